This is an optimization exercise on Yosys and OpenROAD, whose aim is small area, a short achievable clock period and few clock cycles, not a production implementation.
RTL that was checked went through simulation tests only; none was proved equivalent to the original.
The runs stand in the order in which they began. Some may have run side by side, so a run need not build on the results above it, and the first need not be the original design.
Some runs may be left out. An edit can pass the tests and still lose a function that they never use.
For runs 2 and 3, only the layout was checked, not whether the RTL still works.
Power is estimated from default activity; no workload was simulated.

### design/flow/design.v
module spc (
    input  wire        clk,
    input  wire        rst,         
    input  wire        h_req,       
    input  wire        h_we,        
    input  wire        h_wide,      
    input  wire [14:0] h_addr,      
    input  wire [31:0] h_wdata,
    output reg         h_ack,       
    output reg         h_err,       
    output reg  [31:0] h_rdata      
);
    localparam PAY_SIZE = 32;
    localparam TX_SIZE  = 50;
    localparam RX_SIZE  = 50;
    localparam FS_IDLE     = 3'd0;
    localparam FS_DECODED  = 3'd5;
    localparam FS_REJECTED = 3'd6;
    localparam E_TREAD   = 4'd2;
    localparam E_HEX     = 4'd3;
    localparam E_VERSION = 4'd4;
    localparam E_LENCHK  = 4'd5;
    localparam E_FCS     = 4'd6;
    localparam E_TOOBIG  = 4'd7;
    function is_hex(input [7:0] c);
        is_hex = (c >= 8'h30 && c <= 8'h39) ||
                 (c >= 8'h41 && c <= 8'h46) ||
                 (c >= 8'h61 && c <= 8'h66);
    endfunction
    function [3:0] hex_val(input [7:0] c);
        if (c >= 8'h30 && c <= 8'h39)      hex_val = c[3:0];
        else if (c >= 8'h41 && c <= 8'h46) hex_val = c[3:0] + 4'd9;
        else if (c >= 8'h61 && c <= 8'h66) hex_val = c[3:0] + 4'd9;
        else                               hex_val = 4'd0;
    endfunction
    function [7:0] hex_char(input [3:0] n);
        if (n <= 4'd9) hex_char = 8'h30 + {4'd0, n};
        else           hex_char = 8'h37 + {4'd0, n};
    endfunction
    function [15:0] lchk(input [11:0] len);
        reg [5:0] s;
        begin
            s = {2'b0, len[11:8]} + {2'b0, len[7:4]} + {2'b0, len[3:0]};
            lchk = {(4'd0 - s[3:0]), 12'd0};
        end
    endfunction
    function [15:0] lfield(input [11:0] len);
        lfield = lchk(len) | {4'd0, len};
    endfunction
    reg [31:0] opa;
    reg [31:0] res;
    reg [7:0]  req_addr;
    reg [7:0]  req_func;
    reg [15:0] req_plen;
    reg [15:0] tx_flen;
    reg [15:0] rxlen;
    reg [15:0] fcs_acc;
    reg [31:0] rsp_hdr;
    reg [15:0] rsp_lfield;
    reg        rsp_vinv;
    reg        rsp_soibad;
    reg [15:0] rsp_rxfcs;
    reg [15:0] rsp_calcfcs;
    reg [2:0]  fstate;
    reg [3:0]  ferr;
    reg        cinv;
    reg        txvalid;
    reg        cmderr;
    reg [7:0]  paybuf [0:PAY_SIZE-1];
    reg [7:0]  txbuf  [13:TX_SIZE-1];    
    reg [7:0]  rxbuf  [0:RX_SIZE-1];
    reg [7:0]  tx_addr;
    reg [7:0]  tx_func;
    reg [5:0]  tx_p;
    wire nn = (fstate == FS_DECODED) && (rsp_hdr[31:24] != 8'h00);
    wire [31:0] status = {20'd0, ferr, cmderr, txvalid, nn, cinv, fstate, 1'b0};
    reg        bbusy;         
    reg [5:0]  bidx;
    reg [15:0] bacc;          
    reg [5:0]  sp;
    reg        s_soibad;      
    reg        s_hbad;        
    reg [47:0] s_hdr;         
    reg [15:0] s_acc;         
    reg        s_pbad;        
    reg [15:0] s_fcs;         
    reg        pbusy;         
    wire in_regs = (h_addr[14:12] == 3'd0) && (h_addr[11:0] <= 12'h030) &&
                   (h_addr[1:0] == 2'b00);
    wire in_bufs = (h_addr[14:12] >= 3'd1) && (h_addr[14:12] <= 3'd5);
    wire bus_err = in_regs ? !h_wide : (in_bufs ? h_wide : 1'b1);
    wire [3:0]  reg_idx = h_addr[5:2];
    wire is_pay = (h_addr[14:12] == 3'd1);
    wire is_tx  = (h_addr[14:13] == 2'b01);
    wire is_rx  = (h_addr[14:13] == 2'b10);
    wire pay_in = is_pay && (h_addr[11:5] == 7'd0);
    wire tx_in  = is_tx  && (h_addr[12:6] == 7'd0) && (h_addr[5:0] < TX_SIZE);
    wire rx_in  = is_rx  && (h_addr[12:6] == 7'd0) && (h_addr[5:0] < RX_SIZE);
    wire [7:0] op = h_wdata[7:0];
    wire       op_refused = (op == 8'h0E) || (op == 8'h0F) || (op >= 8'h12);
    wire       cmd_wr   = h_we && !bus_err && in_regs && (reg_idx == 4'd0);
    wire       parse_wr = cmd_wr && (op == 8'h11);
    wire [11:0] s_len   = s_hdr[11:0];
    wire [5:0]  avail   = (rxlen > RX_SIZE) ? RX_SIZE[5:0] : rxlen[5:0];
    wire        s_vinv  = s_soibad || s_hbad;
    wire        f_ver   = (s_hdr[47:44] != 4'd2);
    wire        f_lchk  = (lchk(s_len) != {s_hdr[15:12], 12'd0});
    wire        f_tread = (s_len != 12'd0) &&
                          ({1'b0, s_len} + 13'd18 > {7'd0, avail});
    wire        h_fail  = f_ver || s_vinv || f_lchk || f_tread;
    wire [6:0]  p_need  = {1'b0, s_len[5:0]} + 7'd17;
    wire        p_short = (rxlen < 16'd18);
    wire        p_ready = p_short ||
                          ((sp >= 6'd13) && (h_fail || ({1'b0, sp} >= p_need)));
    wire [15:0] s_calc  = 16'd0 - s_acc;
    wire stall_b = bbusy && ((cmd_wr) || is_pay ||
                             (is_tx && (h_addr[12:0] >= {7'd0, bidx})));
    wire stall_p = parse_wr && !p_ready;
    wire stall   = stall_b || stall_p;
    wire go      = h_req && !stall;
    wire wr_go   = go && h_we && !bus_err;
    wire [5:0] bpos    = bidx - 6'd13;
    wire [4:0] pay_ra  = bbusy ? bpos[4:0] : h_addr[4:0];
    wire [7:0] pay_rd  = paybuf[pay_ra];
    wire [5:0] rx_ra   = pbusy ? sp : h_addr[5:0];
    wire [7:0] rx_rd   = rxbuf[rx_ra];
    wire [15:0] tx_lf = lfield({6'd0, tx_p});
    reg [7:0] tx_rd;
    always @(*) begin
        case (h_addr[5:0])
            6'd0:  tx_rd = 8'h7E;
            6'd1:  tx_rd = 8'h32;
            6'd2:  tx_rd = 8'h30;
            6'd3:  tx_rd = hex_char(tx_addr[7:4]);
            6'd4:  tx_rd = hex_char(tx_addr[3:0]);
            6'd5:  tx_rd = 8'h34;
            6'd6:  tx_rd = 8'h36;
            6'd7:  tx_rd = hex_char(tx_func[7:4]);
            6'd8:  tx_rd = hex_char(tx_func[3:0]);
            6'd9:  tx_rd = hex_char(tx_lf[15:12]);
            6'd10: tx_rd = hex_char(tx_lf[11:8]);
            6'd11: tx_rd = hex_char(tx_lf[7:4]);
            6'd12: tx_rd = hex_char(tx_lf[3:0]);
            default: tx_rd = (h_addr[5:0] < TX_SIZE) ? txbuf[h_addr[5:0]] : 8'h00;
        endcase
    end
    reg [31:0] reg_rdata;
    always @(*) begin
        case (reg_idx)
            4'd1:    reg_rdata = status;
            4'd2:    reg_rdata = opa;
            4'd3:    reg_rdata = res;
            4'd4:    reg_rdata = {24'd0, req_addr};
            4'd5:    reg_rdata = {24'd0, req_func};
            4'd6:    reg_rdata = {16'd0, req_plen};
            4'd7:    reg_rdata = {16'd0, tx_flen};
            4'd8:    reg_rdata = {16'd0, rxlen};
            4'd9:    reg_rdata = {16'd0, fcs_acc};
            4'd10:   reg_rdata = rsp_hdr;
            4'd11:   reg_rdata = {14'd0, rsp_soibad, rsp_vinv, rsp_lfield};
            4'd12:   reg_rdata = {rsp_calcfcs, rsp_rxfcs};
            default: reg_rdata = 32'd0;
        endcase
    end
    reg [7:0] buf_rdata;
    always @(*) begin
        buf_rdata = 8'd0;
        if (pay_in)     buf_rdata = pay_rd;
        else if (tx_in) buf_rdata = tx_rd;
        else if (rx_in) buf_rdata = rx_rd;
    end
    always @(*) begin
        h_ack   = go;
        h_err   = bus_err;
        h_rdata = in_regs ? reg_rdata : {24'd0, buf_rdata};
    end
    wire [47:0] b_hdr  = {8'h20, tx_addr, 8'h46, tx_func, tx_lf};
    wire [15:0] b_fcs  = 16'd0 - bacc;
    wire [6:0]  b_plen = {1'b0, tx_p};
    reg  [7:0]  b_byte;
    always @(*) begin
        if (bidx <= 6'd12)
            b_byte = hex_char(b_hdr[(6'd12 - bidx) * 4 +: 4]);
        else if ({1'b0, bidx} <= 7'd12 + b_plen)
            b_byte = pay_rd;
        else if ({1'b0, bidx} <= 7'd16 + b_plen)
            b_byte = hex_char(b_fcs[(7'd16 + b_plen - {1'b0, bidx}) * 4 +: 4]);
        else
            b_byte = 8'h0D;
    end
    wire b_last = ({1'b0, bidx} >= 7'd17 + b_plen) || (bidx >= 6'd49);
    wire        host_rx  = wr_go && rx_in;
    wire        host_seq = host_rx && ((h_addr[5:0] == sp) || (h_addr[5:0] == 6'd0));
    wire        eng_step = pbusy && !p_ready && (sp < RX_SIZE);
    wire        pr_en    = host_seq || eng_step;
    wire [5:0]  pr_pos   = pbusy ? sp : h_addr[5:0];
    wire [7:0]  pr_byte  = pbusy ? rx_rd : h_wdata[7:0];
    wire        pr_hex   = is_hex(pr_byte);
    wire [6:0]  pr_lim   = (s_len[11:6] != 6'd0) ? 7'd127 : {1'b0, s_len[5:0]} + 7'd12;
    always @(posedge clk) begin
        if (wr_go && pay_in) paybuf[h_addr[4:0]] <= h_wdata[7:0];
        if (host_rx) rxbuf[h_addr[5:0]] <= h_wdata[7:0];
        if (bbusy && bidx >= 6'd13) txbuf[bidx] <= b_byte;
    end
    always @(posedge clk) begin
        if (bbusy) begin
            if (bidx <= 6'd12 || {1'b0, bidx} <= 7'd12 + b_plen)
                bacc <= bacc + {8'd0, b_byte};
            bidx <= bidx + 6'd1;
            if (b_last) bbusy <= 1'b0;
        end else if (wr_go && cmd_wr && op == 8'h10 && req_plen <= PAY_SIZE) begin
            bbusy   <= 1'b1;
            bidx    <= 6'd1;
            bacc    <= 16'd0;
            tx_addr <= req_addr;
            tx_func <= req_func;
            tx_p    <= req_plen[5:0];
        end
    end
    always @(posedge clk) begin
        if (rst) begin
            sp    <= 6'd0;
            pbusy <= 1'b0;
        end else begin
            pbusy <= stall_p && h_req;
            if (pr_en) begin
                sp <= pr_pos + 6'd1;
                if (pr_pos == 6'd0) begin
                    s_soibad <= (pr_byte != 8'h7E);
                    s_hbad   <= 1'b0;
                    s_acc    <= 16'd0;
                    s_pbad   <= 1'b0;
                end else if (pr_pos <= 6'd12) begin
                    s_hdr  <= {s_hdr[43:0], hex_val(pr_byte)};
                    s_acc  <= s_acc + {8'd0, pr_byte};
                    if (!pr_hex) s_hbad <= 1'b1;
                end else if ({1'b0, pr_pos} <= pr_lim) begin
                    s_acc  <= s_acc + {8'd0, pr_byte};
                    if (!pr_hex) s_pbad <= 1'b1;
                end else if ({1'b0, pr_pos} <= pr_lim + 7'd4) begin
                    s_fcs  <= {s_fcs[11:0], hex_val(pr_byte)};
                    if (!pr_hex) s_pbad <= 1'b1;
                end
            end else if (host_rx && h_addr[5:0] < sp) begin
                sp <= 6'd0;
            end
        end
    end
    always @(posedge clk) begin
        if (rst) begin
            opa         <= 32'd0;
            res         <= 32'd0;
            req_addr    <= 8'd0;
            req_func    <= 8'd0;
            req_plen    <= 16'd0;
            tx_flen     <= 16'd0;
            rxlen       <= 16'd0;
            fcs_acc     <= 16'd0;
            rsp_hdr     <= 32'd0;
            rsp_lfield  <= 16'd0;
            rsp_vinv    <= 1'b0;
            rsp_soibad  <= 1'b0;
            rsp_rxfcs   <= 16'd0;
            rsp_calcfcs <= 16'd0;
            fstate      <= FS_IDLE;
            ferr        <= 4'd0;
            cinv        <= 1'b0;
            txvalid     <= 1'b0;
            cmderr      <= 1'b0;
        end else if (wr_go && in_regs) begin
            case (reg_idx)
            4'd2: opa      <= h_wdata;
            4'd4: req_addr <= h_wdata[7:0];
            4'd5: req_func <= h_wdata[7:0];
            4'd6: req_plen <= h_wdata[15:0];
            4'd8: rxlen    <= h_wdata[15:0];
            4'd0: begin
                if (op_refused) begin
                    cmderr <= 1'b1;
                end else begin
                    cmderr <= 1'b0;
                    case (op)
                    8'h01: res <= {24'd0, hex_char(opa[3:0])};
                    8'h02: res <= {16'd0, hex_char(opa[7:4]), hex_char(opa[3:0])};
                    8'h03: res <= {hex_char(opa[15:12]), hex_char(opa[11:8]),
                                   hex_char(opa[7:4]), hex_char(opa[3:0])};
                    8'h04: begin
                        res <= {28'd0, hex_val(opa[7:0])};
                        if (!is_hex(opa[7:0])) cinv <= 1'b1;
                    end
                    8'h05: begin
                        res <= {24'd0, hex_val(opa[15:8]), hex_val(opa[7:0])};
                        if (!is_hex(opa[15:8]) || !is_hex(opa[7:0])) cinv <= 1'b1;
                    end
                    8'h06: begin
                        res <= {16'd0, hex_val(opa[31:24]), hex_val(opa[23:16]),
                                hex_val(opa[15:8]), hex_val(opa[7:0])};
                        if (!is_hex(opa[31:24]) || !is_hex(opa[23:16]) ||
                            !is_hex(opa[15:8])  || !is_hex(opa[7:0])) cinv <= 1'b1;
                    end
                    8'h07: cinv <= 1'b0;
                    8'h08: res <= {16'd0, lchk(opa[11:0])};
                    8'h09: res <= {16'd0, lfield(opa[11:0])};
                    8'h0A: res <= {31'd0, lchk(opa[11:0]) == {opa[15:12], 12'd0}};
                    8'h0B: fcs_acc <= 16'd0;
                    8'h0C: fcs_acc <= fcs_acc + {8'd0, opa[7:0]};
                    8'h0D: res <= {15'd0, {1'b0, ~fcs_acc} + 17'd1};
                    8'h10: begin
                        if (req_plen > PAY_SIZE) begin
                            txvalid <= 1'b0;
                            tx_flen <= 16'd0;
                            fstate  <= FS_REJECTED;
                            ferr    <= E_TOOBIG;
                        end else begin
                            txvalid <= 1'b1;
                            tx_flen <= {10'd0, req_plen[5:0]} + 16'd18;
                            fstate  <= FS_IDLE;
                            ferr    <= 4'd0;
                        end
                    end
                    8'h11: begin
                        rsp_rxfcs   <= 16'd0;
                        rsp_calcfcs <= 16'd0;
                        fstate      <= FS_REJECTED;
                        if (p_short) begin
                            rsp_hdr    <= 32'd0;
                            rsp_lfield <= 16'd0;
                            rsp_vinv   <= 1'b0;
                            rsp_soibad <= 1'b0;
                            ferr       <= E_TREAD;
                        end else begin
                            rsp_hdr    <= {s_hdr[23:16], s_hdr[31:24], s_hdr[39:32], s_hdr[47:40]};
                            rsp_lfield <= s_hdr[15:0];
                            rsp_vinv   <= s_vinv;
                            rsp_soibad <= s_soibad;
                            if (f_ver)       ferr <= E_VERSION;
                            else if (s_vinv) ferr <= E_HEX;
                            else if (f_lchk) ferr <= E_LENCHK;
                            else if (f_tread) ferr <= E_TREAD;
                            else if (s_pbad) ferr <= E_HEX;
                            else begin
                                rsp_rxfcs   <= s_fcs;
                                rsp_calcfcs <= s_calc;
                                if (s_fcs != s_calc) begin
                                    ferr <= E_FCS;
                                end else begin
                                    ferr   <= 4'd0;
                                    fstate <= FS_DECODED;
                                end
                            end
                        end
                    end
                    default: ;
                    endcase
                end
            end
            default: ;
            endcase
        end
    end
endmodule
### design/flow/run.sh
#!/bin/bash
# synth_recipe.tcl (not shown) runs the flow's synth.tcl, then flattens the netlist and writes it again
# the make line also repeats each setting of config.mk as NAME=value (left out here)
make -C /OpenROAD-flow-scripts/flow DESIGN_CONFIG=/design/flow/config.mk WORK_HOME=/design/flow/orfs CLKGATE_MAP_FILE= SYNTH_SCRIPT=/design/flow/synth_recipe.tcl finish
### design/flow/config.mk
export PLATFORM = sky130hd
export DESIGN_NAME = spc
export DESIGN_NICKNAME = spc
export VERILOG_FILES = /design/flow/design.v
export SDC_FILE = /design/flow/constraint.sdc
export NUM_CORES = 4
export LEC_CHECK = 0
export CAP_MARGIN = 20
export CORE_MARGIN = 2
export CORE_UTILIZATION = 40
export SLEW_MARGIN = 20
### design/flow/constraint.sdc
create_clock -name core_clock -period 10.0 [get_ports {clk}]
set_input_delay 2.0000 -clock core_clock [delete_from_list [all_inputs] [get_ports {clk}]]
set_output_delay 2.0000 -clock core_clock [all_outputs]
set_load 0.01 [all_outputs]
==> results.cfg, run 1 <==
[logic_synthesis]
ys_warn_count = 1
syn_nets = 5031
avgSynthCellArea_um2 = 12.77
synth_ff_type = edfxtp_1
ys_ff_latch = 1311
netlist_instances = 4811
yosys.cell_types.count = 90
synth_largest_area_cell = edfxtp_1
async_flop_share_pct = 0
yosys-top-cells-area = edfxtp_1, dfxtp_1, mux4_2
ys_seq_area_share_pct = 60.29
synth_top_area_share_pct = 52.73
mappedNetlistArea_um2 = 61450
synth_edf_count = 1079

[floorplan]
initial_utilization_pct = 40.36
core_area_um2 = 152300
placementRows = 143
die_x_um = 395.9
chipHeight_um = 395.9
die_area_um2 = 156800
top_level_ports = 86

[placed_design]
port_buffers = 85
gp_congestion = 0.9499
dpl.cell_count = 6761
hpwl_um = 132000

[clocking]
clockBufferDepth = 3
cts_tree = built
clockRootBuffer = clkbuf_16
cts_made_buffers = 141
clk-insertion-delay-late_ps = 780
cts_setup_buffers = 0
cts_num_sinks = 1311
htreeDepth = 4
ctsResizeCount = 0
postCtsHoldBufs = 0
clkTransAtPathRegs_ps = 60

[sta]
worst_slew_pin_slew_ps = 1268
hold_viol = 0
max_freq_mhz = 110.9
final_max_slew_viol_count = 0
setup_violations = 0
rsz0062_at_grt = false
max-slew-margin-rel_pct = 14.83
min_period_over_period_pct = 90.14
fin_crit_ps = 9014
timing.setup.tns_ps = 0
finClkSkew_ps = 27.87

[critical_path]
required_ps = 8000
cp-start-kind = flip-flop
end_kind = primary output
critPathKind = reg -> out
cp.arrival_ps = 7010
crit_fanout = 8

[route]
vias = 42430
dr.pass1.iters = 6
wl_per_cell_um = 27.52
vias_per_cell = 6.045
drtIter0Drc = 5467
drcViolationCount = 0
ant_nets = 0
drt-total-wl_um = 193200

[power]
total_leakage_power_nw = 22.80
p_sw_mw = 2.617
internal_power_mw = 8.933
ir_drop_mv = 0.1530
p_sw_share_pct = 22.66
power_mw = 11.55
combPwrFrac_pct = 5.0
power.density_nw_per_um2 = 166.2
power_frac_seq_pct = 50.8
p_clk_share_pct = 44.2

[job]
cap_violations = 0

[layout]
fill_cells = 13580
stdcell_count = 7019
register_area_um2 = 37050
multi_input_area_um2 = 23040
area_delta_synth_final_pct = 13.11
nets = 5097
drive_gt1_share_pct = 12.01

[grt]
grt_antenna_before_repair = 7
grt_max_degree = 93
grt_usage_pct = 24.14
grt_pass1_wl_um = 280200
grt-ovfl-total = 0
grt_pass1_vias = 40330

[run_status]
status = no timing/DRC/antenna violations

[hold_path]
hp-class = reg -> reg
-- per-stage QoR --
step	instance area [µm²]	util, %	setup WS [ps]	hold slack [ps]
global placement	64920	42.64	1464	433.6
detailed placement	64940	42.65	1501	434.7
finish	69500	45.65	986.1	444.0
floorplan	61450	-	110.6	427.3
global route	69500	45.65	854.5	454.8
CTS	69440	45.60	1215	441.6
-- worst paths after layout --
path         startpoint         to  slack (ps)  cells past startpoint
min reg2reg   s_hdr[43]  s_hdr[47]         440                      0
max            s_hdr[2]      h_ack         990                     15
max reg2reg     bidx[1]   bacc[13]        2180                     24
min           s_hdr[43]  s_hdr[47]         440                      0
-- synth_stat cells (47+ instances only) --
master    instances
mux4_2          163
o211ai_1         47
clkbuf_1        209
a22o_1           70
dfxtp_1         232
nor3_1           72
and2_1           49
a221oi_1         53
a211oi_1         61
a21oi_1         195
o21ai_0         153
nor2_1          362
ha_1            157
xnor2_1         110
edfxtp_1       1079
nand2_1         451
a22oi_1          93
nand3_1          78
nor2b_1          97
mux2i_1         103
o22ai_1          71
inv_1           137
-- routing by layer --
metal,part of all wire [%],global-route usage (%)
met4,2.2,6.036
met1,44,35.75
met5,0.018,0
met2,44,35.71
met3,10,5.528
-- power by group through the flow --
stage	registers [mW]	clock network [mW]	logic [mW]
after floorplan	5.99	0	0.307
after global placement	5.99	0	0.563
after detailed placement	5.99	0	0.568
after CTS	5.87	5.16	0.569
after global routing	5.87	5.38	0.610
final	5.87	5.10	0.579
-- layout make-up --
class,count,share of cell area (%)
Antenna cell,1,0.003600
Clock buffer,183,5.377
Clock inverter,71,1.095
Inverter,142,0.7669
Multi-Input combinational cell,3063,33.15
Sequential cell,1311,53.30
Tap cell,2030,3.654
Timing Repair Buffer,218,2.652
-- worst max-delay path, stage by stage, from the launching register on --
cell	delay, ps
edfxtp_1	610
inv_1	290
fa_1	540
ha_1	300
inv_1	60
fa_1	430
xnor2_1	170
xnor3_1	400
nor4_1	350
nand2_1	130
or2_2	300
nor3_1	680
o21ai_0	380
a21oi_1	760
nor3b_1	270
clkdlybuf4s50_1	570
-- registers in the layout (all words and copies together), names as in the netlist, 7 cells and up --
name and count:
paybuf 256, tx_flen 7, req_plen 16, rsp_hdr 32, bacc 16, txbuf 296
rxlen 16, rsp_rxfcs 16, req_addr 8, req_func 8, fcs_acc 16, tx_addr 8
s_fcs 16, opa 32, s_acc 16, s_hdr 48, rsp_calcfcs 16, rsp_lfield 16
rxbuf 400, res 30, tx_func 8
-- layout by cell type (no fill, tap or decap), types with 72 or more instances in the layout --
cell             netlist  layout
ha_1                 157     157
inv_1                137     136
edfxtp_1            1079    1079
a21oi_1              195     194
mux2i_1              103     100
mux4_2               163     163
o21ai_0              153     150
clkdlybuf4s50_1        0      72
nor2_1               362     346
xnor2_1              110     110
buf_4                  5     141
dfxtp_1              232     231
nand3_1               78      78
nor2b_1               97      97
clkbuf_16              0     142
nand2_1              451     451
a22oi_1               93      93
-- kinds of logic (layout without fill, tap and decap cells) --
group / count (synthesis) / in the layout / share of synthesized area [%]
compound gates: 1096 / 1096 / 12.36
mux: 276 / 276 / 7.846
xor+xnor: 163 / 163 / 2.503
simple gates: 1360 / 1360 / 10.64
flops: 1311 / 1311 / 60.29
fa+ha+maj: 168 / 168 / 3.555
buf+inv: 437 / 614 / 2.806
other cells: 0 / 1 / 0
Testbench counts, summed over its fixed seeds: cycles 33,029.
==> inputs of run 2 (changes only) <==
--- a/design/flow/design.v
+++ b/design/flow/design.v
@@ -52,7 +52,6 @@
     reg [7:0]  req_addr;
     reg [7:0]  req_func;
     reg [15:0] req_plen;
-    reg [15:0] tx_flen;
     reg [15:0] rxlen;
     reg [15:0] fcs_acc;
     reg [31:0] rsp_hdr;
@@ -72,18 +71,27 @@
     reg [7:0]  tx_addr;
     reg [7:0]  tx_func;
     reg [5:0]  tx_p;
+    wire [15:0] tx_lf   = lfield({6'd0, tx_p});
+    wire [15:0] tx_flen = txvalid ? {10'd0, tx_p} + 16'd18 : 16'd0;
     wire nn = (fstate == FS_DECODED) && (rsp_hdr[31:24] != 8'h00);
     wire [31:0] status = {20'd0, ferr, cmderr, txvalid, nn, cinv, fstate, 1'b0};
     reg        bbusy;         
     reg [5:0]  bidx;
+    reg [5:0]  bpcnt;         
+    reg [4:0]  bpidx;         
+    reg [2:0]  bfcnt;         
     reg [15:0] bacc;          
     reg [5:0]  sp;
     reg        s_soibad;      
     reg        s_hbad;        
+    reg        s_vbad;        
+    reg [3:0]  s_lsum;        
     reg [47:0] s_hdr;         
-    reg [15:0] s_acc;         
+    reg [15:0] s_nacc;        
     reg        s_pbad;        
     reg [15:0] s_fcs;         
+    reg [6:0]  s_pcnt;        
+    reg [2:0]  s_fcnt;        
     reg        pbusy;         
     wire in_regs = (h_addr[14:12] == 3'd0) && (h_addr[11:0] <= 12'h030) &&
                    (h_addr[1:0] == 2'b00);
@@ -101,30 +109,26 @@
     wire       cmd_wr   = h_we && !bus_err && in_regs && (reg_idx == 4'd0);
     wire       parse_wr = cmd_wr && (op == 8'h11);
     wire [11:0] s_len   = s_hdr[11:0];
-    wire [5:0]  avail   = (rxlen > RX_SIZE) ? RX_SIZE[5:0] : rxlen[5:0];
     wire        s_vinv  = s_soibad || s_hbad;
-    wire        f_ver   = (s_hdr[47:44] != 4'd2);
-    wire        f_lchk  = (lchk(s_len) != {s_hdr[15:12], 12'd0});
-    wire        f_tread = (s_len != 12'd0) &&
-                          ({1'b0, s_len} + 13'd18 > {7'd0, avail});
-    wire        h_fail  = f_ver || s_vinv || f_lchk || f_tread;
-    wire [6:0]  p_need  = {1'b0, s_len[5:0]} + 7'd17;
+    wire        s_lbad  = (s_lsum != 4'd0);
+    wire        s_lbig  = (s_len > 12'd32);
+    wire        s_tread = (s_len != 12'd0) &&
+                          (s_lbig || (rxlen < {10'd0, s_len[5:0]} + 16'd18));
+    wire        h_fail  = s_vbad || s_vinv || s_lbad || s_tread;
+    wire        s_hdone = (sp >= 6'd13);
+    wire        s_done  = s_hdone && (s_pcnt == 7'd0) && (s_fcnt == 3'd0);
     wire        p_short = (rxlen < 16'd18);
-    wire        p_ready = p_short ||
-                          ((sp >= 6'd13) && (h_fail || ({1'b0, sp} >= p_need)));
-    wire [15:0] s_calc  = 16'd0 - s_acc;
-    wire stall_b = bbusy && ((cmd_wr) || is_pay ||
+    wire        p_ready = p_short || (s_hdone && (h_fail || s_done));
+    wire stall_b = bbusy && (cmd_wr || is_pay ||
                              (is_tx && (h_addr[12:0] >= {7'd0, bidx})));
     wire stall_p = parse_wr && !p_ready;
     wire stall   = stall_b || stall_p;
     wire go      = h_req && !stall;
     wire wr_go   = go && h_we && !bus_err;
-    wire [5:0] bpos    = bidx - 6'd13;
-    wire [4:0] pay_ra  = bbusy ? bpos[4:0] : h_addr[4:0];
+    wire [4:0] pay_ra  = bbusy ? bpidx : h_addr[4:0];
     wire [7:0] pay_rd  = paybuf[pay_ra];
     wire [5:0] rx_ra   = pbusy ? sp : h_addr[5:0];
     wire [7:0] rx_rd   = rxbuf[rx_ra];
-    wire [15:0] tx_lf = lfield({6'd0, tx_p});
     reg [7:0] tx_rd;
     always @(*) begin
         case (h_addr[5:0])
@@ -174,43 +178,66 @@
         h_err   = bus_err;
         h_rdata = in_regs ? reg_rdata : {24'd0, buf_rdata};
     end
-    wire [47:0] b_hdr  = {8'h20, tx_addr, 8'h46, tx_func, tx_lf};
-    wire [15:0] b_fcs  = 16'd0 - bacc;
-    wire [6:0]  b_plen = {1'b0, tx_p};
-    reg  [7:0]  b_byte;
+    wire        b_h = (bidx <= 6'd12);
+    wire        b_p = !b_h && (bpcnt != 6'd0);
+    wire        b_f = !b_h && (bpcnt == 6'd0) && (bfcnt != 3'd0);
+    reg  [3:0]  b_nib;
     always @(*) begin
-        if (bidx <= 6'd12)
-            b_byte = hex_char(b_hdr[(6'd12 - bidx) * 4 +: 4]);
-        else if ({1'b0, bidx} <= 7'd12 + b_plen)
-            b_byte = pay_rd;
-        else if ({1'b0, bidx} <= 7'd16 + b_plen)
-            b_byte = hex_char(b_fcs[(7'd16 + b_plen - {1'b0, bidx}) * 4 +: 4]);
-        else
-            b_byte = 8'h0D;
+        case (bidx[3:0])
+            4'd1:    b_nib = 4'h2;
+            4'd2:    b_nib = 4'h0;
+            4'd3:    b_nib = tx_addr[7:4];
+            4'd4:    b_nib = tx_addr[3:0];
+            4'd5:    b_nib = 4'h4;
+            4'd6:    b_nib = 4'h6;
+            4'd7:    b_nib = tx_func[7:4];
+            4'd8:    b_nib = tx_func[3:0];
+            4'd9:    b_nib = tx_lf[15:12];
+            4'd10:   b_nib = tx_lf[11:8];
+            4'd11:   b_nib = tx_lf[7:4];
+            default: b_nib = tx_lf[3:0];
+        endcase
     end
-    wire b_last = ({1'b0, bidx} >= 7'd17 + b_plen) || (bidx >= 6'd49);
+    wire [7:0]  b_byte = b_h ? hex_char(b_nib) :
+                         b_p ? pay_rd :
+                         b_f ? hex_char(bacc[15:12]) : 8'h0D;
     wire        host_rx  = wr_go && rx_in;
     wire        host_seq = host_rx && ((h_addr[5:0] == sp) || (h_addr[5:0] == 6'd0));
     wire        eng_step = pbusy && !p_ready && (sp < RX_SIZE);
     wire        pr_en    = host_seq || eng_step;
-    wire [5:0]  pr_pos   = pbusy ? sp : h_addr[5:0];
+    wire        pr_zero  = pbusy ? (sp == 6'd0) : (h_addr[5:0] == 6'd0);
+    wire [5:0]  pr_next  = pr_zero ? 6'd1 : sp + 6'd1;
     wire [7:0]  pr_byte  = pbusy ? rx_rd : h_wdata[7:0];
     wire        pr_hex   = is_hex(pr_byte);
-    wire [6:0]  pr_lim   = (s_len[11:6] != 6'd0) ? 7'd127 : {1'b0, s_len[5:0]} + 7'd12;
+    wire [3:0]  pr_val   = hex_val(pr_byte);
+    wire        r_h      = (sp <= 6'd12);
+    wire        r_p      = !r_h && (s_pcnt != 7'd0);
+    wire        r_f      = !r_h && (s_pcnt == 7'd0) && (s_fcnt != 3'd0);
     always @(posedge clk) begin
         if (wr_go && pay_in) paybuf[h_addr[4:0]] <= h_wdata[7:0];
         if (host_rx) rxbuf[h_addr[5:0]] <= h_wdata[7:0];
-        if (bbusy && bidx >= 6'd13) txbuf[bidx] <= b_byte;
+        if (bbusy && !b_h) txbuf[bidx] <= b_byte;
     end
     always @(posedge clk) begin
         if (bbusy) begin
-            if (bidx <= 6'd12 || {1'b0, bidx} <= 7'd12 + b_plen)
-                bacc <= bacc + {8'd0, b_byte};
             bidx <= bidx + 6'd1;
-            if (b_last) bbusy <= 1'b0;
+            if (b_h) begin
+                bacc <= bacc - {8'd0, b_byte};
+            end else if (b_p) begin
+                bacc  <= bacc - {8'd0, b_byte};
+                bpcnt <= bpcnt - 6'd1;
+                bpidx <= bpidx + 5'd1;
+            end else if (b_f) begin
+                bacc  <= {bacc[11:0], 4'd0};
+                bfcnt <= bfcnt - 3'd1;
+            end
+            if ((!b_h && !b_p && !b_f) || bidx >= 6'd49) bbusy <= 1'b0;
         end else if (wr_go && cmd_wr && op == 8'h10 && req_plen <= PAY_SIZE) begin
             bbusy   <= 1'b1;
             bidx    <= 6'd1;
+            bpcnt   <= req_plen[5:0];
+            bpidx   <= 5'd0;
+            bfcnt   <= 3'd4;
             bacc    <= 16'd0;
             tx_addr <= req_addr;
             tx_func <= req_func;
@@ -224,21 +251,30 @@
         end else begin
             pbusy <= stall_p && h_req;
             if (pr_en) begin
-                sp <= pr_pos + 6'd1;
-                if (pr_pos == 6'd0) begin
+                sp <= pr_next;
+                if (pr_zero) begin
                     s_soibad <= (pr_byte != 8'h7E);
                     s_hbad   <= 1'b0;
-                    s_acc    <= 16'd0;
+                    s_nacc   <= 16'd0;
                     s_pbad   <= 1'b0;
-                end else if (pr_pos <= 6'd12) begin
-                    s_hdr  <= {s_hdr[43:0], hex_val(pr_byte)};
-                    s_acc  <= s_acc + {8'd0, pr_byte};
+                end else if (r_h) begin
+                    s_hdr  <= {s_hdr[43:0], pr_val};
+                    s_nacc <= s_nacc - {8'd0, pr_byte};
                     if (!pr_hex) s_hbad <= 1'b1;
-                end else if ({1'b0, pr_pos} <= pr_lim) begin
-                    s_acc  <= s_acc + {8'd0, pr_byte};
+                    if (sp == 6'd1) s_vbad <= (pr_val != 4'd2);
+                    if (sp == 6'd9) s_lsum <= pr_val;
+                    else            s_lsum <= s_lsum + pr_val;
+                    if (sp == 6'd12) begin
+                        s_pcnt <= (s_hdr[7:3] != 5'd0) ? 7'd127 : {s_hdr[2:0], pr_val};
+                        s_fcnt <= 3'd4;
+                    end
+                end else if (r_p) begin
+                    s_nacc <= s_nacc - {8'd0, pr_byte};
+                    s_pcnt <= s_pcnt - 7'd1;
                     if (!pr_hex) s_pbad <= 1'b1;
-                end else if ({1'b0, pr_pos} <= pr_lim + 7'd4) begin
-                    s_fcs  <= {s_fcs[11:0], hex_val(pr_byte)};
+                end else if (r_f) begin
+                    s_fcs  <= {s_fcs[11:0], pr_val};
+                    s_fcnt <= s_fcnt - 3'd1;
                     if (!pr_hex) s_pbad <= 1'b1;
                 end
             end else if (host_rx && h_addr[5:0] < sp) begin
@@ -253,7 +289,6 @@
             req_addr    <= 8'd0;
             req_func    <= 8'd0;
             req_plen    <= 16'd0;
-            tx_flen     <= 16'd0;
             rxlen       <= 16'd0;
             fcs_acc     <= 16'd0;
             rsp_hdr     <= 32'd0;
@@ -306,17 +341,9 @@
                     8'h0C: fcs_acc <= fcs_acc + {8'd0, opa[7:0]};
                     8'h0D: res <= {15'd0, {1'b0, ~fcs_acc} + 17'd1};
                     8'h10: begin
-                        if (req_plen > PAY_SIZE) begin
-                            txvalid <= 1'b0;
-                            tx_flen <= 16'd0;
-                            fstate  <= FS_REJECTED;
-                            ferr    <= E_TOOBIG;
-                        end else begin
-                            txvalid <= 1'b1;
-                            tx_flen <= {10'd0, req_plen[5:0]} + 16'd18;
-                            fstate  <= FS_IDLE;
-                            ferr    <= 4'd0;
-                        end
+                        fstate <= (req_plen > PAY_SIZE) ? FS_REJECTED : FS_IDLE;
+                        ferr   <= (req_plen > PAY_SIZE) ? E_TOOBIG : 4'd0;
+                        txvalid <= (req_plen <= PAY_SIZE);
                     end
                     8'h11: begin
                         rsp_rxfcs   <= 16'd0;
@@ -333,15 +360,15 @@
                             rsp_lfield <= s_hdr[15:0];
                             rsp_vinv   <= s_vinv;
                             rsp_soibad <= s_soibad;
-                            if (f_ver)       ferr <= E_VERSION;
-                            else if (s_vinv) ferr <= E_HEX;
-                            else if (f_lchk) ferr <= E_LENCHK;
-                            else if (f_tread) ferr <= E_TREAD;
-                            else if (s_pbad) ferr <= E_HEX;
+                            if (s_vbad)       ferr <= E_VERSION;
+                            else if (s_vinv)  ferr <= E_HEX;
+                            else if (s_lbad)  ferr <= E_LENCHK;
+                            else if (s_tread) ferr <= E_TREAD;
+                            else if (s_pbad)  ferr <= E_HEX;
                             else begin
                                 rsp_rxfcs   <= s_fcs;
-                                rsp_calcfcs <= s_calc;
-                                if (s_fcs != s_calc) begin
+                                rsp_calcfcs <= s_nacc;
+                                if (s_fcs != s_nacc) begin
                                     ferr <= E_FCS;
                                 end else begin
                                     ferr   <= 4'd0;
--- a/design/flow/config.mk
+++ b/design/flow/config.mk
@@ -5,7 +5,9 @@
 export SDC_FILE = /design/flow/constraint.sdc
 export NUM_CORES = 4
 export LEC_CHECK = 0
+export ABC_CLOCK_PERIOD_IN_PS = 6000
 export CAP_MARGIN = 20
 export CORE_MARGIN = 2
 export CORE_UTILIZATION = 40
+export SETUP_SLACK_MARGIN = 3
 export SLEW_MARGIN = 20
==> run 2 against run 1 <==
Against the previous run: first-iteration DRC count increased by 15%; cell area increased by 1.9%; sequential power increased by 3%; total power increased by 4.6%; final cell count increased by 0.63%; critical path depth decreased by 4; non-clock buffer count increased by 32; wire length about the same; register-to-register slack improved by 1400 ps; critical endpoint is now h_rdata[0].
==> results.cfg, run 2 <==
[critical_path]
required_ps = 8000
crit_fanout = 36
end_kind = primary output
cp.arrival_ps = 5010
critPathKind = in -> out
cp-start-kind = input port

[power]
p_clk_share_pct = 44.3
p_sw_share_pct = 22.94
ir_drop_mv = 0.1720
power_mw = 12.09
power.density_nw_per_um2 = 170.7
internal_power_mw = 9.313
total_leakage_power_nw = 22.70
combPwrFrac_pct = 5.9
power_frac_seq_pct = 49.8
p_sw_mw = 2.772

[layout]
largest_register_ffs = 400
design_area_um2 = 70800
drive_gt1_share_pct = 14.51
final_cell_mix = edfxtp_1, a21oi_1, nor2_1, nand2_1, dfxtp_1
layout_commonest_cell = edfxtp_1
stdcell_count = 7063
register_area_um2 = 37780
area_delta_synth_final_pct = 14.65
fill_cells = 13570
multi_input_area_um2 = 22740
nets = 5086

[clocking]
postCtsHoldBufs = 0
cts_tree = built
cts_made_buffers = 146
htreeDepth = 4
clockRootBuffer = clkbuf_16
cts_num_sinks = 1333
clkTransAtPathRegs_ps = 60
clockBufferDepth = 3
clk-insertion-delay-late_ps = 790

[logic_synthesis]
avgSynthCellArea_um2 = 12.72
async_flop_share_pct = 0
synthTopCellsByCount = edfxtp_1, a21oi_1, nor2_1
netlist_instances = 4854
synth_top_area_share_pct = 53.88
ys_warn_count = 1
synth_largest_area_cell = edfxtp_1
synth_ff_type = edfxtp_1
ys_ff_latch = 1333
mappedNetlistArea_um2 = 61760
yosys-top-cells-area = edfxtp_1, dfxtp_1, mux4_2
ys_seq_area_share_pct = 61.17
syn_nets = 5030
post-synth-top-count-cell = edfxtp_1
yosys.cell_types.count = 92
synth_edf_count = 1108

[grt]
grt_max_degree = 100
grt_antenna_before_repair = 7
grt-ovfl-total = 0
grt_usage_pct = 23.88
grt_pass1_vias = 41250
grt_pass1_wl_um = 281800

[sta]
hold_viol = 0
max_freq_mhz = 142.6
setup_slack_ps = 2987
timing.setup.tns_ps = 0
max-slew-margin-rel_pct = 21.68
min_period_over_period_pct = 70.13
rsz0062_at_grt = true
finClkSkew_ps = 35.15
final_max_slew_viol_count = 0
setup_violations = 0
worst_slew_pin_slew_ps = 1171
fin_crit_ps = 7013

[floorplan]
chipHeight_um = 396.9
die_x_um = 396.9
die_area_um2 = 157500
core_area_um2 = 153700
top_level_ports = 86
placementRows = 144
initial_utilization_pct = 40.18

[route]
drt-total-wl_um = 193100
vias = 43550
drcViolationCount = 0
drtIter0Drc = 6263
ant_nets = 0
wl_per_cell_um = 27.34
vias_per_cell = 6.166
dr.pass1.iters = 9

[run_status]
status = no timing/DRC/antenna violations

[placed_design]
dpl.cell_count = 6762
gp_congestion = 0.9415
hpwl_um = 123800
postPlaceCellArea_um2 = 64880
port_buffers = 85
post-place-ws_ps = 1486

[hold_path]
hp-class = reg -> reg

[job]
cap_violations = 0
run 2: cells by family (layout without fill, tap and decap cells):
group | Yosys count | after routing | synth area share [%]
compound gates | 1200 | 1200 | 12.68
xor+xnor | 114 | 114 | 1.617
fa+ha+maj | 125 | 125 | 2.626
buf+inv | 484 | 646 | 3.169
flops | 1333 | 1333 | 61.17
mux | 239 | 240 | 7.675
other cells | 0 | 1 | 0
simple gates | 1359 | 1360 | 11.06
run 2: path summary, 6_finish.rpt:
path / from / endpoint / slack (ps) / cells after the start
worst max-delay path: h_addr[2] / h_rdata[0] / 2990 / 11
worst min-delay path: s_hdr[43] / s_hdr[47] / 450 / 0
worst max register to register: tx_p[1] / bacc[13] / 3610 / 23
worst min register to register: s_hdr[43] / s_hdr[47] / 450 / 0
run 2: area by class of cell:
class	instances	area share [%]
Clock buffer	185	5.526
Inverter	140	0.7599
Clock inverter	71	1.090
Antenna cell	1	0.003534
Sequential cell	1333	53.36
Timing Repair Buffer	250	3.524
Tap cell	2044	3.612
Multi-Input combinational cell	3039	32.12
run 2: power by group through the flow:
stage | logic (mW) | clock network, mW | registers [mW]
floorplan | 0.358 | 0 | 6.14
detailed placement | 0.636 | 0 | 6.14
global placement | 0.631 | 0 | 6.14
global route | 0.740 | 5.63 | 6.02
CTS | 0.680 | 5.42 | 6.02
finish | 0.708 | 5.36 | 6.02
run 2: what timing repair did:
action,CTS,global route
resized for setup,121,39
gates cloned,10,1
setup buffers,15,15
pin swaps,8,7
setup endpoints to repair,54,27
run 2: per-stage QoR:
stage | utilization [%] | hold WS (ps)
after floorplan | - | 426.0
after global placement | 42.21 | 433.9
after detailed placement | 42.21 | 433.2
after CTS | 45.81 | 445.6
after global routing | 46.07 | 457.9
final | 46.07 | 446.6
run 2: worst max-delay path, cell delays in order:
cell	delay (ps)
buf_4	290
buf_12	310
nor2_1	230
nand2_1	180
buf_4	440
o22ai_1	160
a221oi_1	420
nand3_1	190
nand3_1	280
o2111ai_4	240
buf_2	210
run 2: layer usage:
layer	track usage (%)	share of wire, %	routed length, µm
met1	34.16	42	81050
met2	35.86	45	86440
met3	5.138	9.7	18660
met4	8.446	3.5	6772
met5	0	0.072	139
==> inputs of run 3 (changes only) <==
==> design/flow/config.mk (replaced) <==
export PLATFORM = sky130hd
export DESIGN_NAME = spc
export DESIGN_NICKNAME = spc
export VERILOG_FILES = /design/flow/design.v
export SDC_FILE = /design/flow/constraint.sdc
export NUM_CORES = 4
export LEC_CHECK = 0
export CAP_MARGIN = 20
export CORE_MARGIN = 2
export CORE_UTILIZATION = 40
export SLEW_MARGIN = 20
==> run 3 against run 2 <==
Against the previous run: still clean; clock power is 1% lower; maximum frequency decreased by 21%; worst hold slack worse by 18 ps; die area stayed put; via count decreased by 1.4%; final cell count decreased by 0.45%; critical endpoint is now h_rdata[4]; largest power group unchanged.
==> results.cfg, run 3 <==
[sta]
final_max_slew_viol_count = 0
max-slew-margin-rel_pct = 20.39
rsz0062_at_grt = false
timing.setup.tns_ps = 0
setup_violations = 0
setup_slack_ps = 1178
hold_viol = 0
worst_slew_pin_slew_ps = 1178
min_period_over_period_pct = 88.22
finClkSkew_ps = 30.44
fin_crit_ps = 8822
max_freq_mhz = 113.3

[power]
power_mw = 11.96
total_leakage_power_nw = 22.23
power.density_nw_per_um2 = 171.8
ir_drop_mv = 0.1712

[logic_synthesis]
synth_largest_area_cell = edfxtp_1
syn_nets = 5030
ys_warn_count = 1
synth_edf_count = 1108
yosys.cell_types.count = 92
post-synth-top-count-cell = edfxtp_1
ys_ff_latch = 1333
yosys-top-cells-area = edfxtp_1, dfxtp_1, mux4_2
ys_seq_area_share_pct = 61.17
avgSynthCellArea_um2 = 12.72
synthTopCellsByCount = edfxtp_1, a21oi_1, nor2_1
synth_ff_type = edfxtp_1
async_flop_share_pct = 0
mappedNetlistArea_um2 = 61760
netlist_instances = 4854
synth_top_area_share_pct = 53.88

[clocking]
cts_made_buffers = 143
cts_num_sinks = 1333
clockRootBuffer = clkbuf_16
ctsResizeCount = 0
clockBufferDepth = 3
clkTransAtPathRegs_ps = 60
cts_setup_buffers = 0
htreeDepth = 4
clk-insertion-delay-late_ps = 790
cts_tree = built
postCtsHoldBufs = 0

[route]
wl_per_cell_um = 26.53
vias = 42920
drtIter0Drc = 5427
vias_per_cell = 6.104
drcViolationCount = 0
dr.pass1.iters = 9
ant_nets = 0
drt-total-wl_um = 186600

[placed_design]
post-place-ws_ps = 1346
hpwl_um = 124000
gp_congestion = 0.9556
port_buffers = 85

[critical_path]
cp.arrival_ps = 6820
slowest_delay_ps = 760
crit_chain = clkdlybuf4s50_1 -> buf_4 -> inv_1 -> buf_4 -> mux4_2 -> a211oi_1 -> a211oi_1 -> o21ai_0 -> nand3b_1 -> clkdlybuf4s50_1
required_ps = 8000
cpMaxStageDelayCell = o21ai_0
end_kind = primary output
critPathKind = in -> out
crit_fanout = 18
cp-start-kind = input port

[layout]
nets = 5040
area_delta_synth_final_pct = 12.68
layout_commonest_cell = edfxtp_1
drive_gt1_share_pct = 12.12
fin_util_pct = 45.28
fill_cells = 13620
largest_register_ffs = 400
final_cell_mix = edfxtp_1, a21oi_1, nor2_1, nand2_1, dfxtp_1

[floorplan]
die_area_um2 = 157500
top_level_ports = 86
chipHeight_um = 396.9
core_area_um2 = 153700
initial_utilization_pct = 40.18
die_x_um = 396.9
placementRows = 144

[grt]
grt-ovfl-total = 0
grt_antenna_before_repair = 7
grt_usage_pct = 23.34
grt_pass1_vias = 41230
grt_max_degree = 97
grt_pass1_wl_um = 277300

[hold_path]
hp-class = reg -> reg

[run_status]
status = no timing/DRC/antenna violations

[job]
cap_violations = 0
==> run 3: cell counts after synthesis <==
No cell type changed its count.
==> run 3: routing by layer <==
| metal | wire, µm | global-route usage, % | part of all wire, % | vias to the layer above |
|---|---|---|---|---|
| met5 | 34 | 0 | 0.018 | - |
| met3 | 16340 | 5.113 | 8.8 | 341 |
| li1 | - | - | - | 18830 |
| met2 | 84520 | 35.71 | 45 | 2000 |
| met4 | 6210 | 8.073 | 3.3 | 6 |
| met1 | 79460 | 32.82 | 43 | 21740 |
==> run 3: layout make-up <==
class	instances	area [µm²]	share of cell area, %
Sequential cell	1333	37780	54.29
Multi-Input combinational cell	3037	22220	31.93
Clock buffer	187	3879	5.574
Tap cell	2044	2557	3.675
Timing Repair Buffer	209	1852	2.661
Clock inverter	78	768.2	1.104
Inverter	140	525.5	0.7552
Antenna cell	3	7.507	0.01079
==> run 3: stage by stage <==
| step | hold WS, ps | cell area, µm² | cells |
|---|---|---|---|
| global placement | 433.6 | 64830 | 6759 |
| finish | 428.3 | 69580 | 7031 |
| global route | 450.1 | 69580 | 7030 |
| detailed placement | 438.0 | 64900 | 6762 |
| CTS | 434.5 | 69540 | 7027 |
| floorplan | 426.0 | 61760 | 4854 |
==> run 3: report_power, final <==
part	switching, mW	internal, mW	total [mW]
clock	2.23	3.06	5.29
sequential	0.00000486	6.02	6.02
combinational	0.437	0.205	0.643
==> run 3: logic make-up (layout without fill, tap and decap cells) <==
logic type | Yosys count | in the layout | share of synthesized area (%)
DFF | 1333 | 1333 | 61.17
xor gates and xnor gates | 114 | 114 | 1.617
buffers and inverters | 484 | 614 | 3.169
and+or+nand+nor | 1359 | 1359 | 11.06
other | 0 | 3 | 0
adders and majority gates | 125 | 125 | 2.626
AOI/OAI and AO/OA | 1200 | 1200 | 12.68
muxes | 239 | 239 | 7.675
==> run 3: worst paths after layout <==
kind	startpoint	endpoint	slack [ps]	depth (start not counted)
setup / recovery	h_addr[3]	h_rdata[4]	1180	10
hold / removal	s_hdr[27]	s_hdr[31]	430	0
setup reg to reg	pbusy	s_lsum[3]	3200	17
hold reg to reg	s_hdr[27]	s_hdr[31]	430	0
==> run 3: worst max-delay path, delay by kind of cell <==
family / cells / cell delay [ps]
buf+inv: 5 / 2410
compound gates: 3 / 1280
mux: 1 / 610
simple gates: 1 / 470
==> inputs of run 4 (changes only) <==
--- a/design/flow/design.v
+++ b/design/flow/design.v
@@ -79,6 +79,7 @@
     reg [5:0]  bidx;
     reg [5:0]  bpcnt;         
     reg [4:0]  bpidx;         
+    reg [7:0]  pay_q;         
     reg [2:0]  bfcnt;         
     reg [15:0] bacc;          
     reg [5:0]  sp;
@@ -93,6 +94,11 @@
     reg [6:0]  s_pcnt;        
     reg [2:0]  s_fcnt;        
     reg        pbusy;         
+    reg        pwarm;         
+    reg [7:0]  rx_q;
+    reg        pf_valid;
+    reg [14:0] pf_addr;
+    reg [7:0]  pf_data;
     wire in_regs = (h_addr[14:12] == 3'd0) && (h_addr[11:0] <= 12'h030) &&
                    (h_addr[1:0] == 2'b00);
     wire in_bufs = (h_addr[14:12] >= 3'd1) && (h_addr[14:12] <= 3'd5);
@@ -108,6 +114,8 @@
     wire       op_refused = (op == 8'h0E) || (op == 8'h0F) || (op >= 8'h12);
     wire       cmd_wr   = h_we && !bus_err && in_regs && (reg_idx == 4'd0);
     wire       parse_wr = cmd_wr && (op == 8'h11);
+    wire       buf_rd   = !h_we && !h_wide && in_bufs;
+    wire       pf_hit   = pf_valid && (h_addr == pf_addr);
     wire [11:0] s_len   = s_hdr[11:0];
     wire        s_vinv  = s_soibad || s_hbad;
     wire        s_lbad  = (s_lsum != 4'd0);
@@ -119,19 +127,31 @@
     wire        s_done  = s_hdone && (s_pcnt == 7'd0) && (s_fcnt == 3'd0);
     wire        p_short = (rxlen < 16'd18);
     wire        p_ready = p_short || (s_hdone && (h_fail || s_done));
-    wire stall_b = bbusy && (cmd_wr || is_pay ||
-                             (is_tx && (h_addr[12:0] >= {7'd0, bidx})));
+    wire stall_b = bbusy && (cmd_wr || (is_pay && h_we));
     wire stall_p = parse_wr && !p_ready;
-    wire stall   = stall_b || stall_p;
+    wire stall_r = buf_rd && !pf_hit;
+    wire stall   = stall_b || stall_p || stall_r;
     wire go      = h_req && !stall;
     wire wr_go   = go && h_we && !bus_err;
-    wire [4:0] pay_ra  = bbusy ? bpidx : h_addr[4:0];
+    wire        b_h = (bidx <= 6'd12);
+    wire        b_p = !b_h && (bpcnt != 6'd0);
+    wire        b_f = !b_h && (bpcnt == 6'd0) && (bfcnt != 3'd0);
+    wire [14:0] tgt    = pf_hit ? h_addr + 15'd1 : h_addr;
+    wire t_is_pay = (tgt[14:12] == 3'd1);
+    wire t_is_tx  = (tgt[14:13] == 2'b01);
+    wire t_is_rx  = (tgt[14:13] == 2'b10);
+    wire t_pay_in = t_is_pay && (tgt[11:5] == 7'd0);
+    wire t_tx_in  = t_is_tx  && (tgt[12:6] == 7'd0) && (tgt[5:0] < TX_SIZE);
+    wire t_rx_in  = t_is_rx  && (tgt[12:6] == 7'd0) && (tgt[5:0] < RX_SIZE);
+    wire pf_ok    = !(bbusy && t_is_pay) &&
+                    !(bbusy && t_is_tx && (tgt[12:0] >= {7'd0, bidx}));
+    wire [4:0] pay_ra  = bbusy ? (b_p ? bpidx + 5'd1 : bpidx) : tgt[4:0];
     wire [7:0] pay_rd  = paybuf[pay_ra];
-    wire [5:0] rx_ra   = pbusy ? sp : h_addr[5:0];
+    wire [5:0] rx_ra   = pbusy ? (pwarm ? sp + 6'd1 : sp) : tgt[5:0];
     wire [7:0] rx_rd   = rxbuf[rx_ra];
     reg [7:0] tx_rd;
     always @(*) begin
-        case (h_addr[5:0])
+        case (tgt[5:0])
             6'd0:  tx_rd = 8'h7E;
             6'd1:  tx_rd = 8'h32;
             6'd2:  tx_rd = 8'h30;
@@ -145,7 +165,7 @@
             6'd10: tx_rd = hex_char(tx_lf[11:8]);
             6'd11: tx_rd = hex_char(tx_lf[7:4]);
             6'd12: tx_rd = hex_char(tx_lf[3:0]);
-            default: tx_rd = (h_addr[5:0] < TX_SIZE) ? txbuf[h_addr[5:0]] : 8'h00;
+            default: tx_rd = (tgt[5:0] < TX_SIZE) ? txbuf[tgt[5:0]] : 8'h00;
         endcase
     end
     reg [31:0] reg_rdata;
@@ -169,18 +189,15 @@
     reg [7:0] buf_rdata;
     always @(*) begin
         buf_rdata = 8'd0;
-        if (pay_in)     buf_rdata = pay_rd;
-        else if (tx_in) buf_rdata = tx_rd;
-        else if (rx_in) buf_rdata = rx_rd;
+        if (t_pay_in)     buf_rdata = pay_rd;
+        else if (t_tx_in) buf_rdata = tx_rd;
+        else if (t_rx_in) buf_rdata = rx_rd;
     end
     always @(*) begin
         h_ack   = go;
         h_err   = bus_err;
-        h_rdata = in_regs ? reg_rdata : {24'd0, buf_rdata};
+        h_rdata = (h_addr[14:12] == 3'd0) ? reg_rdata : {24'd0, pf_data};
     end
-    wire        b_h = (bidx <= 6'd12);
-    wire        b_p = !b_h && (bpcnt != 6'd0);
-    wire        b_f = !b_h && (bpcnt == 6'd0) && (bfcnt != 3'd0);
     reg  [3:0]  b_nib;
     always @(*) begin
         case (bidx[3:0])
@@ -199,15 +216,15 @@
         endcase
     end
     wire [7:0]  b_byte = b_h ? hex_char(b_nib) :
-                         b_p ? pay_rd :
+                         b_p ? pay_q :
                          b_f ? hex_char(bacc[15:12]) : 8'h0D;
     wire        host_rx  = wr_go && rx_in;
     wire        host_seq = host_rx && ((h_addr[5:0] == sp) || (h_addr[5:0] == 6'd0));
-    wire        eng_step = pbusy && !p_ready && (sp < RX_SIZE);
+    wire        eng_step = pbusy && pwarm && !p_ready && (sp < RX_SIZE);
     wire        pr_en    = host_seq || eng_step;
     wire        pr_zero  = pbusy ? (sp == 6'd0) : (h_addr[5:0] == 6'd0);
     wire [5:0]  pr_next  = pr_zero ? 6'd1 : sp + 6'd1;
-    wire [7:0]  pr_byte  = pbusy ? rx_rd : h_wdata[7:0];
+    wire [7:0]  pr_byte  = pbusy ? rx_q : h_wdata[7:0];
     wire        pr_hex   = is_hex(pr_byte);
     wire [3:0]  pr_val   = hex_val(pr_byte);
     wire        r_h      = (sp <= 6'd12);
@@ -219,6 +236,21 @@
         if (bbusy && !b_h) txbuf[bidx] <= b_byte;
     end
     always @(posedge clk) begin
+        if (rst) begin
+            pf_valid <= 1'b0;
+        end else if (h_req && buf_rd) begin
+            pf_addr  <= tgt;
+            pf_data  <= buf_rdata;
+            pf_valid <= pf_ok;
+        end else if (wr_go && (in_bufs || cmd_wr)) begin
+            pf_valid <= 1'b0;
+        end
+    end
+    always @(posedge clk) begin
+        if (bbusy) pay_q <= pay_rd;
+        if (pbusy) rx_q <= rx_rd;
+    end
+    always @(posedge clk) begin
         if (bbusy) begin
             bidx <= bidx + 6'd1;
             if (b_h) begin
@@ -248,8 +280,10 @@
         if (rst) begin
             sp    <= 6'd0;
             pbusy <= 1'b0;
+            pwarm <= 1'b0;
         end else begin
             pbusy <= stall_p && h_req;
+            pwarm <= pbusy && stall_p && h_req;
             if (pr_en) begin
                 sp <= pr_next;
                 if (pr_zero) begin
--- a/design/flow/config.mk
+++ b/design/flow/config.mk
@@ -5,7 +5,9 @@
 export SDC_FILE = /design/flow/constraint.sdc
 export NUM_CORES = 4
 export LEC_CHECK = 0
+export ABC_AREA = 1
 export CAP_MARGIN = 20
 export CORE_MARGIN = 2
 export CORE_UTILIZATION = 40
+export SETUP_SLACK_MARGIN = 4
 export SLEW_MARGIN = 20
==> run 4 against run 3 <==
Against the previous run: worst setup slack gained 2800 ps; synthesized cell count increased by 37%; worst hold slack about the same; die area increased by 4.6%; combinational power is 2% higher; first-iteration DRC count decreased by 4.6%; clock-buffer cell count increased by 5; total power increased by 3.2%; register-to-register slack better by 1300 ps; sequential cell count increased by 41; sequential power up 2%; non-clock buffer count up 15.
==> results.cfg, run 4 <==
[run_status]
status = no timing/DRC/antenna violations

[layout]
area_delta_synth_final_pct = 14.17
largest_register_ffs = 400
nets = 6909
final_cell_mix = nand2_1, edfxtp_1, nor2_1, inv_1, nand3_1
layout_commonest_cell = nand2_1
stdcell_count = 9010
drive_gt1_share_pct = 8.835

[route]
dr.pass1.iters = 7
drcViolationCount = 0
ant_nets = 0
vias = 49320
wl_per_cell_um = 21.90
drt-total-wl_um = 197300
drtIter0Drc = 5177
vias_per_cell = 5.474

[power]
power.density_nw_per_um2 = 167.2
ir_drop_mv = 0.1603
total_leakage_power_nw = 27.42
power_mw = 12.34

[sta]
hold_ws_ps = 428.5
max-slew-margin-rel_pct = 18.11
min_period_over_period_pct = 60.68
rsz0062_at_grt = true
finClkSkew_ps = 52.44
max_freq_mhz = 164.8
fin_crit_ps = 6068
hold_viol = 0
final_max_slew_viol_count = 0
setup_slack_ps = 3932
worst_slew_pin_slew_ps = 1224
setup_violations = 0
timing.setup.tns_ps = 0

[grt]
grt-ovfl-total = 0
grt_antenna_before_repair = 12
grt_usage_pct = 23.57
grt_pass1_vias = 46720
grt_pass1_wl_um = 294100
grt_max_degree = 233

[logic_synthesis]
synth_edf_count = 1147
synth_top_area_share_pct = 53.29
yosys.area_share.xor_xnor_pct = 1.150
synthSimpleGateAreaFrac_pct = 18.77
synthTopCellsByCount = nand2_1, edfxtp_1, nor2_1
netlist_instances = 6654
yosys-top-cells-area = edfxtp_1, nand2_1, dfxtp_1
synth_comb_area_leader = simple AND/OR/NAND/NOR gates
yosys.cell_types.count = 67
ys_ff_latch = 1374
ys_seq_area_share_pct = 60.32
avgSynthCellArea_um2 = 9.713
synth_adder_area_share_pct = 2.571
synth_compound_area_share_pct = 10.88
mappedNetlistArea_um2 = 64630
ys_warn_count = 1
synth_ff_type = edfxtp_1
post-synth-top-count-cell = nand2_1
syn_nets = 6834
synth_largest_area_cell = edfxtp_1
async_flop_share_pct = 0
synth_mux_area_share_pct = 0.03097

[critical_path]
reg2reg_setup_slack_ps = 4460
cp.arrival_ps = 4070
r2r-start = tx_p[4]
crit_fanout = 8
cp-start-kind = input port
r2r_cells = 33
r2r-end = bacc[10]
slowest_delay_ps = 430
critPathKind = in -> out
crit_chain = buf_2 -> buf_12 -> clkinvlp_4 -> nor2_4 -> buf_4 -> buf_4 -> nand2_1 -> o2111ai_1 -> nor4_2 -> o21ai_2 -> buf_2
end_kind = primary output
required_ps = 8000
cpMaxStageDelayCell = o21ai_2

[placed_design]
post-place-ws_ps = 1735
hpwl_um = 128800
port_buffers = 85
dpl.cell_count = 8670
gp_congestion = 0.9566

[clocking]
clkTransAtPathRegs_ps = 60
clockRootBuffer = clkbuf_16
clockBufferDepth = 3
clk-insertion-delay-late_ps = 790
cts_num_sinks = 1374
htreeDepth = 4
cts_made_buffers = 150
cts_tree = built

[floorplan]
core_area_um2 = 160600
top_level_ports = 86
die_area_um2 = 164800
initial_utilization_pct = 40.25
placementRows = 147
chipHeight_um = 406.0
die_x_um = 406.0

[hold_path]
hold_path_depth = 0
holdPathEnd = tx_func[6]
hp-class = reg -> reg
hold_start = req_func[6]

[job]
cap_violations = 0
-- run 4: changes by cell type in the layout (fill, tap and decap cells not counted), sizes merged, moves of 85 or more --
| cell | previous run | this run |
|---|---|---|
| a22oi | 170 | 5 |
| inv | 146 | 723 |
| mux4 | 184 | 0 |
| nand2 | 263 | 1358 |
| nand2b | 204 | 0 |
| nand3 | 146 | 440 |
| nor2 | 340 | 744 |
| o211ai | 13 | 187 |
| o21ai | 198 | 491 |
| o31ai | 98 | 13 |
-- run 4: report_power, final --
| group | leakage, nW | internal (mW) | switching (mW) |
|---|---|---|---|
| clock | 2.37 | 3.15 | 2.37 |
| combinational | 12.9 | 0.171 | 0.482 |
| sequential | 12.2 | 6.17 | 0.00155 |
-- run 4: worst max-delay path by stage --
| stage | from | endpoint | slack, ps | cells past startpoint |
|---|---|---|---|---|
| floorplan | h_addr[2] | s_hdr[0] | 4180 | 18 |
| global placement | h_addr[3] | h_rdata[5] | 1810 | 12 |
| detailed placement | h_addr[3] | h_rdata[5] | 1740 | 12 |
| CTS | h_addr[5] | h_rdata[5] | 3850 | 9 |
| global route | tx_p[4] | bacc[10] | 3890 | 33 |
| finish | h_addr[2] | h_rdata[0] | 3930 | 11 |
-- run 4: worst max-delay path: cells and delay by family --
kind	cells	cell delay, ps
and+or+nand+nor	3	350
buffers and inverters	6	1110
AOI/OAI and AO/OA	2	580
-- run 4: timing repair --
| action | CTS | global route |
|---|---|---|
| pin swaps | 26 | 15 |
| cloned | 8 | 0 |
| hold endpoints to repair | 0 | 0 |
| setup buffers | 41 | 17 |
| hold buffers | 0 | 0 |
| resized for setup | 245 | 77 |
| endpoints found under the setup margin | 517 | 70 |
-- run 4: cells by family (layout without fill, tap and decap cells) --
logic type / count (synthesis) / count (layout)
compound gates: 1195 / 1195
xor+xnor: 84 / 84
fa+ha+maj: 128 / 128
buf+inv: 1029 / 1222
flops: 1374 / 1374
mux: 2 / 2
other cells: 0 / 2
simple gates: 2842 / 2843
-- run 4: per-stage QoR --
stage	utilization [%]	cell area, µm²
final	45.96	73790
after global routing	45.95	73790
after CTS	45.74	73450
after detailed placement	42.08	67560
after global placement	42.06	67530
after floorplan	-	64640
-- run 4: final cells by class --
class | count | area (µm²)
fillers | 14980 | 86770
flip-flops and latches | 1374 | 38990
multi-input cells | 4252 | 22320
clock buffers | 192 | 4004
inverters | 727 | 2778
well taps | 2160 | 2703
repair buffers | 224 | 2100
clock inverters | 79 | 894.6
diodes | 2 | 5.005
-- run 4: layer usage --
| layer | part of all wire (%) | global-route usage [%] | vias to the layer above |
|---|---|---|---|
| met2 | 46 | 37.03 | 1914 |
| met1 | 43 | 32.51 | 23890 |
| li1 | - | - | 23110 |
| met3 | 8.5 | 4.999 | 386 |
| met5 | 0.057 | 0 | - |
| met4 | 3.1 | 7.565 | 18 |
Testbench counts for the RTL of run 4, summed over its fixed seeds: cycles 33,349.
==> inputs of run 5 (changes only) <==
--- a/design/flow/design.v
+++ b/design/flow/design.v
@@ -66,7 +66,8 @@
     reg        txvalid;
     reg        cmderr;
     reg [7:0]  paybuf [0:PAY_SIZE-1];
-    reg [7:0]  txbuf  [13:TX_SIZE-1];    
+    reg [7:0]  txbuf  [13:44];           
+    reg [4:0]  tx_hi  [45:48];
     reg [7:0]  rxbuf  [0:RX_SIZE-1];
     reg [7:0]  tx_addr;
     reg [7:0]  tx_func;
@@ -76,6 +77,9 @@
     wire nn = (fstate == FS_DECODED) && (rsp_hdr[31:24] != 8'h00);
     wire [31:0] status = {20'd0, ferr, cmderr, txvalid, nn, cinv, fstate, 1'b0};
     reg        bbusy;         
+    reg        b_h;           
+    reg        b_p;           
+    reg        b_f;           
     reg [5:0]  bidx;
     reg [5:0]  bpcnt;         
     reg [4:0]  bpidx;         
@@ -99,6 +103,7 @@
     reg        pf_valid;
     reg [14:0] pf_addr;
     reg [7:0]  pf_data;
+    reg        pf_miss;       
     wire in_regs = (h_addr[14:12] == 3'd0) && (h_addr[11:0] <= 12'h030) &&
                    (h_addr[1:0] == 2'b00);
     wire in_bufs = (h_addr[14:12] >= 3'd1) && (h_addr[14:12] <= 3'd5);
@@ -133,10 +138,8 @@
     wire stall   = stall_b || stall_p || stall_r;
     wire go      = h_req && !stall;
     wire wr_go   = go && h_we && !bus_err;
-    wire        b_h = (bidx <= 6'd12);
-    wire        b_p = !b_h && (bpcnt != 6'd0);
-    wire        b_f = !b_h && (bpcnt == 6'd0) && (bfcnt != 3'd0);
-    wire [14:0] tgt    = pf_hit ? h_addr + 15'd1 : h_addr;
+    wire [14:0] pf_next = {pf_addr[14:6], pf_addr[5:0] + 6'd1};
+    wire [14:0] tgt     = pf_miss ? h_addr : pf_next;
     wire t_is_pay = (tgt[14:12] == 3'd1);
     wire t_is_tx  = (tgt[14:13] == 2'b01);
     wire t_is_rx  = (tgt[14:13] == 2'b10);
@@ -165,7 +168,10 @@
             6'd10: tx_rd = hex_char(tx_lf[11:8]);
             6'd11: tx_rd = hex_char(tx_lf[7:4]);
             6'd12: tx_rd = hex_char(tx_lf[3:0]);
-            default: tx_rd = (tgt[5:0] < TX_SIZE) ? txbuf[tgt[5:0]] : 8'h00;
+            6'd45, 6'd46, 6'd47, 6'd48:
+                   tx_rd = tx_hi[tgt[5:0]][4] ? 8'h0D : hex_char(tx_hi[tgt[5:0]][3:0]);
+            6'd49: tx_rd = 8'h0D;
+            default: tx_rd = (tgt[5:0] <= 6'd44) ? txbuf[tgt[5:0]] : 8'h00;
         endcase
     end
     reg [31:0] reg_rdata;
@@ -233,17 +239,28 @@
     always @(posedge clk) begin
         if (wr_go && pay_in) paybuf[h_addr[4:0]] <= h_wdata[7:0];
         if (host_rx) rxbuf[h_addr[5:0]] <= h_wdata[7:0];
-        if (bbusy && !b_h) txbuf[bidx] <= b_byte;
+        if (bbusy && !b_h && bidx <= 6'd44) txbuf[bidx] <= b_byte;
+        if (bbusy && bidx >= 6'd45 && bidx <= 6'd48) tx_hi[bidx] <= {!b_f, bacc[15:12]};
     end
     always @(posedge clk) begin
         if (rst) begin
             pf_valid <= 1'b0;
+            pf_miss  <= 1'b0;
         end else if (h_req && buf_rd) begin
-            pf_addr  <= tgt;
-            pf_data  <= buf_rdata;
-            pf_valid <= pf_ok;
-        end else if (wr_go && (in_bufs || cmd_wr)) begin
-            pf_valid <= 1'b0;
+            pf_miss <= !pf_miss && !pf_hit;
+            if (pf_miss || pf_hit) begin
+                pf_addr  <= tgt;
+                pf_data  <= buf_rdata;
+                pf_valid <= pf_ok;
+            end
+        end else if (wr_go && cmd_wr && op == 8'h10 && req_plen <= PAY_SIZE) begin
+            pf_addr  <= 15'h2000;
+            pf_data  <= 8'h7E;
+            pf_valid <= 1'b1;
+            pf_miss  <= 1'b0;
+        end else begin
+            pf_miss  <= 1'b0;
+            if (wr_go && (in_bufs || cmd_wr)) pf_valid <= 1'b0;
         end
     end
     always @(posedge clk) begin
@@ -255,17 +272,30 @@
             bidx <= bidx + 6'd1;
             if (b_h) begin
                 bacc <= bacc - {8'd0, b_byte};
+                if (bidx == 6'd12) begin
+                    b_h <= 1'b0;
+                    if (bpcnt != 6'd0) b_p <= 1'b1;
+                    else               b_f <= 1'b1;
+                end
             end else if (b_p) begin
                 bacc  <= bacc - {8'd0, b_byte};
                 bpcnt <= bpcnt - 6'd1;
                 bpidx <= bpidx + 5'd1;
+                if (bpcnt == 6'd1) begin
+                    b_p <= 1'b0;
+                    b_f <= 1'b1;
+                end
             end else if (b_f) begin
                 bacc  <= {bacc[11:0], 4'd0};
                 bfcnt <= bfcnt - 3'd1;
+                if (bfcnt == 3'd1) b_f <= 1'b0;
             end
             if ((!b_h && !b_p && !b_f) || bidx >= 6'd49) bbusy <= 1'b0;
         end else if (wr_go && cmd_wr && op == 8'h10 && req_plen <= PAY_SIZE) begin
             bbusy   <= 1'b1;
+            b_h     <= 1'b1;
+            b_p     <= 1'b0;
+            b_f     <= 1'b0;
             bidx    <= 6'd1;
             bpcnt   <= req_plen[5:0];
             bpidx   <= 5'd0;
--- a/design/flow/config.mk
+++ b/design/flow/config.mk
@@ -8,6 +8,6 @@
 export ABC_AREA = 1
 export CAP_MARGIN = 20
 export CORE_MARGIN = 2
-export CORE_UTILIZATION = 40
-export SETUP_SLACK_MARGIN = 4
+export CORE_UTILIZATION = 65
+export SETUP_SLACK_MARGIN = 5
 export SLEW_MARGIN = 20
==> run 5 against run 4 <==
Against the previous run: global-route usage grew 15 points; register-to-register slack gained 690 ps; worst setup slack gained 360 ps; clock power is essentially flat; die area shrank 40%; core utilization grew 30 points; clock-buffer cell count shrank 29; cell area shrank 1.4%; largest cell class unchanged; highest routed layer unchanged.
==> results.cfg, run 5 <==
[route]
drcViolationCount = 0
vias_per_cell = 6.400
drtIter0Drc = 6926
drt-total-wl_um = 194000
vias = 50270
dr.pass1.iters = 7
wl_per_cell_um = 24.70
ant_nets = 0

[logic_synthesis]
synth_top_area_share_pct = 53.94
netlist_instances = 6291
yosys.cell_types.count = 64
ys_seq_area_share_pct = 61.20
synth_ff_type = edfxtp_1
yosys-top-cells-area = edfxtp_1, dfxtp_1, nand2_1
synth_largest_area_cell = edfxtp_1
avgSynthCellArea_um2 = 9.999
ys_ff_latch = 1358
post-synth-top-count-cell = edfxtp_1
synth_edf_count = 1130
syn_nets = 6474
synthTopCellsByCount = edfxtp_1, nand2_1, nor2_1
async_flop_share_pct = 0
mappedNetlistArea_um2 = 62900
ys_warn_count = 1

[sta]
min_period_over_period_pct = 57.07
max-slew-margin-rel_pct = 26.13
hold_viol = 0
max_freq_mhz = 175.2
timing.setup.tns_ps = 0
rsz0062_at_grt = true
setup_violations = 0
finClkSkew_ps = 29.51
worst_slew_pin_slew_ps = 1102
fin_crit_ps = 5707
final_max_slew_viol_count = 0

[job]
cap_violations = 0

[run_status]
status = no timing/DRC/antenna violations

[layout]
multi_input_area_um2 = 22460
nets = 6642
largest_register_ffs = 400
area_delta_synth_final_pct = 15.66
layout_commonest_cell = edfxtp_1
design_area_um2 = 72750
register_area_um2 = 38500
fill_cells = 6487
final_cell_mix = edfxtp_1, nand2_1, nor2_1, o21ai_0, inv_1
drive_gt1_share_pct = 13.75

[critical_path]
critPathKind = in -> out
r2r-start = tx_p[0]
r2r-end = bacc[9]
crit_fanout = 4
cp_common_cell = nor2_4
crit_chain = buf_16 -> nor2_4 -> nand2_8 -> nor2_4 -> clkinvlp_4 -> buf_6 -> o22ai_2 -> a221oi_2 -> nand2_1 -> nor3_2 -> o21ai_2 -> buf_2
r2r_cells = 26
cpMaxStageDelayCell = o21ai_2
required_ps = 8000
cp.arrival_ps = 3710
end_kind = primary output
slowest_delay_ps = 250
reg2reg_setup_slack_ps = 5150
cp-start-kind = input port

[clocking]
clkTransAtPathRegs_ps = 60
htreeDepth = 4
clk-insertion-delay-late_ps = 790
cts_tree = built
postCtsHoldBufs = 0
clockRootBuffer = clkbuf_16
clockBufferDepth = 3
cts_made_buffers = 141
cts_num_sinks = 1358

[grt]
grt_max_degree = 113
grt_pass1_wl_um = 284400
grt_antenna_before_repair = 11
grt_usage_pct = 38.31
grt_pass1_vias = 46710
grt-ovfl-total = 0

[floorplan]
die_area_um2 = 99280
top_level_ports = 86
chipHeight_um = 315.1
placementRows = 114
core_area_um2 = 96280
die_x_um = 315.1
initial_utilization_pct = 65.33

[placed_design]
port_buffers = 85
gp_congestion = 0.9901
postPlaceCellArea_um2 = 65010
hpwl_um = 123800

[power]
ir_drop_mv = 0.1698
total_leakage_power_nw = 26.20
power.density_nw_per_um2 = 167.0

[hold_path]
holdPathEnd = tx_addr[3]
hp-class = reg -> reg
hold_path_depth = 0
hold_start = req_addr[3]
[run 5: cell count changes in the layout (fill, tap and decap cells not counted), moves of 21 or more]
| cell | change |
|---|---|
| buf_2 | +23 |
| nand4_1 | -63 |
| xor2_1 | -29 |
| or2_2 | +40 |
| o22ai_1 | +30 |
| nand2_2 | +31 |
| buf_4 | +47 |
| buf_6 | +30 |
| a221oi_2 | +29 |
| nand2_1 | -400 |
| inv_1 | -176 |
| nor3_2 | +21 |
| o21ai_0 | +148 |
| nand3b_1 | -31 |
[run 5: area by class of cell]
| cell class | count | share of cell area [%] |
|---|---|---|
| timing repair buffer | 315 | 4.253 |
| clock buffer | 163 | 4.993 |
| timing repair inverter | 2 | 0.01892 |
| antenna | 2 | 0.006879 |
| tap | 1276 | 2.194 |
| clock inverter | 97 | 1.651 |
| multi-input combinational | 4076 | 30.88 |
| inverter | 565 | 3.091 |
| sequential | 1358 | 52.92 |
[run 5: worst max-delay path by stage]
stage              start  cells after the start    endpoint
5_1_grt        h_addr[2]                     17       h_ack
4_1_cts        h_addr[2]                     12  h_rdata[3]
3_5_place_dp   h_addr[3]                     10  h_rdata[3]
6_report       h_addr[3]                     12  h_rdata[3]
3_3_place_gp   h_addr[3]                     10  h_rdata[3]
2_1_floorplan  h_addr[4]                     11  h_rdata[3]
[run 5: critical path: cells and delay by family]
family | cells | cell delay (ps)
AO/OA/AOI/OAI | 3 | 440
buffers and inverters | 4 | 650
AND/OR/NAND/NOR | 5 | 610
[run 5: cells by family (layout without fill, tap and decap cells)]
family,after synthesis,after routing,share of synthesized area [%]
AOI/OAI and AO/OA,1431,1431,13.22
xor gates and xnor gates,62,62,0.8633
adders and majority gates,131,131,2.701
buffers and inverters,860,1142,5.460
DFF,1358,1358,61.20
muxes,1,1,0.01591
other,0,2,0
and+or+nand+nor,2448,2451,16.54
[run 5: through the flow]
step                total power, mW  utilization, %  instances  setup WS (ps)  hold WS [ps]
floorplan                     6.466               -       6291           4776         408.2
global placement              6.658           67.51       7422           2284         414.0
detailed placement            6.665           67.52       7423           2197         415.7
CTS                           12.12           74.58       7810           4330         427.6
global route                  12.39           75.56       7852           4265         445.6
finish                        12.15           75.56       7854           4293         430.6
[run 5: power breakdown]
| group | internal [mW] | leakage [nW] | total [mW] | switching [mW] |
|---|---|---|---|---|
| registers | 6.09 | 12.0 | 6.09 | 0.00193 |
| clock network | 3.19 | 2.35 | 5.51 | 2.32 |
| logic | 0.162 | 11.8 | 0.551 | 0.389 |
| total | 9.44 | 26.2 | 12.2 | 2.71 |
[run 5: what timing repair did]
item	4_1_cts	5_1_grt
gates resized for setup	429	147
setup endpoints to repair	1096	246
pin swaps	89	65
cloned	10	3
hold endpoints to repair	0	0
setup buffers	117	38
[run 5: routing by layer]
metal  wire length, µm  share of wire, %  GRT usage [%]  vias up
met2             88790                46          59.14     3103
met5               106             0.055              0        -
met4              9415               4.9          18.04       16
met3             22490                12          8.716      594
li1                  -                 -              -    22500
met1             73220                38          51.88    24060
Testbench counts for the RTL of run 5, summed over its fixed seeds: cycles 33,029.
==> inputs of run 6 (changes only) <==
--- a/design/flow/design.v
+++ b/design/flow/design.v
@@ -81,27 +81,24 @@
     reg        b_p;           
     reg        b_f;           
     reg [5:0]  bidx;
-    reg [5:0]  bpcnt;         
     reg [4:0]  bpidx;         
-    reg [7:0]  pay_q;         
-    reg [2:0]  bfcnt;         
-    reg [15:0] bacc;          
+    reg [15:0] acc;           
+    reg [6:0]  cnt_p;         
+    reg [2:0]  cnt_f;         
+    reg [7:0]  eq;            
     reg [5:0]  sp;
     reg        s_soibad;      
     reg        s_hbad;        
     reg        s_vbad;        
     reg [3:0]  s_lsum;        
     reg [47:0] s_hdr;         
-    reg [15:0] s_nacc;        
     reg        s_pbad;        
     reg [15:0] s_fcs;         
-    reg [6:0]  s_pcnt;        
-    reg [2:0]  s_fcnt;        
     reg        pbusy;         
     reg        pwarm;         
-    reg [7:0]  rx_q;
     reg        pf_valid;
-    reg [14:0] pf_addr;
+    reg [2:0]  pf_win;
+    reg [5:0]  pf_off;
     reg [7:0]  pf_data;
     reg        pf_miss;       
     wire in_regs = (h_addr[14:12] == 3'd0) && (h_addr[11:0] <= 12'h030) &&
@@ -117,10 +114,10 @@
     wire rx_in  = is_rx  && (h_addr[12:6] == 7'd0) && (h_addr[5:0] < RX_SIZE);
     wire [7:0] op = h_wdata[7:0];
     wire       op_refused = (op == 8'h0E) || (op == 8'h0F) || (op >= 8'h12);
-    wire       cmd_wr   = h_we && !bus_err && in_regs && (reg_idx == 4'd0);
+    wire       cmd_wr   = h_we && h_wide && (h_addr == 15'd0);
     wire       parse_wr = cmd_wr && (op == 8'h11);
     wire       buf_rd   = !h_we && !h_wide && in_bufs;
-    wire       pf_hit   = pf_valid && (h_addr == pf_addr);
+    wire       pf_hit   = pf_valid && (h_addr == {pf_win, 6'd0, pf_off});
     wire [11:0] s_len   = s_hdr[11:0];
     wire        s_vinv  = s_soibad || s_hbad;
     wire        s_lbad  = (s_lsum != 4'd0);
@@ -129,16 +126,17 @@
                           (s_lbig || (rxlen < {10'd0, s_len[5:0]} + 16'd18));
     wire        h_fail  = s_vbad || s_vinv || s_lbad || s_tread;
     wire        s_hdone = (sp >= 6'd13);
-    wire        s_done  = s_hdone && (s_pcnt == 7'd0) && (s_fcnt == 3'd0);
+    wire        s_done  = s_hdone && (cnt_p == 7'd0) && (cnt_f == 3'd0);
     wire        p_short = (rxlen < 16'd18);
     wire        p_ready = p_short || (s_hdone && (h_fail || s_done));
-    wire stall_b = bbusy && (cmd_wr || (is_pay && h_we));
+    wire stall_b = bbusy && (cmd_wr || ((is_pay || is_rx) && h_we));
     wire stall_p = parse_wr && !p_ready;
-    wire stall_r = buf_rd && !pf_hit;
+    wire buf_far = (h_addr[11:6] != 6'd0);
+    wire stall_r = buf_rd && !pf_hit && !buf_far;
     wire stall   = stall_b || stall_p || stall_r;
     wire go      = h_req && !stall;
     wire wr_go   = go && h_we && !bus_err;
-    wire [14:0] pf_next = {pf_addr[14:6], pf_addr[5:0] + 6'd1};
+    wire [14:0] pf_next = {pf_win, 6'd0, pf_off + 6'd1};
     wire [14:0] tgt     = pf_miss ? h_addr : pf_next;
     wire t_is_pay = (tgt[14:12] == 3'd1);
     wire t_is_tx  = (tgt[14:13] == 2'b01);
@@ -202,7 +200,7 @@
     always @(*) begin
         h_ack   = go;
         h_err   = bus_err;
-        h_rdata = (h_addr[14:12] == 3'd0) ? reg_rdata : {24'd0, pf_data};
+        h_rdata = (h_addr[14:12] == 3'd0) ? reg_rdata : {24'd0, buf_far ? 8'd0 : pf_data};
     end
     reg  [3:0]  b_nib;
     always @(*) begin
@@ -222,25 +220,25 @@
         endcase
     end
     wire [7:0]  b_byte = b_h ? hex_char(b_nib) :
-                         b_p ? pay_q :
-                         b_f ? hex_char(bacc[15:12]) : 8'h0D;
+                         b_p ? eq :
+                         b_f ? hex_char(acc[15:12]) : 8'h0D;
     wire        host_rx  = wr_go && rx_in;
     wire        host_seq = host_rx && ((h_addr[5:0] == sp) || (h_addr[5:0] == 6'd0));
     wire        eng_step = pbusy && pwarm && !p_ready && (sp < RX_SIZE);
     wire        pr_en    = host_seq || eng_step;
     wire        pr_zero  = pbusy ? (sp == 6'd0) : (h_addr[5:0] == 6'd0);
     wire [5:0]  pr_next  = pr_zero ? 6'd1 : sp + 6'd1;
-    wire [7:0]  pr_byte  = pbusy ? rx_q : h_wdata[7:0];
+    wire [7:0]  pr_byte  = pbusy ? eq : h_wdata[7:0];
     wire        pr_hex   = is_hex(pr_byte);
     wire [3:0]  pr_val   = hex_val(pr_byte);
     wire        r_h      = (sp <= 6'd12);
-    wire        r_p      = !r_h && (s_pcnt != 7'd0);
-    wire        r_f      = !r_h && (s_pcnt == 7'd0) && (s_fcnt != 3'd0);
+    wire        r_p      = !r_h && (cnt_p != 7'd0);
+    wire        r_f      = !r_h && (cnt_p == 7'd0) && (cnt_f != 3'd0);
     always @(posedge clk) begin
         if (wr_go && pay_in) paybuf[h_addr[4:0]] <= h_wdata[7:0];
         if (host_rx) rxbuf[h_addr[5:0]] <= h_wdata[7:0];
         if (bbusy && !b_h && bidx <= 6'd44) txbuf[bidx] <= b_byte;
-        if (bbusy && bidx >= 6'd45 && bidx <= 6'd48) tx_hi[bidx] <= {!b_f, bacc[15:12]};
+        if (bbusy && bidx >= 6'd45 && bidx <= 6'd48) tx_hi[bidx] <= {!b_f, acc[15:12]};
     end
     always @(posedge clk) begin
         if (rst) begin
@@ -249,12 +247,14 @@
         end else if (h_req && buf_rd) begin
             pf_miss <= !pf_miss && !pf_hit;
             if (pf_miss || pf_hit) begin
-                pf_addr  <= tgt;
+                pf_win   <= tgt[14:12];
+                pf_off   <= tgt[5:0];
                 pf_data  <= buf_rdata;
-                pf_valid <= pf_ok;
+                pf_valid <= pf_ok && (tgt[11:6] == 6'd0);
             end
         end else if (wr_go && cmd_wr && op == 8'h10 && req_plen <= PAY_SIZE) begin
-            pf_addr  <= 15'h2000;
+            pf_win   <= 3'd2;
+            pf_off   <= 6'd0;
             pf_data  <= 8'h7E;
             pf_valid <= 1'b1;
             pf_miss  <= 1'b0;
@@ -263,44 +263,67 @@
             if (wr_go && (in_bufs || cmd_wr)) pf_valid <= 1'b0;
         end
     end
+    wire build_go = wr_go && cmd_wr && op == 8'h10 && req_plen <= PAY_SIZE;
     always @(posedge clk) begin
-        if (bbusy) pay_q <= pay_rd;
-        if (pbusy) rx_q <= rx_rd;
+        if (bbusy)      eq <= pay_rd;
+        else if (pbusy) eq <= rx_rd;
+        if (bbusy) begin
+            if (b_h) begin
+                acc <= acc - {8'd0, b_byte};
+            end else if (b_p) begin
+                acc   <= acc - {8'd0, b_byte};
+                cnt_p <= cnt_p - 7'd1;
+            end else if (b_f) begin
+                acc   <= {acc[11:0], 4'd0};
+                cnt_f <= cnt_f - 3'd1;
+            end
+        end else if (build_go) begin
+            acc   <= 16'd0;
+            cnt_p <= {1'b0, req_plen[5:0]};
+            cnt_f <= 3'd4;
+        end else if (pr_en) begin
+            if (pr_zero) begin
+                acc <= 16'd0;
+            end else if (r_h) begin
+                acc <= acc - {8'd0, pr_byte};
+                if (sp == 6'd12) begin
+                    cnt_p <= (s_hdr[7:3] != 5'd0) ? 7'd127 : {s_hdr[2:0], pr_val};
+                    cnt_f <= 3'd4;
+                end
+            end else if (r_p) begin
+                acc   <= acc - {8'd0, pr_byte};
+                cnt_p <= cnt_p - 7'd1;
+            end else if (r_f) begin
+                cnt_f <= cnt_f - 3'd1;
+            end
+        end
     end
     always @(posedge clk) begin
         if (bbusy) begin
             bidx <= bidx + 6'd1;
             if (b_h) begin
-                bacc <= bacc - {8'd0, b_byte};
                 if (bidx == 6'd12) begin
                     b_h <= 1'b0;
-                    if (bpcnt != 6'd0) b_p <= 1'b1;
+                    if (cnt_p != 7'd0) b_p <= 1'b1;
                     else               b_f <= 1'b1;
                 end
             end else if (b_p) begin
-                bacc  <= bacc - {8'd0, b_byte};
-                bpcnt <= bpcnt - 6'd1;
                 bpidx <= bpidx + 5'd1;
-                if (bpcnt == 6'd1) begin
+                if (cnt_p == 7'd1) begin
                     b_p <= 1'b0;
                     b_f <= 1'b1;
                 end
             end else if (b_f) begin
-                bacc  <= {bacc[11:0], 4'd0};
-                bfcnt <= bfcnt - 3'd1;
-                if (bfcnt == 3'd1) b_f <= 1'b0;
+                if (cnt_f == 3'd1) b_f <= 1'b0;
             end
             if ((!b_h && !b_p && !b_f) || bidx >= 6'd49) bbusy <= 1'b0;
-        end else if (wr_go && cmd_wr && op == 8'h10 && req_plen <= PAY_SIZE) begin
+        end else if (build_go) begin
             bbusy   <= 1'b1;
             b_h     <= 1'b1;
             b_p     <= 1'b0;
             b_f     <= 1'b0;
             bidx    <= 6'd1;
-            bpcnt   <= req_plen[5:0];
             bpidx   <= 5'd0;
-            bfcnt   <= 3'd4;
-            bacc    <= 16'd0;
             tx_addr <= req_addr;
             tx_func <= req_func;
             tx_p    <= req_plen[5:0];
@@ -312,33 +335,26 @@
             pbusy <= 1'b0;
             pwarm <= 1'b0;
         end else begin
-            pbusy <= stall_p && h_req;
-            pwarm <= pbusy && stall_p && h_req;
-            if (pr_en) begin
+            pbusy <= stall_p && h_req && !bbusy;
+            pwarm <= pbusy && stall_p && h_req && !bbusy;
+            if (build_go) begin
+                sp <= 6'd0;
+            end else if (pr_en) begin
                 sp <= pr_next;
                 if (pr_zero) begin
                     s_soibad <= (pr_byte != 8'h7E);
                     s_hbad   <= 1'b0;
-                    s_nacc   <= 16'd0;
                     s_pbad   <= 1'b0;
                 end else if (r_h) begin
                     s_hdr  <= {s_hdr[43:0], pr_val};
-                    s_nacc <= s_nacc - {8'd0, pr_byte};
                     if (!pr_hex) s_hbad <= 1'b1;
                     if (sp == 6'd1) s_vbad <= (pr_val != 4'd2);
                     if (sp == 6'd9) s_lsum <= pr_val;
                     else            s_lsum <= s_lsum + pr_val;
-                    if (sp == 6'd12) begin
-                        s_pcnt <= (s_hdr[7:3] != 5'd0) ? 7'd127 : {s_hdr[2:0], pr_val};
-                        s_fcnt <= 3'd4;
-                    end
                 end else if (r_p) begin
-                    s_nacc <= s_nacc - {8'd0, pr_byte};
-                    s_pcnt <= s_pcnt - 7'd1;
                     if (!pr_hex) s_pbad <= 1'b1;
                 end else if (r_f) begin
                     s_fcs  <= {s_fcs[11:0], pr_val};
-                    s_fcnt <= s_fcnt - 3'd1;
                     if (!pr_hex) s_pbad <= 1'b1;
                 end
             end else if (host_rx && h_addr[5:0] < sp) begin
@@ -431,8 +447,8 @@
                             else if (s_pbad)  ferr <= E_HEX;
                             else begin
                                 rsp_rxfcs   <= s_fcs;
-                                rsp_calcfcs <= s_nacc;
-                                if (s_fcs != s_nacc) begin
+                                rsp_calcfcs <= acc;
+                                if (s_fcs != acc) begin
                                     ferr <= E_FCS;
                                 end else begin
                                     ferr   <= 4'd0;
--- a/design/flow/config.mk
+++ b/design/flow/config.mk
@@ -9,5 +9,7 @@
 export CAP_MARGIN = 20
 export CORE_MARGIN = 2
 export CORE_UTILIZATION = 65
+export CTS_CLUSTER_DIAMETER = 90
+export CTS_CLUSTER_SIZE = 25
 export SETUP_SLACK_MARGIN = 5
 export SLEW_MARGIN = 20
==> run 6 against run 5 <==
Against the previous run: register-to-register slack better by 30 ps; worst setup slack better by 39 ps; non-clock buffer count up 1; synthesized cell count down 3.6%; clock skew up 19 ps.
==> results.cfg, run 6 <==
[layout]
drive_gt1_share_pct = 13.09
fill_cells = 6633
multi_input_area_um2 = 22250
layout_commonest_cell = edfxtp_1
design_area_um2 = 68330
area_delta_synth_final_pct = 10.99
nets = 6336
largest_register_ffs = 400
final_cell_mix = edfxtp_1, nand2_1, nor2_1, o21ai_0, inv_1
stdcell_count = 7443
register_area_um2 = 37330
fin_util_pct = 72.99

[sta]
setup_violations = 0
rsz0062_at_grt = true
finClkSkew_ps = 48.33
hold_viol = 0
hold_ws_ps = 439.3
max_freq_mhz = 176.4
min_period_over_period_pct = 56.68
timing.setup.tns_ps = 0
worst_slew_pin_slew_ps = 1155
setup_slack_ps = 4332
final_max_slew_viol_count = 0
max-slew-margin-rel_pct = 22.61
fin_crit_ps = 5668

[route]
drcViolationCount = 0
vias = 49360
drtIter0Drc = 7725
vias_per_cell = 6.631
ant_nets = 0
drt-total-wl_um = 199400
wl_per_cell_um = 26.79
dr.pass1.iters = 7

[run_status]
status = no timing/DRC/antenna violations

[critical_path]
crit_chain = buf_16 -> nor2_4 -> nand2_4 -> nor2_2 -> buf_6 -> clkinvlp_4 -> o221ai_2 -> nor4_1 -> o21ai_1 -> buf_2
cp.depth = 10
cp.arrival_ps = 3670
cpMaxStageDelayCell = o21ai_1
r2r_cells = 19
crit_fanout = 6
critPathTopFamily = buffers and inverters
end_kind = primary output
slowest_delay_ps = 270
cp-start-kind = input port
critPathKind = in -> out
required_ps = 8000
path_buf_inv = 4

[grt]
grt_usage_pct = 39.75
grt_pass1_wl_um = 289100
grt-ovfl-total = 0
grt_antenna_before_repair = 7
grt_max_degree = 115
grt_pass1_vias = 45540

[hold_path]
hp-class = reg -> reg
hold_path_depth = 0

[floorplan]
die_x_um = 311.8
chipHeight_um = 311.8
die_area_um2 = 97190
top_level_ports = 86
initial_utilization_pct = 65.77
core_area_um2 = 93610
placementRows = 112

[power]
total_leakage_power_nw = 23.70
power_mw = 9.530
ir_drop_mv = 0.1829
power.density_nw_per_um2 = 139.5

[clocking]
clk-insertion-delay-late_ps = 700
clockRootBuffer = clkbuf_16
htreeDepth = 3
postCtsHoldBufs = 0
cts_tree = built
clkTransAtPathRegs_ps = 90
clockBufferDepth = 3
cts_num_sinks = 1319
cts_made_buffers = 67

[logic_synthesis]
synth_largest_area_cell = edfxtp_1
ys_seq_area_share_pct = 60.63
netlist_instances = 6065
avgSynthCellArea_um2 = 10.15
synth_edf_count = 1091
synth_mux_area_share_pct = 0.01626
synthSimpleGateAreaFrac_pct = 16.08
async_flop_share_pct = 0
yosys-top-cells-area = edfxtp_1, dfxtp_1, nand2_1
ys_ff_latch = 1319
synth_comb_area_leader = simple AND/OR/NAND/NOR gates
yosys.cell_types.count = 70
synth_ff_type = edfxtp_1
synth_top_area_share_pct = 53.21
ys_warn_count = 1
synth_compound_area_share_pct = 13.98
synthTopCellsByCount = edfxtp_1, nand2_1, nor2_1
yosys.area_share.xor_xnor_pct = 1.209
syn_nets = 6244
mappedNetlistArea_um2 = 61570
synth_adder_area_share_pct = 2.679
post-synth-top-count-cell = edfxtp_1

[job]
cap_violations = 0

[placed_design]
post-place-ws_ps = 2426
postPlaceCellArea_um2 = 63540
hpwl_um = 129300
port_buffers = 85
dpl.cell_count = 7179
gp_congestion = 1.023
-- run 6: cell count changes in the layout (fill, tap and decap cells not counted), moves of 45 or more --
cell	before	now
nand2_1	930	845
nand3_1	419	289
nand4_1	60	107
inv_1	509	441
o21ai_0	577	517
clkbuf_16	145	71
o211ai_1	183	234
o22ai_1	98	143
-- run 6: layout make-up --
class	count	share of cell area, %
multi-input cells	3933	32.57
flip-flops and latches	1319	54.63
well taps	1254	2.296
inverters	520	3.031
clock inverters	16	0.3534
diodes	1	0.003662
clock buffers	84	2.593
repair buffers	316	4.527
-- run 6: per-layer routing --
metal,up-vias,GRT usage [%],share of wire (%)
li1,21700,-,-
met1,23710,55.44,38
met2,3371,59.40,44
met3,568,10.40,13
met4,10,16.87,4.9
met5,-,0,0.035
-- run 6: cells by family after synthesis --
family                     after synthesis
and+or+nand+nor                       2258
AOI/OAI and AO/OA                     1452
DFF                                   1319
buffers and inverters                  823
adders and majority gates              127
xor gates and xnor gates                85
muxes                                    1
-- run 6: path summary, 6_finish.rpt --
kind / slack [ps] / to / from
max reg2reg: 5180 / rxbuf[30][1] / s_hdr[2]
max: 4330 / h_rdata[0] / h_addr[4]
min reg2reg: 440 / tx_func[2] / req_func[2]
min: 440 / tx_func[2] / req_func[2]
-- run 6: what timing repair did --
item	in CTS	in global routing
setup endpoints to repair	865	223
setup buffers	116	32
gates cloned	10	4
pin swaps	74	61
gates resized for setup	412	156
-- run 6: where the power goes --
group | switching (mW) | leakage, nW | internal (mW)
sequential | 0.00148 | 11.7 | 5.90
clock | 1.79 | 0.962 | 1.30
combinational | 0.381 | 11.1 | 0.151
Testbench counts for the RTL of run 6, summed over its fixed seeds: cycles 33,029.
==> inputs of run 7 (changes only) <==
--- a/design/flow/config.mk
+++ b/design/flow/config.mk
@@ -5,7 +5,6 @@
 export SDC_FILE = /design/flow/constraint.sdc
 export NUM_CORES = 4
 export LEC_CHECK = 0
-export ABC_AREA = 1
 export CAP_MARGIN = 20
 export CORE_MARGIN = 2
 export CORE_UTILIZATION = 65
==> run 7 against run 6 <==
Against the previous run: still clean; area after synthesis down 1.2%; worst setup slack worse by 25 ps; die area down 1.2%; synthesized cell count down 21%; final cell count down 17%; largest cell class unchanged; highest routed layer unchanged.
==> results.cfg, run 7 <==
[logic_synthesis]
syn_nets = 4960
synth_largest_area_cell = edfxtp_1
yosys.cell_types.count = 112
ys_warn_count = 1
synthTopCellsByCount = edfxtp_1, nand2_1, nor2_1
netlist_instances = 4781
yosys-top-cells-area = edfxtp_1, dfxtp_1, mux4_2
synth_ff_type = edfxtp_1
ys_ff_latch = 1319
post-synth-top-count-cell = edfxtp_1
mappedNetlistArea_um2 = 60830
async_flop_share_pct = 0
synth_top_area_share_pct = 53.85
avgSynthCellArea_um2 = 12.72
ys_seq_area_share_pct = 61.36
synth_edf_count = 1091

[layout]
layout_commonest_cell = edfxtp_1
stdcell_count = 6208
final_cell_mix = edfxtp_1, nand2_1, nor2_1, dfxtp_1, a21oi_1
antenna_cells = 0
nets = 5081
largest_register_ffs = 400
area_delta_synth_final_pct = 11.20
drive_gt1_share_pct = 17.00

[sta]
max_freq_mhz = 175.7
setup_violations = 0
timing.setup.tns_ps = 0
worst_slew_pin_slew_ps = 1203
rsz0062_at_grt = true
final_max_slew_viol_count = 0
finClkSkew_ps = 35.14
setup_slack_ps = 4308
max-slew-margin-rel_pct = 19.51
min_period_over_period_pct = 56.92
hold_viol = 0
fin_crit_ps = 5692

[placed_design]
port_buffers = 85
hpwl_um = 117500
post-place-ws_ps = 2240
dpl.cell_count = 5898
gp_congestion = 0.9587

[route]
drt-total-wl_um = 180000
drcViolationCount = 0
dr.pass1.iters = 8
drtIter0Drc = 6500
vias = 42360
ant_nets = 0
wl_per_cell_um = 29.00
vias_per_cell = 6.824

[clocking]
cts_made_buffers = 61
clkTransAtPathRegs_ps = 100
clk-insertion-delay-late_ps = 720
clockRootBuffer = clkbuf_16
clockBufferDepth = 3
htreeDepth = 2
cts_tree = built
cts_num_sinks = 1319

[floorplan]
placementRows = 112
die_x_um = 309.9
core_area_um2 = 93050
top_level_ports = 86
die_area_um2 = 96050
chipHeight_um = 309.9
initial_utilization_pct = 65.38

[grt]
grt_pass1_vias = 39110
grt_antenna_before_repair = 7
grt-ovfl-total = 0
grt_max_degree = 78
grt_usage_pct = 37.09
grt_pass1_wl_um = 260800

[power]
power_mw = 9.324
power.density_nw_per_um2 = 137.8
ir_drop_mv = 0.1772
total_leakage_power_nw = 22.19

[critical_path]
r2r-start = bidx[0]
slowest_delay_ps = 300
critPathTopFamily = buffers and inverters
end_kind = primary output
crit_chain = buf_12 -> buf_12 -> buf_4 -> nand2_4 -> nor2_4 -> buf_4 -> a22o_1 -> a221oi_1 -> and3_1 -> o21ai_2 -> buf_2
critPathKind = in -> out
cp-start-kind = input port
reg2reg_setup_slack_ps = 5080
path_buf_inv = 5
critPathLaunch = h_addr[2]
cpMaxStageDelayCell = a221oi_1
required_ps = 8000
crit_fanout = 6
cp.arrival_ps = 3690

[hold_path]
hold_start = res[16]
hp-class = reg -> reg

[job]
cap_violations = 0

[run_status]
status = no timing/DRC/antenna violations
[run 7: kinds of logic (layout without fill, tap and decap cells)]
kind of cell               Yosys count  count (layout)  synth area share, %
xor gates and xnor gates           136             136                1.989
DFF                               1319            1319                61.36
muxes                              336             336                8.881
buffers and inverters              407             574                3.112
AOI/OAI and AO/OA                  931             933                10.23
and+or+nand+nor                   1525            1529                11.72
adders and majority gates          127             127                2.711
[run 7: final timing paths]
path | to | depth (start not counted)
hold reg to reg | res[16] | 2
setup / recovery | h_rdata[0] | 11
setup reg to reg | acc[12] | 24
hold / removal | res[16] | 2
[run 7: metal layers]
| metal | vias to the layer above | global-route usage (%) | wire length, µm | part of all wire [%] |
|---|---|---|---|---|
| met5 | - | 0 | 80 | 0.044 |
| met4 | 12 | 12.14 | 6724 | 3.7 |
| met3 | 378 | 7.840 | 20700 | 11 |
| met2 | 2528 | 55.70 | 81200 | 45 |
| met1 | 21130 | 54.57 | 71320 | 40 |
| li1 | 18310 | - | - | - |
[run 7: layout make-up]
class	instances	area [µm²]
Tap cell	1254	1569
Fill cell	6305	25400
Multi-Input combinational cell	3061	23130
Sequential cell	1319	37330
Inverter	121	479.2
Timing Repair Buffer	338	3309
Clock buffer	105	1723
Clock inverter	10	110.1
[run 7: what timing repair did]
| action | in CTS | in global routing |
|---|---|---|
| resized for setup | 383 | 132 |
| setup buffers | 124 | 56 |
| hold buffers | 0 | 0 |
| cloned | 12 | 2 |
| pin swaps | 79 | 67 |
| endpoints found under the setup margin | 1006 | 350 |
[run 7: stage by stage]
step	hold WS, ps	cell area (µm²)	util [%]
2_1_floorplan	427.3	61500	-
3_3_place_gp	432.6	62840	67.54
3_5_place_dp	437.3	62850	67.54
4_1_cts	459.7	66600	71.58
5_1_grt	476.5	67650	72.70
6_report	460.5	67650	72.70
[run 7: worst min-delay path: stages (launching register included)]
cell	delay [ps]
dfxtp_1	320
nand2_1	50
a21oi_1	50
[run 7: report_power, final]
group | internal (mW) | switching, mW
registers | 5.90 | 0.00258
logic | 0.171 | 0.326
clock network | 1.20 | 1.72

re-timing with driven ports:
No port has a modelled driver above. Below, the same layouts with a new extraction and two added sets of constraints. Step 1, drivers: a clkbuf_16 drives clk and a buf_2 each remaining input, both assumed. Step 2 moves the port delays by t, midway between the first and last clock arrival at a register: inputs arrive t later, outputs are due t later. That takes back most of the time a late clock gives input paths. Three values: no drivers, after step 1, after step 2; two values: the first two.
| run | shift t [ns] | slack for setup (ns) | latest minus earliest clock arrival (ns) | worst register clock-pin slew, ns |
|---|---|---|---|---|
| run 1 | 0.850 | 0.986 / 0.906 / 1.163 | 0.030 / 0.030 | 0.07 / 0.07 |
| run 2 | 0.851 | 2.987 / 2.680 / 2.242 | 0.036 / 0.036 | 0.07 / 0.07 |
| run 3 | 0.860 | 1.178 / 1.146 / 1.146 | 0.031 / 0.030 | 0.06 / 0.06 |
| run 4 | 0.857 | 3.932 / 3.897 / 3.362 | 0.060 / 0.060 | 0.07 / 0.07 |
| run 5 | 0.855 | 4.293 / 4.122 / 4.122 | 0.033 / 0.033 | 0.08 / 0.08 |
| run 6 | 0.752 | 4.332 / 4.167 / 4.167 | 0.048 / 0.048 | 0.11 / 0.11 |
| run 7 | 0.786 | 4.308 / 4.231 / 4.193 | 0.040 / 0.041 | 0.11 / 0.11 |
After both steps setup and hold are still met in every run listed. The setup slack of run 2, which loses most, moves by -0.307 ns with the drivers and by -0.745 ns with both steps.
